This design comes from an exercise in tuning for small area, a short achievable clock period and few clock cycles on the open sky130 flow, not from production work.
The RTL was checked by simulation tests, not by an equivalence proof against the original design.
Order is by start time. A run may have started before the one above it ended, and the first run may already hold edits.
Not every run is shown, and edits may drop behaviour that the tests do not exercise.
Power figures rest on the tool's default switching activity, not on a simulated workload.

<file path="design/flow/run.sh">
#!/bin/bash
# synth_recipe.tcl (not shown) runs the flow's synth.tcl, then flattens the netlist and writes it again
# the make line also repeats each setting of config.mk as NAME=value (left out here)
make -C /OpenROAD-flow-scripts/flow DESIGN_CONFIG=/design/flow/config.mk WORK_HOME=/design/flow/orfs CLKGATE_MAP_FILE= SYNTH_SCRIPT=/design/flow/synth_recipe.tcl finish
</file>
<file path="design/flow/config.mk">
export PLATFORM = sky130hd
export DESIGN_NAME = tpm_match
export DESIGN_NICKNAME = tpm_match
export VERILOG_FILES = /design/flow/design.v
export SDC_FILE = /design/flow/constraint.sdc
export NUM_CORES = 4
export LEC_CHECK = 0
export CAP_MARGIN = 20
export CORE_MARGIN = 2
export CORE_UTILIZATION = 35
export PLACE_DENSITY = 0.6
export SLEW_MARGIN = 20
</file>
<file path="design/flow/constraint.sdc">
create_clock -name core_clock -period 14.0 [get_ports {clk}]
set_input_delay 2.8000 -clock core_clock [delete_from_list [all_inputs] [get_ports {clk}]]
set_output_delay 2.8000 -clock core_clock [all_outputs]
set_load 0.01 [all_outputs]
</file>
<file path="design/flow/design.v">
module tpm_match (
    input  wire         clk,
    input  wire         rst,
    input  wire         start,
    input  wire         bitsonly,       
    input  wire         lenient,
    input  wire [15:0]  pos_in,
    input  wire [15:0]  trn_len,
    input  wire [15:0]  byte_off_in,
    input  wire [15:0]  dst_len,
    input  wire [31:0]  d_hdr_mark,
    input  wire [31:0]  d_hdr_space,
    input  wire [31:0]  d_bit_mark,
    input  wire [31:0]  d_one_space,
    input  wire [31:0]  d_zero_space,
    input  wire [31:0]  d_ftr_mark,
    input  wire [31:0]  d_ftr_space,
    input  wire [31:0]  d_nbits,
    input  wire [31:0]  d_cfg,
    input  wire [31:0]  d_excess,
    output wire         trn_re,
    output wire [13:0]  trn_addr,
    input  wire [31:0]  trn_rdata,
    input  wire         dst_we,
    input  wire [4:0]   dst_waddr,
    input  wire [7:0]   dst_wdata,
    output wire [255:0] dst,
    output reg          busy,
    output reg          done,
    output reg          err,
    output reg          match,
    output reg          partial,
    output reg  [7:0]   errpos,
    output reg  [15:0]  used,
    output reg  [15:0]  bits,
    output reg  [15:0]  pos_out,
    output reg  [15:0]  byte_off_out
);
    localparam TRN_CAP = 17'd16384;
    localparam DST_CAP = 17'd32;
    localparam S_IDLE  = 3'd0;
    localparam S_CHECK = 3'd1;
    localparam S_READ  = 3'd2;
    localparam S_CMP   = 3'd3;
    localparam S_FIN   = 3'd4;
    localparam PH_HM = 3'd0;    
    localparam PH_HS = 3'd1;    
    localparam PH_BM = 3'd2;    
    localparam PH_BS = 3'd3;    
    localparam PH_FM = 3'd4;    
    localparam PH_FS = 3'd5;    
    wire [7:0] tol  = d_cfg[7:0];
    wire       msb  = d_cfg[8];
    wire       fatl = d_cfg[9];
    wire       rsvd = (d_cfg[15:10] != 6'd0) || (d_cfg[31:24] != 8'd0);
    function inwin;
        input [31:0] v;
        input [31:0] e;
        input [7:0]  t;
        input [31:0] x;
        reg   [38:0] v100;
        reg   [38:0] lo;
        reg   [41:0] hi;
        reg   [6:0]  tlo;
        reg   [8:0]  thi;
        begin
            tlo  = 7'd100 - t[6:0];
            thi  = {1'b0, t} + 9'd100;
            v100 = v * 7'd100;
            lo   = (t > 8'd100) ? 39'd0 : e * tlo;
            hi   = e * thi + x * 7'd100;
            inwin = (v100 >= lo) && ({3'd0, v100} <= hi);
        end
    endfunction
    reg  [2:0]   state;
    reg  [2:0]   phase;
    reg          c_bitsonly, c_lenient;
    reg  [15:0]  c_pos, c_len, c_off;
    reg  [15:0]  p;
    reg  [8:0]   nb;           
    reg  [255:0] dst_q;
    reg  [255:0] shadow;       
    reg  [31:0]  touched;      
    reg  [7:0]   r_errpos;
    reg          r_err, r_match, r_partial;
    assign dst = dst_q;
    wire        bitsonly_hdr_skip = c_bitsonly || (d_hdr_mark == 0);
    reg  [7:0]  chk_code;
    always @(*) begin
        chk_code = 8'd0;
        if ({1'b0, c_len} > TRN_CAP || {1'b0, dst_len} > DST_CAP)
            chk_code = 8'd1;
        else if (c_pos > c_len || c_off > dst_len)
            chk_code = 8'd2;
        else if (rsvd)
            chk_code = 8'd10;
        else if (d_nbits[2:0] != 3'd0)
            chk_code = 8'd3;
        else if (d_nbits != 0 && (d_bit_mark == 0 || d_one_space == 0 || d_zero_space == 0))
            chk_code = 8'd5;
        else if (d_nbits != 0 && d_one_space == d_zero_space)
            chk_code = 8'd6;
        else if ((d_hdr_mark == 0) != (d_hdr_space == 0))
            chk_code = 8'd7;
        else if (d_ftr_space != 0 && d_ftr_mark == 0)
            chk_code = 8'd8;
        else if (c_bitsonly && d_nbits == 0)
            chk_code = 8'd9;
        else if (d_hdr_mark == 0 && d_nbits == 0 && d_ftr_mark == 0)
            chk_code = 8'd9;
        else if ({16'd0, c_off} + {3'd0, d_nbits[31:3]} > {16'd0, dst_len})
            chk_code = 8'd4;
    end
    reg [31:0] exp_a;
    always @(*) begin
        case (phase)
            PH_HM:   exp_a = d_hdr_mark;
            PH_HS:   exp_a = d_hdr_space;
            PH_BM:   exp_a = d_bit_mark;
            PH_BS:   exp_a = d_one_space;
            PH_FM:   exp_a = d_ftr_mark;
            default: exp_a = d_ftr_space;
        endcase
    end
    wire        win_a  = inwin(trn_rdata, exp_a, tol, d_excess);
    wire        win_z  = inwin(trn_rdata, d_zero_space, tol, d_excess);
    wire        atl_ok = win_a || (trn_rdata >= exp_a);
    wire [31:0] dist_one  = (trn_rdata >= d_one_space)  ? trn_rdata - d_one_space  : d_one_space  - trn_rdata;
    wire [31:0] dist_zero = (trn_rdata >= d_zero_space) ? trn_rdata - d_zero_space : d_zero_space - trn_rdata;
    wire        bit_val   = win_a && (!win_z || dist_one <= dist_zero);
    wire        bit_ok    = win_a || win_z;
    wire [15:0] p1     = p + 16'd1;
    wire [15:0] bbyte  = c_off + {10'd0, nb[8:3]};
    wire [2:0]  bpos   = msb ? (3'd7 - nb[2:0]) : nb[2:0];
    wire [7:0]  bindex = {bbyte[4:0], bpos};
    wire        bits_all = ({23'd0, nb} == d_nbits);
    reg rd_need;
    always @(*) begin
        case (phase)
            PH_HM, PH_HS: rd_need = (p < c_len);
            PH_BM:        rd_need = !bits_all && (p1 < c_len);
            PH_BS:        rd_need = 1'b1;
            PH_FM:        rd_need = (p < c_len);
            default:      rd_need = !(c_bitsonly || d_ftr_space == 0 || p >= c_len);
        endcase
    end
    assign trn_re   = (state == S_READ) && rd_need;
    assign trn_addr = (phase == PH_BS) ? p1[13:0] : p[13:0];
    task finish_ok;
        input complete;
        begin
            r_err     <= 1'b0;
            r_match   <= 1'b1;
            r_partial <= !complete;
            r_errpos  <= 8'd0;
            state     <= S_FIN;
        end
    endtask
    task finish_fail;
        begin
            r_err     <= 1'b0;
            r_match   <= 1'b0;
            r_partial <= 1'b0;
            r_errpos  <= 8'd0;
            state     <= S_FIN;
        end
    endtask
    task after_bits;
        begin
            if (!c_bitsonly && d_ftr_mark != 0)
                phase <= PH_FM;
            else
                phase <= PH_FS;    
        end
    endtask
    integer i;
    always @(posedge clk) begin
        if (rst) begin
            state        <= S_IDLE;
            phase        <= PH_HM;
            busy         <= 1'b0;
            done         <= 1'b0;
            err          <= 1'b0;
            match        <= 1'b0;
            partial      <= 1'b0;
            errpos       <= 8'd0;
            used         <= 16'd0;
            bits         <= 16'd0;
            pos_out      <= 16'd0;
            byte_off_out <= 16'd0;
            dst_q        <= 256'd0;
        end else begin
            case (state)
                S_IDLE: begin
                    if (start) begin
                        c_bitsonly <= bitsonly;
                        c_lenient  <= lenient;
                        c_pos      <= pos_in;
                        c_len      <= trn_len;
                        c_off      <= byte_off_in;
                        busy       <= 1'b1;
                        done       <= 1'b0;
                        err        <= 1'b0;
                        match      <= 1'b0;
                        partial    <= 1'b0;
                        state      <= S_CHECK;
                    end else if (dst_we) begin
                        dst_q[{dst_waddr, 3'd0} +: 8] <= dst_wdata;
                    end
                end
                S_CHECK: begin
                    p       <= c_pos;
                    nb      <= 9'd0;
                    shadow  <= 256'd0;
                    touched <= 32'd0;
                    if (chk_code != 8'd0) begin
                        r_err     <= 1'b1;
                        r_match   <= 1'b0;
                        r_partial <= 1'b0;
                        r_errpos  <= chk_code;
                        state     <= S_FIN;
                    end else begin
                        if (!bitsonly_hdr_skip)
                            phase <= PH_HM;
                        else
                            phase <= PH_BM;
                        state <= S_READ;
                    end
                end
                S_READ: begin
                    case (phase)
                        PH_HM, PH_HS: begin
                            if (p >= c_len)
                                finish_fail;
                            else
                                state    <= S_CMP;
                        end
                        PH_BM: begin
                            if (bits_all)
                                after_bits;
                            else if (p1 >= c_len) begin
                                if (c_lenient && nb != 0) finish_ok(1'b0);
                                else finish_fail;
                            end else
                                state    <= S_CMP;
                        end
                        PH_BS: state <= S_CMP;
                        PH_FM: begin
                            if (p >= c_len) begin
                                if (c_lenient) finish_ok(1'b0);
                                else finish_fail;
                            end else
                                state    <= S_CMP;
                        end
                        default: begin
                            if (c_bitsonly || d_ftr_space == 0 || p >= c_len)
                                finish_ok(1'b1);
                            else
                                state    <= S_CMP;
                        end
                    endcase
                end
                S_CMP: begin
                    state <= S_READ;
                    case (phase)
                        PH_HM: begin
                            if (win_a) begin p <= p1; phase <= PH_HS; end
                            else finish_fail;
                        end
                        PH_HS: begin
                            if (win_a) begin p <= p1; phase <= PH_BM; end
                            else finish_fail;
                        end
                        PH_BM: begin
                            if (win_a) phase <= PH_BS;    
                            else if (c_lenient && nb != 0) finish_ok(1'b0);
                            else finish_fail;
                        end
                        PH_BS: begin
                            if (bit_ok) begin
                                p <= p + 16'd2;
                                nb <= nb + 9'd1;
                                shadow[bindex] <= bit_val;
                                touched[bbyte[4:0]] <= 1'b1;
                                phase <= PH_BM;
                            end else if (c_lenient && nb != 0) finish_ok(1'b0);
                            else finish_fail;
                        end
                        PH_FM: begin
                            if (win_a) begin p <= p1; phase <= PH_FS; end
                            else if (c_lenient) finish_ok(1'b0);
                            else finish_fail;
                        end
                        default: begin
                            if (fatl ? atl_ok : win_a) begin
                                p <= p1;
                                finish_ok(1'b1);
                            end else if (c_lenient) finish_ok(1'b0);
                            else finish_fail;
                        end
                    endcase
                end
                S_FIN: begin
                    busy    <= 1'b0;
                    done    <= 1'b1;
                    err     <= r_err;
                    match   <= r_match;
                    partial <= r_partial;
                    errpos  <= r_errpos;
                    if (r_match) begin
                        used         <= p - c_pos;
                        bits         <= {7'd0, nb};
                        pos_out      <= p;
                        byte_off_out <= c_off + {10'd0, nb[8:3]} + {15'd0, (nb[2:0] != 3'd0)};
                        for (i = 0; i < 32; i = i + 1)
                            if (touched[i])
                                dst_q[i*8 +: 8] <= shadow[i*8 +: 8];
                    end else begin
                        used         <= 16'd0;
                        bits         <= 16'd0;
                        pos_out      <= c_pos;
                        byte_off_out <= c_off;
                    end
                    state <= S_IDLE;
                end
                default: state <= S_IDLE;
            endcase
        end
    end
endmodule
</file>
==> flow_summary.yaml, run 1 <==
status:
  status: "no timing/DRC/antenna violations"
yosys:
  synthCells: 10820
  ys_seq_elements: 698
  avgSynthCellArea_um2: 8.265
  netlist_area_um2: 89460
  synth_top_area_frac: 0.1909
  synth_edf_count: 370
  yosys_warnings: 1
  synthArstFlopShare: 0
  synth.area.top_cells: "fa_1 19%, ha_1 13%, edfxtp_1 12%, dfxtp_1 7.3%, inv_1 5.9%"
  synth_ff_type: "edfxtp_1"
  yosys.area.top_type: "fa_1"
  netlist-cell-type-count: 105
  ys_seq_area_frac: 0.1976
timing:
  fmax_ghz: 0.07581
  hold_violations: 0
  post-route-period-util: 0.9423
  finalCriticalPeriod_ns: 13.19
  worstMarginPinSlew_ns: 1.231
  finalMaxSlewViolations: 0
  slew-limit-headroom: 0.1555
  setup_violations: 0
  finClkSkew_ns: 0.06859
  rsz0062_at_grt: "false"
  fin_hold_ws_ns: 0.4523
critical_path:
  critical_path_buf_inv_count: 8
  regToRegEndpoint: "r_errpos[2]"
  worstPathArrival_ns: 13.63
  path_class: "input port to flip-flop"
  worst_setup_path_end_kind: "flip-flop"
  cp.required_ns: 14.44
  cp_slowest_stage_delay_ns: 0.69
  cp-startpoint: "d_cfg[2]"
  start_kind: "input port"
  crit_path_top_delay_cell: "clkdlybuf4s50_1"
  crit_fanout: 91
  cpLargestDelayFamily: "compound AO/OA/AOI/OAI gates"
  reg2reg_from: "phase[2]"
  r2r_setup_slack_ns: 1.26
  r2r_cells: 39
clock_tree:
  cts_tree: "done"
  clkSinkCount: 698
  numCtsBuffers: 78
  post_cts_buffers: 0
  insertion_delay_ns: 0.71
  holdBufCountCts: 0
  cts_resized: 0
  clkTransAtPathRegs_ns: 0.06
  root_buffer: "clkbuf_16"
  htree_levels: 3
  clk_path_buf_depth: 3
final_layout:
  fin_nets: 13710
  design_area_um2: 105800
  layout_common_cells: "1,392 x inv_1, 1,193 x nor2_1, 1,045 x nand2_1"
  layout_commonest_cell: "inv_1"
  areaGrowthSynthToFinish_pct: 18.23
  final_cells: 14960
  drive_gt1_frac: 0.06122
  fin_util: 0.4161
  fillers: 25890
global_route:
  grt-ovfl-total: 0
  grt_antenna_before_repair: 52
  grt.total_usage: 0.3062
  grt_pass1_wl_um: 580600
  grt_max_degree: 146
  first_global_vias: 81460
detailed_routing:
  via_per_inst: 5.689
  drc: 0
  routed_wl_um: 407100
  wl_per_cell_um: 27.21
  dr.pass1.iters: 6
  vias: 85120
  ant_nets: 0
  drt-initial-drc-count: 9815
flow_run:
  maxCapViolCount: 0
min_path:
  hold_start: "bits[3]"
  hold_end: "bits[3]"
  hold_depth: 2
  hold_path_class: "flip-flop to flip-flop"
floorplanning:
  die_y_um: 509.6
  num_io_pins: 783
  fp.coreArea_um2: 254200
  dieWidth_um: 509.6
  std_cell_rows: 185
  die_area_um2: 259700
  start_util: 0.3520
power_and_ir_drop:
  ir_worst_vdd_uv: 364.8
  pwr_density_cell_nw_per_um2: 239.6
  p_leak_nw: 46.08
placement:
  placed_cells: 14780
  dp_hpwl_um: 332400
  place_congestion: 1.061
  place_area_um2: 103000
  port-buffer-count: 763
-- sequential cells by signal, indices dropped and copies added (netlist names), 3 cells and up --
name          count
touched          32
c_pos            16
pos_out          16
state             3
byte_off_out     16
c_len            16
errpos            4
nb                9
dst_q           256
c_off            16
phase             3
used             16
shadow          256
p                16
r_errpos          4
bits              9
-- worst reg2reg max path, delay by kind of cell, from the launching register on --
kind | cells | cell delay, ns
AOI/OAI and AO/OA | 11 | 2.69
xor gates and xnor gates | 1 | 0.11
adders and majority gates | 7 | 3.12
buffers and inverters | 6 | 2.25
DFF | 1 | 0.83
and+or+nand+nor | 14 | 3.42
-- layer usage --
| metal | wire length [um] | part of all wire | track usage |
|---|---|---|---|
| met1 | 164200 | 0.40 | 0.4008 |
| met2 | 173100 | 0.43 | 0.4593 |
| met3 | 39470 | 0.097 | 0.06512 |
| met4 | 30150 | 0.074 | 0.1921 |
| met5 | 178 | 0.00044 | 0 |
-- kinds of logic after synthesis --
group | synth area share
buffers and inverters | 0.08470
AND/OR/NAND/NOR | 0.1575
multiplexers | 0.01172
XOR/XNOR | 0.04034
other | 0.00004192
AO/OA/AOI/OAI | 0.1879
flip-flops | 0.1976
adder cells (fa/ha/maj) | 0.3202
-- cell usage after synthesis, types with 124 or more instances --
master	instances
inv_1	1395
nor2_1	1205
nand2_1	1054
ha_1	924
fa_1	853
a21oi_1	801
o21ai_0	495
clkbuf_1	464
edfxtp_1	370
dfxtp_1	328
nand3_1	277
xnor2_1	261
a211oi_1	236
a21o_1	236
xor2_1	151
o211ai_1	147
o31ai_1	130
o22ai_1	128
nand4_1	124
-- worst max-delay path by stage --
stage          slack [ns]  cells past startpoint     endpoint
2_1_floorplan       -1.74                     37        nb[0]
3_3_place_gp         0.31                     41  shadow[108]
3_5_place_dp         0.28                     41   shadow[38]
4_1_cts               1.0                     40   shadow[12]
5_1_grt              0.25                     43  r_errpos[2]
6_report             0.81                     41  shadow[233]
-- power by group --
| part | total (mW) | internal [mW] | switching, mW |
|---|---|---|---|
| clock | 2.18 | 1.22 | 0.957 |
| sequential | 2.25 | 2.20 | 0.0492 |
| combinational | 20.9 | 8.55 | 12.4 |
| total | 25.3 | 12.0 | 13.4 |
-- layout make-up --
type,count,area [um2],share of cell area
inverter,1427,5366,0.05074
sequential,698,17680,0.1672
clock inverter,36,412.9,0.003904
antenna,31,77.57,0.0007335
timing repair buffer,1134,10710,0.1012
multi-input combinational,8159,65010,0.6147
clock buffer,110,2296,0.02171
tap,3366,4212,0.03982
-- metrics by stage --
| step | setup WS [ns] | power (mW) | setup TNS [ns] |
|---|---|---|---|
| global route | 0.2534 | 27.83 | 0 |
| finish | 0.8084 | 25.34 | 0 |
| CTS | 0.9982 | 25.00 | 0 |
| global placement | 0.3058 | 22.64 | 0 |
| floorplan | -1.735 | 17.10 | -515.40 |
| detailed placement | 0.2835 | 22.67 | 0 |
Testbench counts, summed over its fixed seeds: cycles 50,864.
==> run 2, diff against run 1 <==
==> design/flow/design.v (replaced) <==
module tpm_match (
    input  wire         clk,
    input  wire         rst,
    input  wire         start,
    input  wire         bitsonly,       
    input  wire         lenient,
    input  wire [15:0]  pos_in,
    input  wire [15:0]  trn_len,
    input  wire [15:0]  byte_off_in,
    input  wire [15:0]  dst_len,
    input  wire [31:0]  d_hdr_mark,
    input  wire [31:0]  d_hdr_space,
    input  wire [31:0]  d_bit_mark,
    input  wire [31:0]  d_one_space,
    input  wire [31:0]  d_zero_space,
    input  wire [31:0]  d_ftr_mark,
    input  wire [31:0]  d_ftr_space,
    input  wire [31:0]  d_nbits,
    input  wire [31:0]  d_cfg,
    input  wire [31:0]  d_excess,
    output wire         trn_re,
    output wire [13:0]  trn_addr,
    input  wire [31:0]  trn_rdata,
    input  wire         dst_we,
    input  wire [4:0]   dst_waddr,
    input  wire [7:0]   dst_wdata,
    output wire [255:0] dst,
    output reg          busy,
    output reg          done,
    output reg          err,
    output reg          match,
    output reg          partial,
    output reg  [7:0]   errpos,
    output reg  [15:0]  used,
    output reg  [15:0]  bits,
    output reg  [15:0]  pos_out,
    output reg  [15:0]  byte_off_out
);
    localparam PH_HM = 3'd0;    
    localparam PH_HS = 3'd1;    
    localparam PH_BM = 3'd2;    
    localparam PH_BS = 3'd3;    
    localparam PH_FM = 3'd4;    
    localparam PH_FS = 3'd5;    
    wire start_ok = start && !busy;
    wire       msb  = d_cfg[8];
    wire       fatl = d_cfg[9];
    wire       hdr_en = !bitsonly && (d_hdr_mark != 32'd0);
    wire       fm_en  = !bitsonly && (d_ftr_mark != 32'd0);
    wire       fs_en  = !bitsonly && (d_ftr_space != 32'd0);
    wire       nb_nz  = (d_nbits[8:3] != 6'd0);    
    reg  [3:0] chk_code;
    always @(*) begin
        chk_code = 4'd0;
        if (trn_len > 16'd16384 || dst_len > 16'd32)
            chk_code = 4'd1;
        else if (pos_in > trn_len || byte_off_in > dst_len)
            chk_code = 4'd2;
        else if (d_cfg[15:10] != 6'd0 || d_cfg[31:24] != 8'd0)
            chk_code = 4'd10;
        else if (d_nbits[2:0] != 3'd0)
            chk_code = 4'd3;
        else if (d_nbits != 0 && (d_bit_mark == 0 || d_one_space == 0 || d_zero_space == 0))
            chk_code = 4'd5;
        else if (d_nbits != 0 && d_one_space == d_zero_space)
            chk_code = 4'd6;
        else if ((d_hdr_mark == 0) != (d_hdr_space == 0))
            chk_code = 4'd7;
        else if (d_ftr_space != 0 && d_ftr_mark == 0)
            chk_code = 4'd8;
        else if (bitsonly && d_nbits == 0)
            chk_code = 4'd9;
        else if (d_hdr_mark == 0 && d_nbits == 0 && d_ftr_mark == 0)
            chk_code = 4'd9;
        else if (d_nbits[31:9] != 23'd0 ||
                 d_nbits[8:3] > (dst_len[5:0] - byte_off_in[5:0]))
            chk_code = 4'd4;
    end
    reg         run;           
    reg         iss;           
    reg  [2:0]  iph;           
    reg  [8:0]  ibleft;        
    reg  [13:0] iaddr;
    reg  [15:0] irem;          
    reg  [3:0]  chk_q;
    reg  [3:0]  chk_r;
    wire        i_bits_end = (ibleft == 9'd1);
    reg  [2:0]  iph_nx;
    reg         i_last;
    always @(*) begin
        iph_nx = iph;
        i_last = 1'b0;
        case (iph)
            PH_HM: iph_nx = PH_HS;
            PH_HS: begin
                if (nb_nz)      iph_nx = PH_BM;
                else if (fm_en) iph_nx = PH_FM;
                else if (fs_en) iph_nx = PH_FS;
                else            i_last = 1'b1;
            end
            PH_BM: iph_nx = PH_BS;
            PH_BS: begin
                if (!i_bits_end) iph_nx = PH_BM;
                else if (fm_en)  iph_nx = PH_FM;
                else if (fs_en)  iph_nx = PH_FS;
                else             i_last = 1'b1;
            end
            PH_FM: begin
                if (fs_en) iph_nx = PH_FS;
                else       i_last = 1'b1;
            end
            default: i_last = 1'b1;
        endcase
    end
    wire [2:0] iph_first = hdr_en ? PH_HM : nb_nz ? PH_BM : fm_en ? PH_FM : PH_FS;
    assign trn_re   = iss;
    assign trn_addr = iaddr;
    reg        m_v, m_last, m_z0, m_z1;
    reg [2:0]  m_ph;
    reg        w_v, w_last, w_z0, w_z1;
    reg [2:0]  w_ph;
    reg        f_v, f_last, f_z0, f_z1;
    reg [2:0]  f_ph;
    reg        f_wp, f_wz, f_cl, f_ge;
    reg  [31:0] e1;            
    reg  [7:0]  tol_q;
    reg  [31:0] x_q, z_q;
    reg         one_gt_q;
    reg  [39:0] t_m;           
    reg  [31:0] e_m;
    reg  [32:0] ex_m;          
    reg  [31:0] v_m;           
    reg  [39:0] tz;            
    reg  [32:0] zx_q;          
    reg  [31:0] e_sel;
    always @(*) begin
        case (iph)
            PH_HM:   e_sel = d_hdr_mark;
            PH_HS:   e_sel = d_hdr_space;
            PH_BM:   e_sel = d_bit_mark;
            PH_BS:   e_sel = d_one_space;
            PH_FM:   e_sel = d_ftr_mark;
            default: e_sel = d_ftr_space;
        endcase
    end
    function inwin;
        input [32:0] dn;       
        input [33:0] dp;       
        input [39:0] t;
        reg          npos, ppos;
        reg   [31:0] m;
        reg   [37:0] m25;
        begin
            npos = !dn[32] && (dn[31:0] != 32'd0);
            ppos = !dp[33] && (dp[32:0] != 33'd0);
            m    = npos ? dn[31:0] : dp[31:0];
            m25  = {m, 4'd0} + {1'b0, m, 3'd0} + {6'd0, m};
            inwin = !(npos || ppos) || (m25 <= t[39:2]);
        end
    endfunction
    wire [32:0] dn_p = {1'b0, e_m} - {1'b0, v_m};
    wire [33:0] dp_p = {2'b0, v_m} - {1'b0, ex_m};
    wire [32:0] dn_z = {1'b0, z_q} - {1'b0, v_m};
    wire [33:0] dp_z = {2'b0, v_m} - {1'b0, zx_q};
    wire        w_wp = inwin(dn_p, dp_p, t_m);
    wire        w_wz = inwin(dn_z, dp_z, tz);
    wire [33:0] dsum = {dn_p[32], dn_p} + {dn_z[32], dn_z};
    wire        dsum_le0 = dsum[33] || (dsum == 34'd0);
    wire        dsum_ge0 = !dsum[33];
    wire        w_cl = one_gt_q ? dsum_le0 : dsum_ge0;
    wire        w_ge = dn_p[32] || (dn_p == 33'd0);    
    reg  [255:0] dst_q;
    reg  [255:0] shadow;
    reg  [31:0]  touched;
    reg          lenient_q;
    assign dst = dst_q;
    wire [4:0] bbyte = byte_off_out[4:0] + bits[7:3];
    wire [2:0] bpos  = msb ? ~bits[2:0] : bits[2:0];
    reg fin, fin_match, fin_partial, bit_wr, cons1, cons2;
    always @(*) begin
        fin = 1'b0; fin_match = 1'b0; fin_partial = 1'b0;
        bit_wr = 1'b0; cons1 = 1'b0; cons2 = 1'b0;
        if (f_v) begin
            case (f_ph)
                PH_HM, PH_HS: begin
                    if (f_z0 || !f_wp) fin = 1'b1;
                    else begin
                        cons1 = 1'b1;
                        if (f_last) begin fin = 1'b1; fin_match = 1'b1; end
                    end
                end
                PH_BM: begin
                    if (f_z1 || !f_wp) begin
                        fin = 1'b1;
                        fin_match = lenient_q && (bits[8:0] != 9'd0);
                        fin_partial = 1'b1;
                    end
                end
                PH_BS: begin
                    if (!(f_wp || f_wz)) begin
                        fin = 1'b1;
                        fin_match = lenient_q && (bits[8:0] != 9'd0);
                        fin_partial = 1'b1;
                    end else begin
                        bit_wr = 1'b1;
                        cons2 = 1'b1;
                        if (f_last) begin fin = 1'b1; fin_match = 1'b1; end
                    end
                end
                PH_FM: begin
                    if (f_z0 || !f_wp) begin
                        fin = 1'b1; fin_match = lenient_q; fin_partial = 1'b1;
                    end else begin
                        cons1 = 1'b1;
                        if (f_last) begin fin = 1'b1; fin_match = 1'b1; end
                    end
                end
                default: begin
                    fin = 1'b1;
                    if (f_z0) fin_match = 1'b1;
                    else if (f_wp || (fatl && f_ge)) begin
                        cons1 = 1'b1; fin_match = 1'b1;
                    end else begin
                        fin_match = lenient_q; fin_partial = 1'b1;
                    end
                end
            endcase
        end
    end
    wire bit_val = f_wp && (!f_wz || f_cl);
    wire chk_err = (chk_q != 4'd0);
    wire finish  = run && (chk_err ? f_v : fin);
    reg         st1, st2;      
    reg         cm;            
    reg         cm_match;
    reg  [15:0] pcur;          
    wire [15:0] pcur_nx = pcur + {14'd0, cons2, cons1};
    integer i;
    always @(posedge clk) begin
        tol_q    <= d_cfg[7:0];
        x_q      <= d_excess;
        z_q      <= d_zero_space;
        one_gt_q <= d_one_space > d_zero_space;
        zx_q     <= {1'b0, z_q} + {1'b0, x_q};
        e1       <= start_ok ? d_zero_space : e_sel;
        t_m      <= e1 * tol_q;
        e_m      <= e1;
        ex_m     <= {1'b0, e1} + {1'b0, x_q};
        v_m      <= trn_rdata;
        if (st2) tz <= t_m;
        chk_r    <= chk_code;
        chk_q    <= chk_r;
        m_ph <= iph; m_last <= i_last;
        m_z0 <= (irem == 16'd0); m_z1 <= (irem <= 16'd1);
        w_ph <= m_ph; w_last <= m_last; w_z0 <= m_z0; w_z1 <= m_z1;
        f_ph <= w_ph; f_last <= w_last; f_z0 <= w_z0; f_z1 <= w_z1;
        f_wp <= w_wp; f_wz <= w_wz; f_cl <= w_cl; f_ge <= w_ge;
        m_v  <= iss && !finish;
        w_v  <= m_v && !finish;
        f_v  <= w_v && !finish;
        st1  <= start_ok;
        st2  <= st1;
        if (rst) begin
            run   <= 1'b0;
            iss   <= 1'b0;
            cm    <= 1'b0;
            busy  <= 1'b0;
            done  <= 1'b0;
            m_v   <= 1'b0;
            w_v   <= 1'b0;
            f_v   <= 1'b0;
            dst_q <= 256'd0;
        end else if (start_ok) begin
            run          <= 1'b1;
            iss          <= 1'b1;
            busy         <= 1'b1;
            done         <= 1'b0;
            lenient_q    <= lenient;
            iph          <= iph_first;
            ibleft       <= d_nbits[8:0];
            iaddr        <= pos_in[13:0];
            irem         <= trn_len - pos_in;
            used         <= 16'd0;
            bits         <= 16'd0;
            pcur         <= pos_in;
            pos_out      <= pos_in;
            byte_off_out <= byte_off_in;
            touched      <= 32'd0;
        end else if (run) begin
            if (iss) begin
                iaddr <= iaddr + 14'd1;
                irem  <= irem - 16'd1;
                iph   <= iph_nx;
                if (iph == PH_BS) ibleft <= ibleft - 9'd1;
                if (i_last) iss <= 1'b0;
            end
            used <= used + {14'd0, cons2, cons1};
            pcur <= pcur_nx;
            if (bit_wr && !chk_err) begin
                bits <= bits + 16'd1;
                touched[bbyte] <= 1'b1;
                for (i = 0; i < 8; i = i + 1)
                    if (bits[2:0] == 3'd0 || i == bpos)
                        shadow[{bbyte, i[2:0]}] <= (i == bpos) ? bit_val : 1'b0;
            end
            if (finish) begin
                run  <= 1'b0;
                iss  <= 1'b0;
                cm   <= 1'b1;
                m_v  <= 1'b0;
                w_v  <= 1'b0;
                f_v  <= 1'b0;
                cm_match <= !chk_err && fin_match;
                err      <= chk_err;
                errpos   <= {4'd0, chk_q};
                match    <= !chk_err && fin_match;
                partial  <= !chk_err && fin_match && fin_partial;
                if (chk_err || !fin_match) begin
                    used <= 16'd0;
                    bits <= 16'd0;
                end else begin
                    pos_out <= pcur_nx;
                end
            end
        end else if (cm) begin
            cm   <= 1'b0;
            busy <= 1'b0;
            done <= 1'b1;
            if (cm_match) begin
                byte_off_out <= {10'd0, byte_off_out[5:0] + bits[8:3] + {5'd0, bits[2:0] != 3'd0}};
                for (i = 0; i < 32; i = i + 1)
                    if (touched[i]) dst_q[i*8 +: 8] <= shadow[i*8 +: 8];
            end
        end else if (dst_we) begin
            dst_q[{dst_waddr, 3'd0} +: 8] <= dst_wdata;
        end
    end
endmodule
==> flow_summary.yaml, run 2 <==
timing:
  worstMarginPinSlew_ns: 1.254
  slew-limit-headroom: 0.1569
  fmax_ghz: 0.08410
  finalMaxSlewViolations: 0
  finClkSkew_ns: 0.1144
  post-route-period-util: 0.8494
  finalCriticalPeriod_ns: 11.89
  finalSetupTns_ns: 0
  setup_violations: 0
  hold_violations: 0
  rsz0062_at_grt: "false"
yosys:
  yosys_warnings: 1
  ys_seq_elements: 1025
  synth.mux.area_fraction: 0.01921
  synthCells: 8152
  netlist_area_um2: 71920
  synthArstFlopShare: 0
  yosysMostFrequentCell: "nor2_1"
  synth.area.top_cells: "edfxtp_1 19%, dfxtp_1 16%, ha_1 9.5%, fa_1 6.6%, a21oi_1 4.8%"
  ys_top_cells_by_count: "850 x nor2_1, 736 x nand2_1, 687 x a21oi_1"
  synth_compound_area_frac: 0.2166
  synth_edf_count: 456
  avgSynthCellArea_um2: 8.823
  yosys.area.top_type: "edfxtp_1"
  synth_top_area_frac: 0.1904
  synth-simple-area-share: 0.1606
  yosys.area_share.adder: 0.1609
  netlist-cell-type-count: 92
  yosys.area_share.xor_xnor: 0.04360
  ys_seq_area_frac: 0.3488
  synth_comb_area_leader: "compound AO/OA/AOI/OAI gates"
  synth_ff_type: "dfxtp_1"
detailed_routing:
  drt-initial-drc-count: 7080
  vias: 67500
  wl_per_cell_um: 27.67
  drc: 0
  via_per_inst: 5.816
  dr.pass1.iters: 7
  routed_wl_um: 321100
  ant_nets: 0
critical_path:
  cp_slowest_stage_delay_ns: 0.71
  crit_path_top_delay_cell: "nor4b_1"
  worst_setup_path_end_kind: "flip-flop"
  worstPathArrival_ns: 12.54
  r2r_setup_slack_ns: 2.11
  crit_fanout: 28
  start_kind: "flip-flop"
  path_class: "flip-flop to flip-flop"
  cp.required_ns: 14.65
placement:
  place_congestion: 0.9708
  dp_hpwl_um: 246400
  port-buffer-count: 770
clock_tree:
  post_cts_buffers: 0
  clkSinkCount: 1025
  clk_path_buf_depth: 3
  cts_resized: 0
  cts_tree: "done"
  numCtsBuffers: 120
  htree_levels: 3
  clkTransAtPathRegs_ns: 0.07
  insertion_delay_ns: 0.87
  holdBufCountCts: 0
  root_buffer: "clkbuf_16"
floorplanning:
  die_y_um: 457.3
  num_io_pins: 783
  die_area_um2: 209100
  dieWidth_um: 457.3
  start_util: 0.3519
  fp.coreArea_um2: 204400
  std_cell_rows: 166
final_layout:
  fin_util: 0.4256
  areaGrowthSynthToFinish_pct: 20.95
  layout_common_cells: "833 x nor2_1, 769 x clkdlybuf4s50_1, 735 x nand2_1"
  fillers: 20170
  fin_nets: 9999
  layout_commonest_cell: "nor2_1"
  drive_gt1_frac: 0.05186
global_route:
  grt-ovfl-total: 0
  first_global_vias: 66140
  grt_pass1_wl_um: 459800
  grt_max_degree: 133
  grt_antenna_before_repair: 49
  grt.total_usage: 0.2973
power_and_ir_drop:
  pwr_density_cell_nw_per_um2: 216.6
  p_leak_nw: 34.56
  ir_worst_vdd_uv: 250.4
status:
  status: "no timing/DRC/antenna violations"
min_path:
  hold_path_class: "flip-flop to flip-flop"
flow_run:
  maxCapViolCount: 0
## run 2: logic make-up after synthesis
kind of cell | count (synthesis)
DFF | 1025
adders and majority gates | 783
and+or+nand+nor | 2507
xor gates and xnor gates | 358
AOI/OAI and AO/OA | 2410
other | 1
buffers and inverters | 955
muxes | 113
## run 2: per-layer routing
layer / vias to the layer above / wire length (um) / GRT usage
met3: 756 / 24290 / 0.05342
met1: 32850 / 130700 / 0.3772
met2: 3246 / 143100 / 0.4682
li1: 30630 / - / -
met5: - / 79 / 0
met4: 14 / 22920 / 0.1846
## run 2: critical path, delay by kind of cell, from the launching register on
kind	cells	cell delay [ns]
AOI/OAI and AO/OA	15	4.24
adders and majority gates	4	1.39
and+or+nand+nor	13	3.87
buffers and inverters	3	0.70
xor gates and xnor gates	1	0.20
muxes	1	0.70
DFF	1	0.62
## run 2: layout make-up
class	count	area, um2	share of cell area
diodes	28	70.07	0.0008055
clock buffers	165	3385	0.03891
clock inverters	65	805.8	0.009263
inverters	593	2236	0.02570
multi-input cells	6175	43580	0.5010
flip-flops and latches	1025	25090	0.2884
well taps	2688	3363	0.03866
repair buffers	866	8456	0.09720
## run 2: per-stage QoR
| step | total power [mW] | area (um2) | cells | hold slack (ns) | worst slack, ns |
|---|---|---|---|---|---|
| after CTS | 18.82 | 86850 | 11570 | 0.3196 | 2.094 |
| final | 18.84 | 86990 | 11610 | 0.3136 | 2.109 |
| after floorplan | 12.43 | 71930 | 8155 | 0.3096 | 5.096 |
| after global placement | 15.19 | 82650 | 11340 | 0.3104 | 2.151 |
| after detailed placement | 15.37 | 82660 | 11340 | 0.3132 | 2.192 |
| after global routing | 20.48 | 86970 | 11600 | 0.3337 | 1.544 |
## run 2: path summary, 6_finish.rpt
kind,from,endpoint,depth (start not counted)
max,v_m[1],f_wp,37
max reg2reg,v_m[1],f_wp,37
min reg2reg,chk_r[0],chk_q[0],0
min,chk_r[0],chk_q[0],0
## run 2: report_power, final
group	leakage, nW	internal, mW	switching (mW)
clock network	2.02	1.90	1.46
logic	23.7	5.12	6.72
registers	8.88	3.42	0.222
total	34.6	10.4	8.40
Testbench counts for the RTL of run 2, summed over its fixed seeds: cycles 26,395.
==> run 3, diff against run 2 <==
==> design/flow/design.v (replaced) <==
module tpm_match (
    input  wire         clk,
    input  wire         rst,
    input  wire         start,
    input  wire         bitsonly,       
    input  wire         lenient,
    input  wire [15:0]  pos_in,
    input  wire [15:0]  trn_len,
    input  wire [15:0]  byte_off_in,
    input  wire [15:0]  dst_len,
    input  wire [31:0]  d_hdr_mark,
    input  wire [31:0]  d_hdr_space,
    input  wire [31:0]  d_bit_mark,
    input  wire [31:0]  d_one_space,
    input  wire [31:0]  d_zero_space,
    input  wire [31:0]  d_ftr_mark,
    input  wire [31:0]  d_ftr_space,
    input  wire [31:0]  d_nbits,
    input  wire [31:0]  d_cfg,
    input  wire [31:0]  d_excess,
    output wire         trn_re,
    output wire [13:0]  trn_addr,
    input  wire [31:0]  trn_rdata,
    input  wire         dst_we,
    input  wire [4:0]   dst_waddr,
    input  wire [7:0]   dst_wdata,
    output wire [255:0] dst,
    output reg          busy,
    output reg          done,
    output reg          err,
    output reg          match,
    output reg          partial,
    output reg  [7:0]   errpos,
    output reg  [15:0]  used,
    output reg  [15:0]  bits,
    output reg  [15:0]  pos_out,
    output reg  [15:0]  byte_off_out
);
    localparam PH_HM = 3'd0;    
    localparam PH_HS = 3'd1;    
    localparam PH_BM = 3'd2;    
    localparam PH_BS = 3'd3;    
    localparam PH_FM = 3'd4;    
    localparam PH_FS = 3'd5;    
    wire start_ok = start && !busy;
    wire       hdr_en = !bitsonly && (d_hdr_mark != 32'd0);
    wire       fm_en  = !bitsonly && (d_ftr_mark != 32'd0);
    wire       fs_en  = !bitsonly && (d_ftr_space != 32'd0);
    wire       nb_nz  = (d_nbits[8:3] != 6'd0);    
    reg        ca_1, ca_10, ca_3, ca_5, ca_6, ca_7, ca_8, ca_9, ca_nbhi;
    reg  [5:0] ca_nb;
    reg  [15:0] trn_len_q, dst_len_q;
    reg  [3:0] chk_q;
    wire [5:0] room = dst_len_q[5:0] - byte_off_out[5:0];
    reg  [3:0] chk_b;
    always @(*) begin
        chk_b = 4'd0;
        if (ca_1)                                                  chk_b = 4'd1;
        else if (pos_out > trn_len_q || byte_off_out > dst_len_q)  chk_b = 4'd2;
        else if (ca_10)                                            chk_b = 4'd10;
        else if (ca_3)                                             chk_b = 4'd3;
        else if (ca_5)                                             chk_b = 4'd5;
        else if (ca_6)                                             chk_b = 4'd6;
        else if (ca_7)                                             chk_b = 4'd7;
        else if (ca_8)                                             chk_b = 4'd8;
        else if (ca_9)                                             chk_b = 4'd9;
        else if (ca_nbhi || ca_nb > room)                          chk_b = 4'd4;
    end
    reg         run;           
    reg         sw2;           
    reg  [13:0] s2addr;        
    reg         iss;           
    reg  [2:0]  iph;           
    reg  [8:0]  ibleft;        
    reg  [13:0] iaddr;
    reg  [2:0]  iph_nx;
    reg         i_last;
    always @(*) begin
        iph_nx = iph;
        i_last = 1'b0;
        if (sw2)
            i_last = (ibleft == 9'd1);
        else case (iph)
            PH_HM: iph_nx = PH_HS;
            PH_HS: begin
                if (nb_nz)      iph_nx = PH_BM;
                else if (fm_en) iph_nx = PH_FM;
                else if (fs_en) iph_nx = PH_FS;
                else            i_last = 1'b1;
            end
            PH_BM: iph_nx = PH_BS;
            PH_BS: begin
                if (ibleft != 9'd1) iph_nx = PH_BM;
                else if (fm_en)     iph_nx = PH_FM;
                else if (fs_en)     iph_nx = PH_FS;
                else                i_last = 1'b1;
            end
            PH_FM: begin
                if (fs_en) iph_nx = PH_FS;
                else       i_last = 1'b1;
            end
            default: i_last = 1'b1;
        endcase
    end
    wire [2:0] iph_first = hdr_en ? PH_HM : nb_nz ? PH_BM : fm_en ? PH_FM : PH_FS;
    assign trn_re   = iss;
    assign trn_addr = iaddr;
    reg        m_v, m_last;  reg [2:0] m_ph;
    reg        w_v, w_last;  reg [2:0] w_ph;
    reg        x_v, x_last;  reg [2:0] x_ph;  reg x_z0, x_z1;
    reg        f_v, f_last;  reg [2:0] f_ph;  reg f_z0, f_z1;
    reg [15:0] mrem;          
    reg  [31:0] e1;            
    reg  [7:0]  tol_q;
    reg  [31:0] x_q, z_q;
    reg  [32:0] zx_q;          
    reg  [31:0] e_m;
    reg  [32:0] ex_m;          
    reg  [32:0] ez_m;          
    reg         gt_m;          
    reg  [31:0] v_m;           
    reg  [35:0] tl_m, th_m;    
    reg  [39:0] t_w;           
    reg  [39:0] tz;            
    reg  [31:0] x_mp, x_mz;
    reg         x_inp, x_inz, x_cl, x_ge;
    reg         f_wp, f_wz, f_cl, f_ge;
    reg  [31:0] e_sel;
    always @(*) begin
        case (iph)
            PH_HM:   e_sel = d_hdr_mark;
            PH_HS:   e_sel = d_hdr_space;
            PH_BM:   e_sel = d_bit_mark;
            PH_BS:   e_sel = d_one_space;
            PH_FM:   e_sel = d_ftr_mark;
            default: e_sel = d_ftr_space;
        endcase
    end
    wire [32:0] dn_p = {1'b0, e_m} - {1'b0, v_m};
    wire [33:0] dp_p = {2'b0, v_m} - {1'b0, ex_m};
    wire [32:0] dn_z = {1'b0, z_q} - {1'b0, v_m};
    wire [33:0] dp_z = {2'b0, v_m} - {1'b0, zx_q};
    wire        np_p = e_m > v_m;
    wire        pp_p = {1'b0, v_m} > ex_m;
    wire        np_z = z_q > v_m;
    wire        pp_z = {1'b0, v_m} > zx_q;
    wire [31:0] w_mp = np_p ? dn_p[31:0] : dp_p[31:0];
    wire [31:0] w_mz = np_z ? dn_z[31:0] : dp_z[31:0];
    wire [34:0] dsum = {2'b0, ez_m} - {2'b0, v_m, 1'b0};
    wire        dsum_z = (dsum == 35'd0);
    wire        w_cl = gt_m ? (dsum[34] || dsum_z) : !dsum[34];
    wire [38:0] r_p = {1'b0, t_w[39:2]} - {7'd0, x_mp} * 6'd25;
    wire [38:0] r_z = {1'b0, tz[39:2]}  - {7'd0, x_mz} * 6'd25;
    wire        x_wp = x_inp || !r_p[38];
    wire        x_wz = x_inz || !r_z[38];
    reg  [255:0] dst_q;
    reg  [127:0] shadow;
    reg  [31:0]  touched;
    reg          lenient_q, msb_q, fatl_q;
    reg  [5:0]   wbyte;        
    assign dst = dst_q;
    wire [2:0] bpos = msb_q ? ~bits[2:0] : bits[2:0];
    reg fin, fin_match, fin_partial, bit_wr, cons1, cons2;
    always @(*) begin
        fin = 1'b0; fin_match = 1'b0; fin_partial = 1'b0;
        bit_wr = 1'b0; cons1 = 1'b0; cons2 = 1'b0;
        if (f_v && sw2) begin
            bit_wr = 1'b1;
            if (f_last) begin fin = 1'b1; fin_match = 1'b1; end
        end else if (f_v) begin
            case (f_ph)
                PH_HM, PH_HS: begin
                    if (f_z0 || !f_wp) fin = 1'b1;
                    else begin
                        cons1 = 1'b1;
                        if (f_last) begin fin = 1'b1; fin_match = 1'b1; end
                    end
                end
                PH_BM: begin
                    if (f_z1 || !f_wp) begin
                        fin = 1'b1;
                        fin_match = lenient_q && (bits[8:0] != 9'd0);
                        fin_partial = 1'b1;
                    end
                end
                PH_BS: begin
                    if (!(f_wp || f_wz)) begin
                        fin = 1'b1;
                        fin_match = lenient_q && (bits[8:0] != 9'd0);
                        fin_partial = 1'b1;
                    end else begin
                        bit_wr = 1'b1;
                        cons2 = 1'b1;
                        if (f_last) begin fin = 1'b1; fin_match = 1'b1; end
                    end
                end
                PH_FM: begin
                    if (f_z0 || !f_wp) begin
                        fin = 1'b1; fin_match = lenient_q; fin_partial = 1'b1;
                    end else begin
                        cons1 = 1'b1;
                        if (f_last) begin fin = 1'b1; fin_match = 1'b1; end
                    end
                end
                default: begin
                    fin = 1'b1;
                    if (f_z0) fin_match = 1'b1;
                    else if (f_wp || (fatl_q && f_ge)) begin
                        cons1 = 1'b1; fin_match = 1'b1;
                    end else begin
                        fin_match = lenient_q; fin_partial = 1'b1;
                    end
                end
            endcase
        end
    end
    wire bit_val = f_wp && (!f_wz || f_cl);
    wire chk_err = (chk_q != 4'd0);
    wire finish  = run && (chk_err ? f_v : fin);
    wire bit_we  = run && bit_wr && !chk_err;
    wire sh_we   = bit_we && (sw2 || bits[8:7] == 2'd0);    
    wire more    = bits[8] || (bits[7] && bits[6:0] != 7'd0);
    reg         st1, st2, st3;     
    reg         cm;                
    reg         cm_match;
    reg  [15:0] pcur;              
    wire [15:0] pcur_nx = pcur + {14'd0, cons2, cons1};
    integer i, j;
    always @(posedge clk) begin
        tol_q     <= d_cfg[7:0];
        msb_q     <= d_cfg[8];
        fatl_q    <= d_cfg[9];
        x_q       <= d_excess;
        z_q       <= d_zero_space;
        trn_len_q <= trn_len;
        dst_len_q <= dst_len;
        zx_q      <= {1'b0, z_q} + {1'b0, x_q};
        e1        <= busy ? e_sel : d_zero_space;
        e_m       <= e1;
        ex_m      <= {1'b0, e1} + {1'b0, x_q};
        ez_m      <= {1'b0, e1} + {1'b0, z_q};
        gt_m      <= e1 > z_q;
        v_m       <= trn_rdata;
        tl_m      <= e1 * tol_q[3:0];
        th_m      <= e1 * tol_q[7:4];
        t_w       <= {4'd0, tl_m} + {th_m, 4'd0};
        if (st3) tz <= t_w;
        x_mp      <= w_mp;
        x_mz      <= w_mz;
        x_inp     <= !(np_p || pp_p);
        x_inz     <= !(np_z || pp_z);
        x_cl      <= w_cl;
        x_ge      <= !np_p;                
        f_wp      <= x_wp;
        f_wz      <= x_wz;
        f_cl      <= x_cl;
        f_ge      <= x_ge;
        ca_1    <= (trn_len[15] || (trn_len[14] && trn_len[13:0] != 14'd0)) ||
                   (dst_len[15:6] != 10'd0 || (dst_len[5] && dst_len[4:0] != 5'd0));
        ca_10   <= (d_cfg[15:10] != 6'd0) || (d_cfg[31:24] != 8'd0);
        ca_3    <= (d_nbits[2:0] != 3'd0);
        ca_5    <= (d_nbits != 32'd0) && (d_bit_mark == 32'd0 || d_one_space == 32'd0 || d_zero_space == 32'd0);
        ca_6    <= (d_nbits != 32'd0) && (d_one_space == d_zero_space);
        ca_7    <= (d_hdr_mark == 32'd0) != (d_hdr_space == 32'd0);
        ca_8    <= (d_ftr_space != 32'd0) && (d_ftr_mark == 32'd0);
        ca_9    <= (bitsonly && d_nbits == 32'd0) ||
                   (d_hdr_mark == 32'd0 && d_nbits == 32'd0 && d_ftr_mark == 32'd0);
        ca_nbhi <= (d_nbits[31:9] != 23'd0);
        ca_nb   <= d_nbits[8:3];
        chk_q   <= chk_b;
        m_ph <= iph;   m_last <= i_last;
        w_ph <= m_ph;  w_last <= m_last;
        x_ph <= w_ph;  x_last <= w_last;  x_z0 <= (mrem == 16'd0);  x_z1 <= (mrem <= 16'd1);
        f_ph <= x_ph;  f_last <= x_last;  f_z0 <= x_z0;  f_z1 <= x_z1;
        m_v  <= iss && !finish;
        w_v  <= m_v && !finish;
        x_v  <= w_v && !finish;
        f_v  <= x_v && !finish;
        st1  <= start_ok;
        st2  <= st1;
        st3  <= st2;
        if (st2)      mrem <= trn_len_q - pos_out;
        else if (w_v) mrem <= mrem - 16'd1;
        if (!busy) begin
            iph       <= iph_first;
            ibleft    <= d_nbits[8:0];
            iaddr     <= pos_in[13:0];
        end
        if (run) begin
            if (iss) begin
                iaddr <= iaddr + (sw2 ? 14'd2 : 14'd1);
                iph   <= iph_nx;
                if (iph == PH_BS) ibleft <= ibleft - 9'd1;
                if (i_last) iss <= 1'b0;
            end
            used <= used + {14'd0, cons2, cons1};
            pcur <= pcur_nx;
            if (bit_we) begin
                bits <= bits + 16'd1;
                if (bits[2:0] == 3'd7) wbyte <= wbyte + 6'd1;
                if (!sw2 && bits[8:0] == 9'd128) s2addr <= pcur[13:0] + 14'd1;
            end
            if (sh_we) begin
                for (i = 0; i < 32; i = i + 1)
                    if (wbyte[4:0] == i) touched[i] <= 1'b1;
                for (i = 0; i < 16; i = i + 1)
                    if (wbyte[3:0] == i)
                        for (j = 0; j < 8; j = j + 1)
                            if (bits[2:0] == 3'd0 || bpos == j)
                                shadow[i*8 + j] <= (bpos == j) ? bit_val : 1'b0;
            end
            if (finish) begin
                run  <= 1'b0;
                iss  <= 1'b0;
                cm   <= 1'b1;
                m_v  <= 1'b0;
                w_v  <= 1'b0;
                x_v  <= 1'b0;
                f_v  <= 1'b0;
                cm_match <= !chk_err && fin_match;
                if (!sw2) begin
                    err      <= chk_err;
                    errpos   <= {4'd0, chk_q};
                    match    <= !chk_err && fin_match;
                    partial  <= !chk_err && fin_match && fin_partial;
                    if (chk_err || !fin_match) begin
                        used <= 16'd0;
                        bits <= 16'd0;
                    end else begin
                        pos_out <= pcur_nx;
                    end
                end
            end
        end
        if (cm) begin
            cm <= 1'b0;
            if (cm_match && !sw2 && more) begin
                run     <= 1'b1;
                iss     <= 1'b1;
                sw2     <= 1'b1;
                iph     <= PH_BS;
                iaddr   <= s2addr;
                ibleft  <= bits[8:0] - 9'd128;
                bits    <= 16'd128;
                wbyte   <= byte_off_out[5:0] + 6'd16;
                touched <= 32'd0;
            end else begin
                busy <= 1'b0;
                done <= 1'b1;
                sw2  <= 1'b0;
                if (cm_match)
                    byte_off_out <= {10'd0, wbyte + {5'd0, bits[2:0] != 3'd0}};
            end
        end
        if (rst) begin
            run   <= 1'b0;
            iss   <= 1'b0;
            sw2   <= 1'b0;
            cm    <= 1'b0;
            busy  <= 1'b0;
            done  <= 1'b0;
            m_v   <= 1'b0;
            w_v   <= 1'b0;
            x_v   <= 1'b0;
            f_v   <= 1'b0;
        end else if (start_ok) begin
            run   <= 1'b1;
            iss   <= 1'b1;
            busy  <= 1'b1;
            done  <= 1'b0;
        end
        if (rst)
            dst_q <= 256'd0;
        else if (cm) begin
            if (cm_match)
                for (i = 0; i < 32; i = i + 1)
                    if (touched[i]) dst_q[i*8 +: 8] <= shadow[(i%16)*8 +: 8];
        end else if (dst_we && !busy && !start) begin
            for (i = 0; i < 32; i = i + 1)
                if (dst_waddr == i) dst_q[i*8 +: 8] <= dst_wdata;
        end
        if (st1) begin
            lenient_q    <= lenient;
            used         <= 16'd0;
            bits         <= 16'd0;
            pcur         <= pos_in;
            pos_out      <= pos_in;
            byte_off_out <= byte_off_in;
            wbyte        <= byte_off_in[5:0];
            touched      <= 32'd0;
        end
    end
endmodule
==> flow_summary.yaml, run 3 <==
critical_path:
  crit_fanout: 32
  path_class: "flip-flop to flip-flop"
  reg2reg_from: "tol_q[2]"
  worst_setup_path_end_kind: "flip-flop"
  cp.required_ns: 14.75
  regToRegEndpoint: "tl_m[35]"
  start_kind: "flip-flop"
  r2r_setup_slack_ns: 8.48
  r2r_cells: 15
  worstPathArrival_ns: 6.27
power_and_ir_drop:
  ir_worst_vdd_uv: 142.9
  p_total_mw: 17.18
  pwr_density_cell_nw_per_um2: 197.4
  p_leak_nw: 37.78
yosys:
  ys_top_cells_by_count: "1,063 x inv_1, 992 x nor2_1, 886 x dfxtp_1"
  synthArstFlopShare: 0
  synth_top_area_frac: 0.2487
  ys_seq_area_frac: 0.3552
  yosys_warnings: 1
  netlist_area_um2: 71320
  yosysMostFrequentCell: "inv_1"
  synthCells: 8107
  synth.area.top_cells: "dfxtp_1 25%, ha_1 12%, edfxtp_1 11%, fa_1 7.1%, inv_1 5.6%"
  netlist-cell-type-count: 96
  ys_seq_elements: 1139
  avgSynthCellArea_um2: 8.797
  yosys.area.top_type: "dfxtp_1"
  synth_ff_type: "dfxtp_1"
  synth_edf_count: 253
final_layout:
  top_register: "dst_q"
  fin_nets: 10190
  fillers: 19860
  areaGrowthSynthToFinish_pct: 22.01
  final_cells: 11700
  largest_reg_flops: 256
  drive_gt1_frac: 0.04820
  layout_common_cells: "1,063 x inv_1, 979 x nor2_1, 876 x dfxtp_1"
  layout_commonest_cell: "inv_1"
  seqCellArea_um2: 25360
  multiInputGateArea_um2: 41090
min_path:
  hold_end: "w_last"
  hold_depth: 0
  hold_path_class: "flip-flop to flip-flop"
  hold_start: "m_last"
detailed_routing:
  routed_wl_um: 287300
  wl_per_cell_um: 24.56
  drt-initial-drc-count: 5087
  drc: 0
  dr.pass1.iters: 6
  vias: 62180
  ant_nets: 0
  via_per_inst: 5.316
clock_tree:
  clk_path_buf_depth: 3
  cts_tree: "done"
  root_buffer: "clkbuf_16"
  htree_levels: 4
  cts_resized: 0
  post_cts_buffers: 0
  numCtsBuffers: 139
  clkTransAtPathRegs_ns: 0.06
  holdBufCountCts: 0
  insertion_delay_ns: 0.84
  clkSinkCount: 1139
timing:
  worstMarginPinSlew_ns: 1.231
  fmax_ghz: 0.1812
  finalSetupTns_ns: 0
  finalCriticalPeriod_ns: 5.518
  finalMaxSlewViolations: 0
  setup_violations: 0
  finClkSkew_ns: 0.07914
  hold_violations: 0
  post-route-period-util: 0.3942
  rsz0062_at_grt: "false"
  slew-limit-headroom: 0.1718
  worst_slack_ns: 8.482
placement:
  port-buffer-count: 770
  dp_hpwl_um: 233900
  place_congestion: 0.9952
  dp_slack_ns: 8.235
  placed_cells: 11360
status:
  status: "no timing/DRC/antenna violations"
global_route:
  grt-ovfl-total: 0
  grt.total_usage: 0.2683
  grt_pass1_wl_um: 408100
  grt_antenna_before_repair: 110
  first_global_vias: 60650
  grt_max_degree: 120
floorplanning:
  std_cell_rows: 165
  start_util: 0.3525
  fp.coreArea_um2: 202300
  die_y_um: 455.4
  die_area_um2: 207400
  dieWidth_um: 455.4
  num_io_pins: 783
flow_run:
  maxCapViolCount: 0
==> run 3: changes by cell type in the layout (fill, tap and decap cells not counted), sizes merged, moves of 156 or more <==
| cell | delta |
|---|---|
| inv | +471 |
| nand2 | -347 |
| dfxtp | +317 |
| o22ai | -253 |
| edfxtp | -203 |
| a211o | -174 |
| o21ai | -156 |
==> run 3: kinds of logic (layout without fill, tap and decap cells) <==
group                      after synthesis  after routing  synth area share
buffers and inverters                 1328           2159           0.07035
and+or+nand+nor                       2345           2345            0.1543
DFF                                   1139           1139            0.3552
muxes                                   92             92           0.01509
AOI/OAI and AO/OA                     1861           1861            0.1647
xor gates and xnor gates               409            409           0.05023
other                                    1             89        0.00005258
adders and majority gates              932            932            0.1900
==> run 3: worst max-delay path: stages (launching register included) <==
cell and delay, ns:
dfxtp_1 1.02, nand2_1 0.18, fa_1 0.52, fa_1 0.54, inv_1 0.05, ha_1 0.26
a21o_1 0.19, a21oi_1 0.23, o21bai_1 0.17, a311oi_1 0.76, nand3_1 0.27, a311o_1 0.43
a32oi_1 0.36, o31ai_1 0.13, a21oi_1 0.19, xnor2_1 0.13
==> run 3: layout make-up <==
class,count,area share
Inverter,1065,0.04594
Multi-Input combinational cell,5643,0.4723
Antenna cell,85,0.002445
Clock buffer,190,0.04578
Sequential cell,1139,0.2914
Tap cell,2672,0.03842
Clock inverter,66,0.009189
Timing Repair Buffer,838,0.09450
==> run 3: worst max-delay path by stage <==
| stage | from | endpoint | slack [ns] | cells after the start |
|---|---|---|---|---|
| final | tol_q[2] | tl_m[35] | 8.48 | 15 |
| after global routing | tol_q[2] | tl_m[35] | 8.16 | 15 |
| after global placement | d_ftr_mark[12] | iss | 8.22 | 8 |
| after detailed placement | d_ftr_mark[5] | iss | 8.23 | 8 |
| after CTS | tol_q[1] | tl_m[35] | 8.34 | 15 |
| after floorplan | start | dst_q[175] | 9.16 | 7 |
==> run 3: report_power, final <==
| group | internal (mW) | leakage, nW | switching (mW) | total (mW) |
|---|---|---|---|---|
| sequential | 3.91 | 9.53 | 0.498 | 4.41 |
| clock | 2.14 | 2.33 | 1.61 | 3.75 |
| combinational | 3.76 | 25.9 | 5.27 | 9.02 |
==> run 3: metrics by stage <==
| step | instance area, um2 | util | hold WS [ns] |
|---|---|---|---|
| final | 87010 | 0.4301 | 0.3237 |
| after global routing | 86990 | 0.4300 | 0.3316 |
| after CTS | 86770 | 0.4289 | 0.3258 |
| after detailed placement | 81990 | 0.4052 | 0.3136 |
| after global placement | 81960 | 0.4051 | 0.3104 |
| after floorplan | 71330 | - | 0.3096 |
==> run 3: metal layers <==
metal,global-route usage,part of all wire,up-vias
met5,0,0.00023,-
met4,0.1941,0.077,10
met3,0.04565,0.062,630
met2,0.4371,0.46,2305
met1,0.3195,0.40,30030
li1,-,-,29210
Testbench counts for the RTL of run 3, summed over its fixed seeds: cycles 26,880.
==> run 4, diff against run 3 <==
--- a/design/flow/design.v
+++ b/design/flow/design.v
@@ -45,6 +45,8 @@
     wire start_ok = start && !busy;
-    wire       hdr_en = !bitsonly && (d_hdr_mark != 32'd0);
-    wire       fm_en  = !bitsonly && (d_ftr_mark != 32'd0);
-    wire       fs_en  = !bitsonly && (d_ftr_space != 32'd0);
-    wire       nb_nz  = (d_nbits[8:3] != 6'd0);    
+    reg  [3:0] nz_hm, nz_hs, nz_bm, nz_one, nz_zero, nz_fm, nz_fs, nz_nb, eq_oz;
+    reg        bitsonly_q;
+    wire       hdr_en = !bitsonly_q && (nz_hm != 4'd0);
+    wire       fm_en  = !bitsonly_q && (nz_fm != 4'd0);
+    wire       fs_en  = !bitsonly_q && (nz_fs != 4'd0);
+    reg        nb_nz;
     reg        ca_1, ca_10, ca_3, ca_5, ca_6, ca_7, ca_8, ca_9, ca_nbhi;
@@ -68,2 +70,3 @@
     end
+    reg         st1, st2, st3;     
     reg         run;           
@@ -75,2 +78,4 @@
     reg  [13:0] iaddr;
+    wire [2:0] iph_first = hdr_en ? PH_HM : nb_nz ? PH_BM : fm_en ? PH_FM : PH_FS;
+    wire [2:0] iph_c     = st1 ? iph_first : iph;    
     reg  [2:0]  iph_nx;
@@ -78,3 +83,3 @@
     always @(*) begin
-        iph_nx = iph;
+        iph_nx = iph_c;
         i_last = 1'b0;
@@ -82,3 +87,3 @@
             i_last = (ibleft == 9'd1);
-        else case (iph)
+        else case (iph_c)
             PH_HM: iph_nx = PH_HS;
@@ -104,3 +109,2 @@
     end
-    wire [2:0] iph_first = hdr_en ? PH_HM : nb_nz ? PH_BM : fm_en ? PH_FM : PH_FS;
     assign trn_re   = iss;
@@ -121,3 +125,3 @@
     reg  [31:0] v_m;           
-    reg  [35:0] tl_m, th_m;    
+    reg  [39:0] ts_m, tc_m;    
     reg  [39:0] t_w;           
@@ -129,3 +133,3 @@
     always @(*) begin
-        case (iph)
+        case (iph_c)
             PH_HM:   e_sel = d_hdr_mark;
@@ -138,2 +142,25 @@
     end
+    function [79:0] csa;    
+        input [39:0] a, b, c;
+        begin
+            csa[39:0]  = a ^ b ^ c;
+            csa[79:40] = {(a[38:0] & b[38:0]) | (a[38:0] & c[38:0]) | (b[38:0] & c[38:0]), 1'b0};
+        end
+    endfunction
+    wire [39:0] pp0 = tol_q[0] ? {8'd0, e1}       : 40'd0;
+    wire [39:0] pp1 = tol_q[1] ? {7'd0, e1, 1'd0} : 40'd0;
+    wire [39:0] pp2 = tol_q[2] ? {6'd0, e1, 2'd0} : 40'd0;
+    wire [39:0] pp3 = tol_q[3] ? {5'd0, e1, 3'd0} : 40'd0;
+    wire [39:0] pp4 = tol_q[4] ? {4'd0, e1, 4'd0} : 40'd0;
+    wire [39:0] pp5 = tol_q[5] ? {3'd0, e1, 5'd0} : 40'd0;
+    wire [39:0] pp6 = tol_q[6] ? {2'd0, e1, 6'd0} : 40'd0;
+    wire [39:0] pp7 = tol_q[7] ? {1'd0, e1, 7'd0} : 40'd0;
+    wire [79:0] l1a = csa(pp0, pp1, pp2);
+    wire [79:0] l1b = csa(pp3, pp4, pp5);
+    wire [79:0] l2a = csa(l1a[39:0], l1a[79:40], l1b[39:0]);
+    wire [79:0] l2b = csa(l1b[79:40], pp6, pp7);
+    wire [79:0] l3  = csa(l2a[39:0], l2a[79:40], l2b[39:0]);
+    wire [79:0] l4  = csa(l3[39:0], l3[79:40], l2b[79:40]);
+    wire [39:0] cs_s = l4[39:0];
+    wire [39:0] cs_c = l4[79:40];
     wire [32:0] dn_p = {1'b0, e_m} - {1'b0, v_m};
@@ -160,3 +187,15 @@
     reg  [5:0]   wbyte;        
-    assign dst = dst_q;
+    reg  [31:0]  dvalid;
+    genvar g;
+    generate
+        for (g = 0; g < 32; g = g + 1) begin : g_dst
+            assign dst[g*8 +: 8] = dst_q[g*8 +: 8] & {8{dvalid[g]}};
+        end
+    endgenerate
+    wire        hw_en = dst_we && !start && !busy;
+    wire [3:0]  hw_lo = {4{hw_en}} & (4'd1 << dst_waddr[1:0]);
+    wire [7:0]  hw_hi = 8'd1 << dst_waddr[4:2];
+    wire [31:0] hw_sel = {{4{hw_hi[7]}} & hw_lo, {4{hw_hi[6]}} & hw_lo, {4{hw_hi[5]}} & hw_lo,
+                          {4{hw_hi[4]}} & hw_lo, {4{hw_hi[3]}} & hw_lo, {4{hw_hi[2]}} & hw_lo,
+                          {4{hw_hi[1]}} & hw_lo, {4{hw_hi[0]}} & hw_lo};
     wire [2:0] bpos = msb_q ? ~bits[2:0] : bits[2:0];
@@ -222,3 +261,2 @@
     wire more    = bits[8] || (bits[7] && bits[6:0] != 7'd0);
-    reg         st1, st2, st3;     
     reg         cm;                
@@ -230,2 +268,15 @@
         tol_q     <= d_cfg[7:0];
+        nb_nz     <= (d_nbits[8:3] != 6'd0);    
+        bitsonly_q <= bitsonly;
+        for (i = 0; i < 4; i = i + 1) begin
+            nz_hm[i]   <= (d_hdr_mark[i*8 +: 8]   != 8'd0);
+            nz_hs[i]   <= (d_hdr_space[i*8 +: 8]  != 8'd0);
+            nz_bm[i]   <= (d_bit_mark[i*8 +: 8]   != 8'd0);
+            nz_one[i]  <= (d_one_space[i*8 +: 8]  != 8'd0);
+            nz_zero[i] <= (d_zero_space[i*8 +: 8] != 8'd0);
+            nz_fm[i]   <= (d_ftr_mark[i*8 +: 8]   != 8'd0);
+            nz_fs[i]   <= (d_ftr_space[i*8 +: 8]  != 8'd0);
+            nz_nb[i]   <= (d_nbits[i*8 +: 8]      != 8'd0);
+            eq_oz[i]   <= (d_one_space[i*8 +: 8]  == d_zero_space[i*8 +: 8]);
+        end
         msb_q     <= d_cfg[8];
@@ -243,5 +294,5 @@
         v_m       <= trn_rdata;
-        tl_m      <= e1 * tol_q[3:0];
-        th_m      <= e1 * tol_q[7:4];
-        t_w       <= {4'd0, tl_m} + {th_m, 4'd0};
+        ts_m      <= cs_s;
+        tc_m      <= cs_c;
+        t_w       <= ts_m + tc_m;
         if (st3) tz <= t_w;
@@ -257,12 +308,12 @@
         f_ge      <= x_ge;
-        ca_1    <= (trn_len[15] || (trn_len[14] && trn_len[13:0] != 14'd0)) ||
-                   (dst_len[15:6] != 10'd0 || (dst_len[5] && dst_len[4:0] != 5'd0));
+        ca_1    <= (trn_len_q[15] || (trn_len_q[14] && trn_len_q[13:0] != 14'd0)) ||
+                   (dst_len_q[15:6] != 10'd0 || (dst_len_q[5] && dst_len_q[4:0] != 5'd0));
         ca_10   <= (d_cfg[15:10] != 6'd0) || (d_cfg[31:24] != 8'd0);
         ca_3    <= (d_nbits[2:0] != 3'd0);
-        ca_5    <= (d_nbits != 32'd0) && (d_bit_mark == 32'd0 || d_one_space == 32'd0 || d_zero_space == 32'd0);
-        ca_6    <= (d_nbits != 32'd0) && (d_one_space == d_zero_space);
-        ca_7    <= (d_hdr_mark == 32'd0) != (d_hdr_space == 32'd0);
-        ca_8    <= (d_ftr_space != 32'd0) && (d_ftr_mark == 32'd0);
-        ca_9    <= (bitsonly && d_nbits == 32'd0) ||
-                   (d_hdr_mark == 32'd0 && d_nbits == 32'd0 && d_ftr_mark == 32'd0);
+        ca_5    <= (nz_nb != 4'd0) && (nz_bm == 4'd0 || nz_one == 4'd0 || nz_zero == 4'd0);
+        ca_6    <= (nz_nb != 4'd0) && (eq_oz == 4'hf);
+        ca_7    <= (nz_hm == 4'd0) != (nz_hs == 4'd0);
+        ca_8    <= (nz_fs != 4'd0) && (nz_fm == 4'd0);
+        ca_9    <= (bitsonly_q && nz_nb == 4'd0) ||
+                   (nz_hm == 4'd0 && nz_nb == 4'd0 && nz_fm == 4'd0);
         ca_nbhi <= (d_nbits[31:9] != 23'd0);
@@ -270,3 +321,3 @@
         chk_q   <= chk_b;
-        m_ph <= iph;   m_last <= i_last;
+        m_ph <= iph_c; m_last <= i_last;
         w_ph <= m_ph;  w_last <= m_last;
@@ -284,3 +335,2 @@
         if (!busy) begin
-            iph       <= iph_first;
             ibleft    <= d_nbits[8:0];
@@ -292,3 +342,3 @@
                 iph   <= iph_nx;
-                if (iph == PH_BS) ibleft <= ibleft - 9'd1;
+                if (iph_c == PH_BS) ibleft <= ibleft - 9'd1;
                 if (i_last) iss <= 1'b0;
@@ -371,12 +421,18 @@
         end
-        if (rst)
-            dst_q <= 256'd0;
-        else if (cm) begin
+        if (cm) begin
             if (cm_match)
                 for (i = 0; i < 32; i = i + 1)
-                    if (touched[i]) dst_q[i*8 +: 8] <= shadow[(i%16)*8 +: 8];
-        end else if (dst_we && !busy && !start) begin
+                    if (touched[i]) begin
+                        dst_q[i*8 +: 8] <= shadow[(i%16)*8 +: 8];
+                        dvalid[i] <= 1'b1;
+                    end
+        end else begin
             for (i = 0; i < 32; i = i + 1)
-                if (dst_waddr == i) dst_q[i*8 +: 8] <= dst_wdata;
+                if (hw_sel[i]) begin
+                    dst_q[i*8 +: 8] <= dst_wdata;
+                    dvalid[i] <= 1'b1;
+                end
         end
+        if (rst)
+            dvalid <= 32'd0;
         if (st1) begin
--- a/design/flow/config.mk
+++ b/design/flow/config.mk
@@ -9,4 +9,4 @@
 export CORE_MARGIN = 2
-export CORE_UTILIZATION = 35
-export PLACE_DENSITY = 0.6
+export CORE_UTILIZATION = 70
+export PLACE_DENSITY = 0.85
 export SLEW_MARGIN = 20
==> flow_summary.yaml, run 4 <==
status:
  status: "no timing/DRC/antenna violations"
placement:
  dp_slack_ns: 8.590
  dp_hpwl_um: 200300
  place_area_um2: 81280
  placed_cells: 9514
  port-buffer-count: 770
  place_congestion: 1.049
final_layout:
  layout_common_cells: "1,019 x inv_1, 769 x clkdlybuf4s50_1, 732 x nand2_1"
  fin_nets: 9637
  layout_commonest_cell: "inv_1"
  drive_gt1_frac: 0.04250
  fin_util: 0.8382
  largest_reg_flops: 256
  final_cells: 9795
  design_area_um2: 85650
  top_register: "dst_q"
  areaGrowthSynthToFinish_pct: 18.33
critical_path:
  worst_setup_path_end_kind: "output pin"
  start_kind: "flip-flop"
  path_class: "flip-flop to output pin"
  worstPathArrival_ns: 2.76
  crit_fanout: 9
  cp.required_ns: 11.20
floorplanning:
  dieWidth_um: 325.6
  die_y_um: 325.6
  std_cell_rows: 117
  num_io_pins: 783
  die_area_um2: 106000
  fp.coreArea_um2: 102200
  start_util: 0.7083
detailed_routing:
  drt-met1-wl_um: 89730
  ant_nets: 0
  via_per_inst: 6.811
  topRoutingLayerUsed: "met5"
  routed-wl-met2_um: 124900
  dr.pass1.iters: 12
  wl_per_cell_um: 29.74
  routed_wl_um: 291300
  drc: 0
  drt-initial-drc-count: 11400
  dr_wl_met3_um: 44010
  vias: 66710
global_route:
  grt_max_degree: 99
  grt_antenna_before_repair: 76
  grt.total_usage: 0.5356
  grt_pass1_wl_um: 421400
  grt-ovfl-total: 0
  first_global_vias: 67620
flow_run:
  maxCapViolCount: 0
timing:
  finClkSkew_ns: 0.07248
  worst_slack_ns: 8.440
  slew-limit-headroom: 0.1223
  finalCriticalPeriod_ns: 5.560
  finalMaxSlewViolations: 0
  finalSetupTns_ns: 0
  fmax_ghz: 0.1799
  worstMarginPinSlew_ns: 1.304
  hold_violations: 0
  post-route-period-util: 0.3971
  setup_violations: 0
  fin_hold_ws_ns: 0.3173
  rsz0062_at_grt: "false"
min_path:
  hold_path_class: "flip-flop to flip-flop"
clock_tree:
  clkTransAtPathRegs_ns: 0.07
  root_buffer: "clkbuf_16"
  numCtsBuffers: 119
  htree_levels: 3
  clk_path_buf_depth: 3
  insertion_delay_ns: 0.78
  holdBufCountCts: 0
  clkSinkCount: 1211
  post_cts_buffers: 0
  cts_tree: "done"
  cts_resized: 0
yosys:
  synthCells: 7548
  synth.area.top_cells: "edfxtp_1 21%, dfxtp_1 19%, ha_1 11%, fa_1 8.7%, inv_1 5.3%"
  yosys.area.top_type: "edfxtp_1"
  netlist-cell-type-count: 105
  synth_edf_count: 509
  synth_top_area_frac: 0.2112
  synthArstFlopShare: 0
  ys_seq_elements: 1211
  ys_top_cells_by_count: "1,019 x inv_1, 733 x nand2_1, 702 x dfxtp_1"
  avgSynthCellArea_um2: 9.589
  yosys_warnings: 1
  ys_seq_area_frac: 0.4053
  netlist_area_um2: 72380
  synth_ff_type: "dfxtp_1"
  yosysMostFrequentCell: "inv_1"
power_and_ir_drop:
  ir_worst_vdd_uv: 409.3
  p_leak_nw: 37.64
  p_total_mw: 19.60
  pwr_density_cell_nw_per_um2: 228.8
-- run 4: power breakdown --
group / internal, mW / switching [mW]
Combinational: 4.35 / 7.05
Sequential: 4.27 / 0.531
Clock: 1.85 / 1.55
-- run 4: path summary, 6_finish.rpt --
path | slack (ns) | endpoint | startpoint | cells after the start
worst max-delay path | 8.44 | dst[97] | dvalid[12] | 2
worst max register to register | 9.11 | f_wp | x_mp[3] | 17
worst min register to register | 0.32 | w_last | m_last | 0
worst min-delay path | 0.32 | w_last | m_last | 0
-- run 4: layer usage --
| metal | vias to the layer above | GRT usage |
|---|---|---|
| met5 | - | 0.003549 |
| met4 | 22 | 0.4524 |
| met3 | 2179 | 0.2159 |
| met2 | 6709 | 0.8093 |
| met1 | 30780 | 0.5910 |
| li1 | 27030 | - |
-- run 4: cells by family (layout without fill, tap and decap cells) --
group,count (synthesis),in the layout,share of synthesized area
buffers and inverters,1229,2055,0.06444
other,1,54,0.00005181
flip-flops,1211,1211,0.4053
XOR/XNOR,324,324,0.03921
AO/OA/AOI/OAI,1292,1292,0.1179
multiplexers,86,86,0.01231
adder cells (fa/ha/maj),931,931,0.1935
AND/OR/NAND/NOR,2474,2474,0.1673
-- run 4: layout make-up --
cell class,count,area [um2]
Antenna cell,50,125.1
Clock buffer,173,3570
Clock inverter,54,533.0
Fill cell,4906,16530
Inverter,1022,3836
Multi-Input combinational cell,5111,38510
Sequential cell,1211,29350
Tap cell,1368,1712
Timing Repair Buffer,806,8018
-- run 4: critical path: stages (launching register included) --
cell and delay, ns:
dfxtp_1 0.52, and2_1 0.76, clkdlybuf4s50_1 0.69
Testbench counts for the RTL of run 4, summed over its fixed seeds: cycles 26,880.
==> run 5, diff against run 4 <==
--- a/design/flow/design.v
+++ b/design/flow/design.v
@@ -187,9 +187,4 @@
     reg  [5:0]   wbyte;        
-    reg  [31:0]  dvalid;
-    genvar g;
-    generate
-        for (g = 0; g < 32; g = g + 1) begin : g_dst
-            assign dst[g*8 +: 8] = dst_q[g*8 +: 8] & {8{dvalid[g]}};
-        end
-    endgenerate
+    reg  [8:0]   nb;           
+    assign dst = dst_q;
     wire        hw_en = dst_we && !start && !busy;
@@ -200,3 +195,3 @@
                           {4{hw_hi[1]}} & hw_lo, {4{hw_hi[0]}} & hw_lo};
-    wire [2:0] bpos = msb_q ? ~bits[2:0] : bits[2:0];
+    wire [2:0] bpos = msb_q ? ~nb[2:0] : nb[2:0];
     reg fin, fin_match, fin_partial, bit_wr, cons1, cons2;
@@ -220,3 +215,3 @@
                         fin = 1'b1;
-                        fin_match = lenient_q && (bits[8:0] != 9'd0);
+                        fin_match = lenient_q && (nb[8:0] != 9'd0);
                         fin_partial = 1'b1;
@@ -227,3 +222,3 @@
                         fin = 1'b1;
-                        fin_match = lenient_q && (bits[8:0] != 9'd0);
+                        fin_match = lenient_q && (nb[8:0] != 9'd0);
                         fin_partial = 1'b1;
@@ -259,4 +254,4 @@
     wire bit_we  = run && bit_wr && !chk_err;
-    wire sh_we   = bit_we && (sw2 || bits[8:7] == 2'd0);    
-    wire more    = bits[8] || (bits[7] && bits[6:0] != 7'd0);
+    wire sh_we   = bit_we && (sw2 || nb[8:7] == 2'd0);    
+    wire more    = nb[8] || (nb[7] && nb[6:0] != 7'd0);
     reg         cm;                
@@ -348,5 +343,5 @@
             if (bit_we) begin
-                bits <= bits + 16'd1;
-                if (bits[2:0] == 3'd7) wbyte <= wbyte + 6'd1;
-                if (!sw2 && bits[8:0] == 9'd128) s2addr <= pcur[13:0] + 14'd1;
+                nb <= nb + 9'd1;
+                if (nb[2:0] == 3'd7) wbyte <= wbyte + 6'd1;
+                if (!sw2 && nb[8:0] == 9'd128) s2addr <= pcur[13:0] + 14'd1;
             end
@@ -358,3 +353,3 @@
                         for (j = 0; j < 8; j = j + 1)
-                            if (bits[2:0] == 3'd0 || bpos == j)
+                            if (nb[2:0] == 3'd0 || bpos == j)
                                 shadow[i*8 + j] <= (bpos == j) ? bit_val : 1'b0;
@@ -377,3 +372,2 @@
                         used <= 16'd0;
-                        bits <= 16'd0;
                     end else begin
@@ -392,4 +386,4 @@
                 iaddr   <= s2addr;
-                ibleft  <= bits[8:0] - 9'd128;
-                bits    <= 16'd128;
+                ibleft  <= nb[8:0] - 9'd128;
+                nb    <= 9'd128;
                 wbyte   <= byte_off_out[5:0] + 6'd16;
@@ -400,4 +394,5 @@
                 sw2  <= 1'b0;
+                bits <= cm_match ? {7'd0, nb} : 16'd0;
                 if (cm_match)
-                    byte_off_out <= {10'd0, wbyte + {5'd0, bits[2:0] != 3'd0}};
+                    byte_off_out <= {10'd0, wbyte + {5'd0, nb[2:0] != 3'd0}};
             end
@@ -421,18 +416,12 @@
         end
-        if (cm) begin
+        if (rst)
+            dst_q <= 256'd0;
+        else if (cm) begin
             if (cm_match)
                 for (i = 0; i < 32; i = i + 1)
-                    if (touched[i]) begin
-                        dst_q[i*8 +: 8] <= shadow[(i%16)*8 +: 8];
-                        dvalid[i] <= 1'b1;
-                    end
+                    if (touched[i]) dst_q[i*8 +: 8] <= shadow[(i%16)*8 +: 8];
         end else begin
             for (i = 0; i < 32; i = i + 1)
-                if (hw_sel[i]) begin
-                    dst_q[i*8 +: 8] <= dst_wdata;
-                    dvalid[i] <= 1'b1;
-                end
+                if (hw_sel[i]) dst_q[i*8 +: 8] <= dst_wdata;
         end
-        if (rst)
-            dvalid <= 32'd0;
         if (st1) begin
@@ -440,3 +429,3 @@
             used         <= 16'd0;
-            bits         <= 16'd0;
+            nb           <= 9'd0;
             pcur         <= pos_in;
==> design/flow/flow/run.sh (new file) <==
#!/bin/bash
# The standard layout (standard.sh, ORFS from synthesis to finish) with
# one change: the buffers ORFS puts on every input and output port are
# sky130_fd_sc_hd__buf_4 instead of its default pick, a delay buffer, so the
# port paths see less buffer delay.  Everything else is as standard.sh does it.
set -euo pipefail
export BUFFER_PORTS_ARGS="-buffer_cell sky130_fd_sc_hd__buf_4"
bash standard.sh > standard_sh.log 2>&1
==> design/flow/standard.sh (new file) <==
#!/bin/bash
# synth_recipe.tcl (not shown) runs the flow's synth.tcl, then flattens the netlist and writes it again
# the make line also repeats each setting of config.mk as NAME=value (left out here)
make -C /OpenROAD-flow-scripts/flow DESIGN_CONFIG=/design/flow/config.mk WORK_HOME=/design/flow/orfs CLKGATE_MAP_FILE= SYNTH_SCRIPT=/design/flow/synth_recipe.tcl "${@:-finish}"
removed: design/flow/run.sh
==> flow_summary.yaml, run 5 <==
min_path:
  hold_end: "x_ph[2]"
  hold_depth: 0
  hold_start: "w_ph[2]"
  hold_path_class: "flip-flop to flip-flop"
final_layout:
  drive_gt1_frac: 0.1305
  seqCellArea_um2: 26280
  top_register: "dst_q"
  areaGrowthSynthToFinish_pct: 16.20
  fin_util: 0.8207
  fillers: 5847
  fin_nets: 9681
  layout_commonest_cell: "inv_1"
  largest_reg_flops: 256
  final_cells: 9751
  layout_common_cells: "1,033 x inv_1, 911 x dfxtp_1, 873 x nor2_1"
  multiInputGateArea_um2: 38380
detailed_routing:
  via_per_inst: 6.328
  vias: 61710
  drt-initial-drc-count: 8925
  wl_per_cell_um: 24.74
  drc: 0
  ant_nets: 0
  routed_wl_um: 241300
  dr.pass1.iters: 7
global_route:
  grt-ovfl-total: 0
  grt_max_degree: 119
  grt.total_usage: 0.4631
  grt_pass1_wl_um: 357000
  first_global_vias: 61030
  grt_antenna_before_repair: 52
timing:
  worstMarginPinSlew_ns: 1.273
  fmax_ghz: 0.2100
  finClkSkew_ns: 0.03314
  setup_violations: 0
  finalMaxSlewViolations: 0
  finalSetupTns_ns: 0
  post-route-period-util: 0.3401
  hold_violations: 0
  rsz0062_at_grt: "false"
  worst_slack_ns: 9.238
  finalCriticalPeriod_ns: 4.762
  slew-limit-headroom: 0.1507
critical_path:
  crit_path_cell_trace: "buf_6 > buf_6 > buf_4 > nor2_1 > and2_1"
  crit_fanout: 118
  cpLargestDelayFamily: "buffers and inverters"
  path_class: "input port to flip-flop"
  r2r_setup_slack_ns: 9.38
  reg2reg_from: "v_m[0]"
  r2r_cells: 13
  critical_path_buf_inv_count: 3
  cp_slowest_stage_delay_ns: 0.79
  crit_path_top_delay_cell: "buf_6"
  worst_setup_path_end_kind: "flip-flop"
  worstPathArrival_ns: 5.40
  cp-startpoint: "rst"
  regToRegEndpoint: "x_cl"
  crit_top_cell: "buf_6"
  cp.required_ns: 14.64
  start_kind: "input port"
yosys:
  yosysMostFrequentCell: "inv_1"
  netlist-cell-type-count: 94
  ys_top_cells_by_count: "1,033 x inv_1, 919 x dfxtp_1, 881 x nor2_1"
  synth_edf_count: 262
  synthCells: 7620
  synth.area.top_cells: "dfxtp_1 27%, edfxtp_1 11%, ha_1 11%, fa_1 9.1%, inv_1 5.6%"
  synthArstFlopShare: 0
  yosys.area.top_type: "dfxtp_1"
  yosys_warnings: 1
  avgSynthCellArea_um2: 9.109
  synth_ff_type: "dfxtp_1"
  ys_seq_area_frac: 0.3784
  synth_top_area_frac: 0.2651
  netlist_area_um2: 69410
  ys_seq_elements: 1181
clock_tree:
  numCtsBuffers: 119
  insertion_delay_ns: 0.74
  post_cts_buffers: 0
  cts_tree: "done"
  clkTransAtPathRegs_ns: 0.06
  htree_levels: 3
  root_buffer: "clkbuf_16"
  clk_path_buf_depth: 3
  clkSinkCount: 1181
  holdBufCountCts: 0
  cts_resized: 0
floorplanning:
  dieWidth_um: 318.9
  start_util: 0.7063
  fp.coreArea_um2: 98280
  die_y_um: 318.9
  die_area_um2: 101700
  std_cell_rows: 115
  num_io_pins: 783
status:
  status: "no timing/DRC/antenna violations"
power_and_ir_drop:
  p_leak_nw: 37.30
  ir_worst_vdd_uv: 232.3
  pwr_density_cell_nw_per_um2: 216.1
placement:
  dp_hpwl_um: 181000
  place_congestion: 1.073
  dp_slack_ns: 8.435
  placed_cells: 9476
  port-buffer-count: 763
flow_run:
  maxCapViolCount: 0
[run 5: cell families after synthesis]
group / after synthesis / synth area share
flops: 1181 / 0.3784
xor+xnor: 336 / 0.04240
buf+inv: 1293 / 0.07102
mux: 50 / 0.007337
simple gates: 2122 / 0.1441
other cells: 1 / 0.00005403
fa+ha+maj: 930 / 0.2016
compound gates: 1707 / 0.1550
[run 5: power by group]
group	leakage [nW]	internal, mW	total, mW	switching, mW
Clock	2.05	1.98	3.39	1.41
Combinational	25.2	3.81	9.51	5.70
Sequential	10.1	4.06	4.53	0.469
[run 5: how the worst max path moves through the flow]
stage,to,depth (start not counted)
final,f_v,5
after global placement,w_v,5
after detailed placement,w_v,5
after global routing,f_v,5
after floorplan,dst_q[102],7
after CTS,w_v,5
[run 5: per-stage QoR]
| step | cell area [um2] | total power, mW | hold WS [ns] |
|---|---|---|---|
| after global placement | 76250 | 12.67 | 0.3122 |
| after detailed placement | 76270 | 13.31 | 0.3121 |
| after global routing | 80640 | 18.61 | 0.3190 |
| after CTS | 80480 | 17.15 | 0.3198 |
| after floorplan | 69450 | 10.66 | 0.3096 |
| final | 80660 | 17.43 | 0.3186 |
[run 5: layout make-up]
class | count | area share
timing repair buffer | 823 | 0.07671
antenna | 42 | 0.001303
tap | 1287 | 0.01996
sequential | 1181 | 0.3258
inverter | 1035 | 0.04817
clock inverter | 57 | 0.009556
multi-input combinational | 5156 | 0.4758
clock buffer | 170 | 0.04269
[run 5: routing by layer]
layer,track usage,vias to the layer above,part of all wire
met2,0.7087,4435,0.43
li1,-,27290,-
met4,0.3607,2,0.094
met5,0,-,0.000066
met1,0.5709,29010,0.35
met3,0.1021,973,0.12
Testbench counts for the RTL of run 5, summed over its fixed seeds: cycles 26,880.
==> run 6, diff against run 5 <==
--- a/design/flow/design.v
+++ b/design/flow/design.v
@@ -45,3 +45,5 @@
     wire start_ok = start && !busy;
-    reg  [3:0] nz_hm, nz_hs, nz_bm, nz_one, nz_zero, nz_fm, nz_fs, nz_nb, eq_oz;
+    reg  [3:0] nz_hm, nz_hs, nz_bm, nz_one, nz_zero, nz_fm, nz_fs, nz_nb, eq_oz, gt_oz;
+    wire       one_gt = gt_oz[3] || (eq_oz[3] && (gt_oz[2] || (eq_oz[2] &&
+                        (gt_oz[1] || (eq_oz[1] && gt_oz[0])))));
     reg        bitsonly_q;
@@ -73,3 +75,2 @@
     reg         sw2;           
-    reg  [13:0] s2addr;        
     reg         iss;           
@@ -123,3 +124,2 @@
     reg  [32:0] ez_m;          
-    reg         gt_m;          
     reg  [31:0] v_m;           
@@ -169,15 +169,28 @@
     wire [33:0] dp_z = {2'b0, v_m} - {1'b0, zx_q};
-    wire        np_p = e_m > v_m;
-    wire        pp_p = {1'b0, v_m} > ex_m;
-    wire        np_z = z_q > v_m;
-    wire        pp_z = {1'b0, v_m} > zx_q;
-    wire [31:0] w_mp = np_p ? dn_p[31:0] : dp_p[31:0];
-    wire [31:0] w_mz = np_z ? dn_z[31:0] : dp_z[31:0];
+    wire        le_p = !dn_p[32];
+    wire        le_z = !dn_z[32];
+    wire [31:0] w_mp = le_p ? dn_p[31:0] : dp_p[31:0];
+    wire [31:0] w_mz = le_z ? dn_z[31:0] : dp_z[31:0];
     wire [34:0] dsum = {2'b0, ez_m} - {2'b0, v_m, 1'b0};
     wire        dsum_z = (dsum == 35'd0);
-    wire        w_cl = gt_m ? (dsum[34] || dsum_z) : !dsum[34];
-    wire [38:0] r_p = {1'b0, t_w[39:2]} - {7'd0, x_mp} * 6'd25;
-    wire [38:0] r_z = {1'b0, tz[39:2]}  - {7'd0, x_mz} * 6'd25;
-    wire        x_wp = x_inp || !r_p[38];
-    wire        x_wz = x_inz || !r_z[38];
+    wire        w_cl = one_gt ? (dsum[34] || dsum_z) : !dsum[34];
+    function le25;
+        input [31:0] m;
+        input [37:0] tq;
+        reg   [40:0] a, b, c, d, s1, c1, s2, c2, r;
+        begin
+            a  = {3'd0, tq};
+            b  = ~{5'd0, m, 4'd0};
+            c  = ~{6'd0, m, 3'd0};
+            d  = ~{9'd0, m};
+            s1 = a ^ b ^ c;
+            c1 = {(a[39:0] & b[39:0]) | (a[39:0] & c[39:0]) | (b[39:0] & c[39:0]), 1'b0};
+            s2 = s1 ^ c1 ^ d;
+            c2 = {(s1[39:0] & c1[39:0]) | (s1[39:0] & d[39:0]) | (c1[39:0] & d[39:0]), 1'b0};
+            r  = s2 + c2 + 41'd3;
+            le25 = !r[40];
+        end
+    endfunction
+    wire        x_wp = x_inp || le25(x_mp, t_w[39:2]);
+    wire        x_wz = x_inz || le25(x_mz, tz[39:2]);
     reg  [255:0] dst_q;
@@ -258,4 +271,2 @@
     reg         cm_match;
-    reg  [15:0] pcur;              
-    wire [15:0] pcur_nx = pcur + {14'd0, cons2, cons1};
     integer i, j;
@@ -275,2 +286,3 @@
             eq_oz[i]   <= (d_one_space[i*8 +: 8]  == d_zero_space[i*8 +: 8]);
+            gt_oz[i]   <= (d_one_space[i*8 +: 8]  >  d_zero_space[i*8 +: 8]);
         end
@@ -287,3 +299,2 @@
         ez_m      <= {1'b0, e1} + {1'b0, z_q};
-        gt_m      <= e1 > z_q;
         v_m       <= trn_rdata;
@@ -295,6 +306,6 @@
         x_mz      <= w_mz;
-        x_inp     <= !(np_p || pp_p);
-        x_inz     <= !(np_z || pp_z);
+        x_inp     <= !le_p && dp_p[33];
+        x_inz     <= !le_z && dp_z[33];
         x_cl      <= w_cl;
-        x_ge      <= !np_p;                
+        x_ge      <= dn_p[32] || (dn_p == 33'd0);    
         f_wp      <= x_wp;
@@ -341,3 +352,2 @@
             used <= used + {14'd0, cons2, cons1};
-            pcur <= pcur_nx;
             if (bit_we) begin
@@ -345,3 +355,2 @@
                 if (nb[2:0] == 3'd7) wbyte <= wbyte + 6'd1;
-                if (!sw2 && nb[8:0] == 9'd128) s2addr <= pcur[13:0] + 14'd1;
             end
@@ -370,7 +379,4 @@
                     partial  <= !chk_err && fin_match && fin_partial;
-                    if (chk_err || !fin_match) begin
+                    if (chk_err || !fin_match)
                         used <= 16'd0;
-                    end else begin
-                        pos_out <= pcur_nx;
-                    end
                 end
@@ -380,2 +386,3 @@
             cm <= 1'b0;
+            if (!sw2) pos_out <= pos_out + used;    
             if (cm_match && !sw2 && more) begin
@@ -385,3 +392,3 @@
                 iph     <= PH_BS;
-                iaddr   <= s2addr;
+                iaddr   <= pos_in[13:0] + (hdr_en ? 14'd259 : 14'd257);
                 ibleft  <= nb[8:0] - 9'd128;
@@ -430,3 +437,2 @@
             nb           <= 9'd0;
-            pcur         <= pos_in;
             pos_out      <= pos_in;
--- a/design/flow/config.mk
+++ b/design/flow/config.mk
@@ -9,4 +9,5 @@
 export CORE_MARGIN = 2
-export CORE_UTILIZATION = 70
-export PLACE_DENSITY = 0.85
+export CORE_UTILIZATION = 60
+export CTS_BUF_LIST = sky130_fd_sc_hd__clkbuf_8
+export PLACE_DENSITY = 0.75
 export SLEW_MARGIN = 20
==> flow_summary.yaml, run 6 <==
final_layout:
  fin_nets: 9349
  fillers: 8695
  top_register: "dst_q"
  fin_util: 0.7102
  largest_reg_flops: 256
  drive_gt1_frac: 0.1487
  layout_commonest_cell: "dfxtp_1"
  areaGrowthSynthToFinish_pct: 17.18
  final_cells: 9705
  layout_common_cells: "913 x dfxtp_1, 903 x nor2_1, 823 x buf_4"
clock_tree:
  post_cts_buffers: 0
  root_buffer: "clkbuf_8"
  clkSinkCount: 1154
  clk_path_buf_depth: 3
  holdBufCountCts: 0
  cts_tree: "done"
  htree_levels: 4
  cts_resized: 0
  insertion_delay_ns: 0.95
  numCtsBuffers: 188
  clkTransAtPathRegs_ns: 0.06
yosys:
  netlist_area_um2: 67170
  synth-simple-area-share: 0.1557
  synth.area.top_cells: "dfxtp_1 27%, ha_1 11%, edfxtp_1 10%, fa_1 9.4%, nor2_1 5.1%"
  avgSynthCellArea_um2: 9.262
  synth_ff_type: "dfxtp_1"
  yosys.area.top_type: "dfxtp_1"
  yosys.area_share.xor_xnor: 0.03625
  ys_seq_area_frac: 0.3785
  ys_seq_elements: 1154
  yosysMostFrequentCell: "dfxtp_1"
  yosys_warnings: 1
  yosys.area_share.adder: 0.2025
  synthArstFlopShare: 0
  ys_top_cells_by_count: "922 x dfxtp_1, 912 x nor2_1, 642 x a21oi_1"
  synth_comb_area_leader: "adder cells"
  synth.mux.area_fraction: 0.009146
  synth_edf_count: 232
  synth_top_area_frac: 0.2748
  synthCells: 7252
  synth_compound_area_frac: 0.1665
  netlist-cell-type-count: 105
global_route:
  first_global_vias: 56130
  grt_antenna_before_repair: 53
  grt_max_degree: 101
  grt_pass1_wl_um: 331200
  grt-ovfl-total: 0
  grt.total_usage: 0.3791
critical_path:
  cpLargestDelayFamily: "buffers and inverters"
  crit_top_cell: "buf_4"
  path_class: "flip-flop to output pin"
  cp.required_ns: 11.20
  worstPathArrival_ns: 2.15
  crit_fanout: 82
  worst_setup_path_end_kind: "output pin"
  cp_slowest_stage_delay_ns: 0.63
  start_kind: "flip-flop"
  crit_path_top_delay_cell: "buf_4"
  crit_path_cell_trace: "buf_4 > buf_4"
  critical_path_buf_inv_count: 2
timing:
  finalCriticalPeriod_ns: 4.952
  post-route-period-util: 0.3537
  worst_slack_ns: 9.048
  slew-limit-headroom: 0.1693
  finalSetupTns_ns: 0
  hold_violations: 0
  worstMarginPinSlew_ns: 1.240
  finalMaxSlewViolations: 0
  rsz0062_at_grt: "false"
  finClkSkew_ns: 0.06860
  fmax_ghz: 0.2019
  setup_violations: 0
floorplanning:
  std_cell_rows: 122
  start_util: 0.6061
  die_y_um: 338.6
  die_area_um2: 114600
  num_io_pins: 783
  fp.coreArea_um2: 110800
  dieWidth_um: 338.6
detailed_routing:
  routed_wl_um: 222500
  routed-wl-met2_um: 96980
  drt-initial-drc-count: 5645
  vias: 57890
  dr_wl_met3_um: 22590
  topRoutingLayerUsed: "met5"
  via_per_inst: 5.965
  wl_per_cell_um: 22.93
  drc: 0
  dr.pass1.iters: 8
  drt-met1-wl_um: 89440
  ant_nets: 0
power_and_ir_drop:
  ir_worst_vdd_uv: 138.1
  p_leak_nw: 35.52
  p_total_mw: 15.67
  sequentialPowerShare: 0.276
  comb_power_share: 0.516
  internal-power_mw: 9.209
  pwr_density_cell_nw_per_um2: 199.1
  clock_power_share: 0.208
  swShare: 0.4123
  power.switching_mw: 6.460
placement:
  dp_hpwl_um: 175700
  port-buffer-count: 763
  dp_slack_ns: 8.965
  place_congestion: 1.037
  placed_cells: 9313
status:
  status: "no timing/DRC/antenna violations"
flow_run:
  maxCapViolCount: 0
min_path:
  hold_path_class: "flip-flop to flip-flop"
[run 6: cell count changes in the layout (fill, tap and decap cells not counted), sizes merged, moves of 30 or more]
cell,delta
xnor2,-65
nor2,+31
inv,-337
ha,-33
clkbuf,+55
edfxtp,-30
[run 6: layout make-up]
type / count / area [um2] / share of cell area
clock buffers: 229 / 3152 / 0.04005
inverters: 639 / 2399 / 0.03048
multi-input cells: 5206 / 38450 / 0.4886
clock inverters: 115 / 1061 / 0.01348
diodes: 47 / 117.6 / 0.001494
well taps: 1488 / 1862 / 0.02366
repair buffers: 827 / 6223 / 0.07908
flip-flops and latches: 1154 / 25440 / 0.3232
[run 6: worst paths after layout]
path	endpoint	slack [ns]	cells past startpoint	start
setup reg to reg	x_cl	9.57	13	v_m[1]
hold / removal	f_last	0.31	0	x_last
setup / recovery	busy	9.05	2	busy
hold reg to reg	f_last	0.31	0	x_last
[run 6: stage by stage]
| step | hold WS, ns | instance area (um2) |
|---|---|---|
| floorplan | 0.3096 | 67200 |
| global placement | 0.3110 | 74310 |
| detailed placement | 0.3121 | 74340 |
| CTS | 0.3053 | 78560 |
| global route | 0.3066 | 78690 |
| finish | 0.3062 | 78700 |
[run 6: layer usage]
| layer | vias up | track usage |
|---|---|---|
| met3 | 534 | 0.08260 |
| li1 | 26810 | - |
| met1 | 27590 | 0.4995 |
| met2 | 2958 | 0.5771 |
| met4 | 8 | 0.2191 |
| met5 | - | 0 |
[run 6: power groups by stage]
stage | combinational [mW] | sequential (mW) | clock (mW)
6_report | 8.08 | 4.32 | 3.26
5_1_grt | 9.13 | 4.37 | 3.43
4_1_cts | 7.98 | 4.31 | 3.29
3_5_place_dp | 7.83 | 4.38 | 0
3_3_place_gp | 7.48 | 4.37 | 0
2_1_floorplan | 5.60 | 4.22 | 0
[run 6: kinds of logic (layout without fill, tap and decap cells)]
logic type	after synthesis	after routing
AO/OA/AOI/OAI	1756	1756
buffers and inverters	902	1810
AND/OR/NAND/NOR	2203	2203
flip-flops	1154	1154
XOR/XNOR	278	278
adder cells (fa/ha/maj)	898	898
multiplexers	60	60
other	1	58
Testbench counts for the RTL of run 6, summed over its fixed seeds: cycles 26,880.
==> run 7, diff against run 6 <==
--- a/design/flow/design.v
+++ b/design/flow/design.v
@@ -413,6 +413,2 @@
             done  <= 1'b0;
-            m_v   <= 1'b0;
-            w_v   <= 1'b0;
-            x_v   <= 1'b0;
-            f_v   <= 1'b0;
         end else if (start_ok) begin
@@ -422,2 +418,6 @@
             done  <= 1'b0;
+            m_v   <= 1'b0;
+            w_v   <= 1'b0;
+            x_v   <= 1'b0;
+            f_v   <= 1'b0;
         end
--- a/design/flow/config.mk
+++ b/design/flow/config.mk
@@ -7,7 +7,9 @@
 export LEC_CHECK = 0
-export CAP_MARGIN = 20
+export CAP_MARGIN = 60
 export CORE_MARGIN = 2
-export CORE_UTILIZATION = 60
+export CORE_UTILIZATION = 65
 export CTS_BUF_LIST = sky130_fd_sc_hd__clkbuf_8
-export PLACE_DENSITY = 0.75
-export SLEW_MARGIN = 20
+export CTS_CLUSTER_DIAMETER = 50
+export CTS_CLUSTER_SIZE = 20
+export PLACE_DENSITY = 0.8
+export SLEW_MARGIN = 60
==> flow_summary.yaml, run 7 <==
status:
  status: "no timing/DRC/antenna violations"
yosys:
  yosys_warnings: 1
  synthCells: 7280
  synth_comb_area_leader: "adder cells"
  synth_ff_type: "dfxtp_1"
  synthArstFlopShare: 0
  ys_seq_elements: 1154
  netlist-cell-type-count: 88
  synth.mux.area_fraction: 0.007186
  synth_top_area_frac: 0.2761
  netlist_area_um2: 66860
  yosys.area_share.xor_xnor: 0.03838
  avgSynthCellArea_um2: 9.184
  synth_compound_area_frac: 0.1609
  ys_top_cells_by_count: "922 x dfxtp_1, 871 x nor2_1, 636 x a21oi_1"
  synth-simple-area-share: 0.1587
  synth.area.top_cells: "dfxtp_1 28%, ha_1 11%, edfxtp_1 10%, fa_1 9.4%, nor2_1 4.9%"
  ys_seq_area_frac: 0.3803
  yosys.area_share.adder: 0.2034
  yosysMostFrequentCell: "dfxtp_1"
  yosys.area.top_type: "dfxtp_1"
  synth_edf_count: 232
placement:
  placed_cells: 9240
  place_congestion: 1.051
  port-buffer-count: 763
  dp_hpwl_um: 185500
final_layout:
  layout_commonest_cell: "dfxtp_1"
  largest_reg_flops: 256
  fin_util: 0.7620
  fin_nets: 9331
  multiInputGateArea_um2: 38630
  layout_common_cells: "902 x dfxtp_1, 856 x nor2_1, 816 x buf_4"
  areaGrowthSynthToFinish_pct: 16.12
  seqCellArea_um2: 25470
  top_register: "dst_q"
  final_cells: 9507
  drive_gt1_frac: 0.1539
  fillers: 6995
clock_tree:
  post_cts_buffers: 0
  clk_path_buf_depth: 3
  numCtsBuffers: 116
  holdBufCountCts: 0
  clkTransAtPathRegs_ns: 0.10
  insertion_delay_ns: 0.87
  cts_tree: "done"
  cts_resized: 0
  clkSinkCount: 1154
  htree_levels: 3
  root_buffer: "clkbuf_8"
timing:
  post-route-period-util: 0.3386
  worstMarginPinSlew_ns: 0.6815
  fmax_ghz: 0.2109
  finClkSkew_ns: 0.07368
  finalCriticalPeriod_ns: 4.741
  finalMaxSlewViolations: 0
  fin_hold_ws_ns: 0.2809
  slew-limit-headroom: 0.5442
  rsz0062_at_grt: "false"
  finalSetupTns_ns: 0
  hold_violations: 0
  setup_violations: 0
power_and_ir_drop:
  swShare: 0.4392
  pwr_density_cell_nw_per_um2: 195.8
  p_leak_nw: 34.79
  internal-power_mw: 8.525
  comb_power_share: 0.552
  clock_power_share: 0.164
  ir_worst_vdd_uv: 268.5
  sequentialPowerShare: 0.284
  power.switching_mw: 6.675
detailed_routing:
  wl_per_cell_um: 24.71
  dr.pass1.iters: 7
  drt-initial-drc-count: 7081
  routed_wl_um: 234900
  vias: 59340
  ant_nets: 0
  via_per_inst: 6.242
  drc: 0
global_route:
  first_global_vias: 58180
  grt_max_degree: 87
  grt_pass1_wl_um: 345600
  grt_antenna_before_repair: 45
  grt.total_usage: 0.4317
  grt-ovfl-total: 0
critical_path:
  crit_path_top_delay_cell: "o41ai_1"
  cpLargestDelayFamily: "compound AO/OA/AOI/OAI gates"
  worst_setup_path_end_kind: "flip-flop"
  cp.required_ns: 14.67
  worstPathArrival_ns: 5.41
  critical_path_buf_inv_count: 2
  r2r_setup_slack_ns: 9.26
  regToRegEndpoint: "x_mz[17]"
  r2r_cells: 13
  reg2reg_from: "z_q[1]"
  crit_fanout: 57
  path_class: "flip-flop to flip-flop"
  start_kind: "flip-flop"
  crit_path_cell_trace: "inv_1 > fa_1 > nand2b_1 > a21oi_1 > o221ai_1 > nand4_1 > nand2_1 > o31ai_1 > a31oi_1 > a211oi_2 > o22ai_4 > buf_6 > o41ai_1"
  cp_slowest_stage_delay_ns: 0.61
floorplanning:
  die_area_um2: 105400
  fp.coreArea_um2: 101900
  die_y_um: 324.7
  dieWidth_um: 324.7
  std_cell_rows: 117
  start_util: 0.6562
  num_io_pins: 783
min_path:
  hold_path_class: "flip-flop to flip-flop"
  hold_depth: 0
  hold_start: "m_ph[0]"
  hold_end: "w_ph[0]"
flow_run:
  maxCapViolCount: 0
run 7: power by group through the flow:
stage               registers (mW)  clock network, mW  logic (mW)
floorplan                     4.22                  0        5.45
global placement              4.35                  0        7.33
detailed placement            4.37                  0        7.93
CTS                           4.30               2.49        8.17
global route                  4.35               2.61        9.23
finish                        4.31               2.49        8.40
run 7: layout make-up:
cell class,instances,share of cell area
timing repair buffer,849,0.08413
antenna,38,0.001225
clock inverter,100,0.01468
sequential,1154,0.3281
clock buffer,121,0.02145
inverter,637,0.03080
tap,1368,0.02205
multi-input combinational,5240,0.4976
run 7: metal layers:
| layer | global-route usage | part of all wire |
|---|---|---|
| met5 | 0 | 0.00044 |
| met4 | 0.2854 | 0.078 |
| met3 | 0.1041 | 0.12 |
| met2 | 0.6562 | 0.44 |
| met1 | 0.5500 | 0.37 |
run 7: cell families after synthesis:
kind of cell / Yosys count
adders and majority gates: 898
xor gates and xnor gates: 293
and+or+nand+nor: 2259
buffers and inverters: 896
other: 1
AOI/OAI and AO/OA: 1733
muxes: 46
DFF: 1154
run 7: how the worst max path moves through the flow:
stage	start	to	slack, ns	cells after the start
detailed placement	start	dst_q[13]	9.04	7
finish	z_q[1]	x_mz[17]	9.26	13
CTS	busy	busy	9.35	2
floorplan	start	dst_q[102]	9.40	6
global route	z_q[1]	x_mz[17]	9.03	13
global placement	start	dst_q[101]	8.40	6
run 7: metrics by stage:
step                      total power, mW  cell area, um2  worst slack, ns
final                               15.20           77640            9.259
after global routing                16.20           77630            9.034
after CTS                           14.96           77300            9.353
after detailed placement            12.29           74500            9.040
after global placement              11.68           73840            8.398
after floorplan                     9.671           66900            9.403
Testbench counts for the RTL of run 7, summed over its fixed seeds: cycles 26,880.
==> run 8, diff against run 7 <==
--- a/design/flow/design.v
+++ b/design/flow/design.v
@@ -169,4 +169,19 @@
     wire [33:0] dp_z = {2'b0, v_m} - {1'b0, zx_q};
-    wire        le_p = !dn_p[32];
-    wire        le_z = !dn_z[32];
+    function ge32;
+        input [31:0] a, b;
+        reg   [31:0] g, p;
+        integer k, d;
+        begin
+            g = a & ~b;                
+            p = a | ~b;                
+            for (d = 1; d < 32; d = d * 2)
+                for (k = 31; k >= d; k = k - 1) begin
+                    g[k] = g[k] | (p[k] & g[k-d]);
+                    p[k] = p[k] & p[k-d];
+                end
+            ge32 = g[31] | p[31];      
+        end
+    endfunction
+    wire        le_p = ge32(e_m, v_m);
+    wire        le_z = ge32(z_q, v_m);
     wire [31:0] w_mp = le_p ? dn_p[31:0] : dp_p[31:0];
@@ -295,3 +310,3 @@
         zx_q      <= {1'b0, z_q} + {1'b0, x_q};
-        e1        <= busy ? e_sel : d_zero_space;
+        e1        <= run ? e_sel : d_zero_space;
         e_m       <= e1;
@@ -340,3 +355,3 @@
         else if (w_v) mrem <= mrem - 16'd1;
-        if (!busy) begin
+        if (!run) begin
             ibleft    <= d_nbits[8:0];
==> flow_summary.yaml, run 8 <==
timing:
  worstMarginPinSlew_ns: 0.6846
  fmax_ghz: 0.2065
  finalCriticalPeriod_ns: 4.842
  finalMaxSlewViolations: 0
  finClkSkew_ns: 0.06511
  finalSetupTns_ns: 0
  hold_violations: 0
  setup_violations: 0
  slew-limit-headroom: 0.5394
  post-route-period-util: 0.3458
  rsz0062_at_grt: "false"
final_layout:
  fin_nets: 9677
  layout_common_cells: "908 x nor2_1, 906 x dfxtp_1, 818 x buf_4"
  areaGrowthSynthToFinish_pct: 15.81
  largest_reg_flops: 256
  layout_commonest_cell: "nor2_1"
  top_register: "dst_q"
  drive_gt1_frac: 0.1470
  design_area_um2: 79480
global_route:
  grt-ovfl-total: 0
  grt_antenna_before_repair: 50
  first_global_vias: 60260
  grt_pass1_wl_um: 357800
  grt_max_degree: 87
  grt.total_usage: 0.4390
yosys:
  netlist-cell-type-count: 100
  ys_top_cells_by_count: "923 x nor2_1, 922 x dfxtp_1, 723 x inv_1"
  netlist_area_um2: 68630
  synth_top_area_frac: 0.2690
  synth_edf_count: 232
  ys_seq_elements: 1154
  yosysMostFrequentCell: "nor2_1"
  avgSynthCellArea_um2: 9.085
  yosys.area.top_type: "dfxtp_1"
  yosys_warnings: 1
  synth.area.top_cells: "dfxtp_1 27%, ha_1 12%, edfxtp_1 10%, fa_1 9.2%, nor2_1 5.0%"
  synthCells: 7554
  synthArstFlopShare: 0
  synth_ff_type: "dfxtp_1"
  ys_seq_area_frac: 0.3705
clock_tree:
  post_cts_buffers: 0
  insertion_delay_ns: 0.91
  numCtsBuffers: 109
  cts_resized: 0
  cts_tree: "done"
  htree_levels: 3
  clkTransAtPathRegs_ns: 0.10
  root_buffer: "clkbuf_8"
  clk_path_buf_depth: 3
  clkSinkCount: 1154
  holdBufCountCts: 0
detailed_routing:
  routed_wl_um: 245800
  vias: 61540
  dr.pass1.iters: 11
  drc: 0
  via_per_inst: 6.276
  wl_per_cell_um: 25.07
  ant_nets: 0
  drt-initial-drc-count: 7449
placement:
  dp_hpwl_um: 192600
  place_congestion: 1.049
  place_area_um2: 76410
  port-buffer-count: 763
critical_path:
  crit_fanout: 7
  worst_setup_path_end_kind: "flip-flop"
  crit_path_top_delay_cell: "dfxtp_1"
  r2r_cells: 13
  crit_path_cell_trace: "inv_1 > ha_1 > nor2b_1 > o2111ai_1 > nand4_1 > a21oi_4 > o21bai_1 > a2111o_1 > a2111oi_2 > nor4b_2 > nand4_1 > or4_1 > o31ai_1"
  critical_path_buf_inv_count: 1
  reg2reg_from: "v_m[1]"
  worstPathArrival_ns: 5.56
  r2r_setup_slack_ns: 9.16
  crit_top_cell: "nand4_1"
  cpLargestDelayFamily: "compound AO/OA/AOI/OAI gates"
  cp.required_ns: 14.72
  start_kind: "flip-flop"
  path_class: "flip-flop to flip-flop"
  cp_slowest_stage_delay_ns: 0.64
  regToRegEndpoint: "x_cl"
floorplanning:
  start_util: 0.6538
  fp.coreArea_um2: 105000
  die_y_um: 328.9
  std_cell_rows: 119
  dieWidth_um: 328.9
  die_area_um2: 108200
  num_io_pins: 783
status:
  status: "no timing/DRC/antenna violations"
min_path:
  hold_start: "x_ge"
  hold_end: "f_ge"
  hold_depth: 0
  hold_path_class: "flip-flop to flip-flop"
power_and_ir_drop:
  pwr_density_cell_nw_per_um2: 193.9
  ir_worst_vdd_uv: 365.9
  p_leak_nw: 35.99
flow_run:
  maxCapViolCount: 0
-- run 8: kinds of logic (layout without fill, tap and decap cells) --
group / Yosys count / after routing / share of synthesized area
AND/OR/NAND/NOR: 2370 / 2370 / 0.1612
AO/OA/AOI/OAI: 1753 / 1753 / 0.1604
flip-flops: 1154 / 1154 / 0.3705
buffers and inverters: 977 / 1788 / 0.05406
adder cells (fa/ha/maj): 963 / 963 / 0.2100
XOR/XNOR: 295 / 295 / 0.03765
multiplexers: 41 / 41 / 0.006163
other: 1 / 50 / 0.00005464
-- run 8: report_power, final --
group          leakage [nW]  internal (mW)  switching [mW]
sequential             9.65           3.95           0.381
combinational          25.0           3.52            5.09
clock                  1.37           1.04            1.43
-- run 8: worst reg2reg max path, delay by kind of cell (launching register included) --
family | cells | cell delay, ns
AND/OR/NAND/NOR | 5 | 1.36
flip-flops | 1 | 0.64
adder cells (fa/ha/maj) | 1 | 0.36
buffers and inverters | 1 | 0.35
AO/OA/AOI/OAI | 6 | 2.00
-- run 8: how the worst max path moves through the flow --
stage | cells after the start | start | end
floorplan | 6 | start | dst_q[102]
global placement | 6 | start | dst_q[2]
detailed placement | 7 | start | dst_q[32]
CTS | 13 | v_m[1] | x_cl
global route | 13 | v_m[1] | x_cl
finish | 13 | v_m[1] | x_cl
-- run 8: per-stage QoR --
| stage | std cells | power, mW | hold WS [ns] | setup WS, ns | utilization |
|---|---|---|---|---|---|
| final | 9805 | 15.41 | 0.3202 | 9.158 | 0.7571 |
| after global routing | 9800 | 16.40 | 0.3279 | 9.055 | 0.7570 |
| after CTS | 9761 | 15.17 | 0.3203 | 9.254 | 0.7542 |
| after detailed placement | 9554 | 12.51 | 0.3121 | 8.997 | 0.7279 |
| after global placement | 9530 | 11.69 | 0.3098 | 8.333 | 0.7214 |
| after floorplan | 7564 | 9.700 | 0.3096 | 9.403 | - |
-- run 8: cell type report --
type | count | area [um2]
diodes | 39 | 97.59
flip-flops and latches | 1154 | 25460
inverters | 726 | 2725
clock inverters | 93 | 1191
repair buffers | 855 | 6569
fillers | 7064 | 25490
well taps | 1391 | 1740
clock buffers | 114 | 1569
multi-input cells | 5433 | 40120
-- run 8: layer usage --
metal / up-vias / GRT usage / routed length (um)
li1: 27480 / - / -
met1: 29250 / 0.5467 / 88900
met2: 3928 / 0.6866 / 109000
met3: 862 / 0.1064 / 28870
met4: 16 / 0.2777 / 18960
met5: - / 0 / 101
Testbench counts for the RTL of run 8, summed over its fixed seeds: cycles 26,880.
==> run 9, diff against run 8 <==
--- a/design/flow/config.mk
+++ b/design/flow/config.mk
@@ -11,4 +11,2 @@
 export CTS_BUF_LIST = sky130_fd_sc_hd__clkbuf_8
-export CTS_CLUSTER_DIAMETER = 50
-export CTS_CLUSTER_SIZE = 20
 export PLACE_DENSITY = 0.8
==> flow_summary.yaml, run 9 <==
status:
  status: "no timing/DRC/antenna violations"
final_layout:
  drive_gt1_frac: 0.1536
  largest_reg_flops: 256
  fin_nets: 9756
  seqCellArea_um2: 25460
  multiInputGateArea_um2: 40110
  areaGrowthSynthToFinish_pct: 17.60
  fin_util: 0.7688
  fillers: 6756
  layout_common_cells: "908 x nor2_1, 906 x dfxtp_1, 818 x buf_4"
  top_register: "dst_q"
  design_area_um2: 80700
  final_cells: 9944
  layout_commonest_cell: "nor2_1"
detailed_routing:
  dr.pass1.iters: 7
  routed_wl_um: 254500
  vias: 63080
  wl_per_cell_um: 25.60
  drc: 0
  drt-initial-drc-count: 8114
  via_per_inst: 6.344
  ant_nets: 0
yosys:
  ys_top_cells_by_count: "923 x nor2_1, 922 x dfxtp_1, 723 x inv_1"
  synth_edf_count: 232
  ys_seq_area_frac: 0.3705
  synthArstFlopShare: 0
  yosysMostFrequentCell: "nor2_1"
  synth_top_area_frac: 0.2690
  synth_ff_type: "dfxtp_1"
  avgSynthCellArea_um2: 9.085
  netlist_area_um2: 68630
  yosys_warnings: 1
  yosys.area.top_type: "dfxtp_1"
  netlist-cell-type-count: 100
  ys_seq_elements: 1154
  synth.area.top_cells: "dfxtp_1 27%, ha_1 12%, edfxtp_1 10%, fa_1 9.2%, nor2_1 5.0%"
  synthCells: 7554
timing:
  setup_violations: 0
  fin_hold_ws_ns: 0.3200
  hold_violations: 0
  rsz0062_at_grt: "false"
  fmax_ghz: 0.2060
  worst_slack_ns: 9.146
  finClkSkew_ns: 0.03798
  finalCriticalPeriod_ns: 4.854
  post-route-period-util: 0.3467
  slew-limit-headroom: 0.5159
  finalSetupTns_ns: 0
  worstMarginPinSlew_ns: 0.7254
  finalMaxSlewViolations: 0
floorplanning:
  dieWidth_um: 328.9
  fp.coreArea_um2: 105000
  start_util: 0.6538
  die_area_um2: 108200
  num_io_pins: 783
  std_cell_rows: 119
  die_y_um: 328.9
global_route:
  grt_max_degree: 87
  grt_pass1_wl_um: 368100
  grt_antenna_before_repair: 49
  first_global_vias: 62000
  grt-ovfl-total: 0
  grt.total_usage: 0.4526
flow_run:
  maxCapViolCount: 0
clock_tree:
  numCtsBuffers: 187
  post_cts_buffers: 0
  cts_resized: 0
  cts_tree: "done"
  htree_levels: 4
  clkSinkCount: 1154
  root_buffer: "clkbuf_8"
  holdBufCountCts: 0
  clkTransAtPathRegs_ns: 0.06
  clk_path_buf_depth: 3
  insertion_delay_ns: 0.92
critical_path:
  crit_fanout: 7
  cp-startpoint: "v_m[1]"
  worst_setup_path_end_kind: "flip-flop"
  reg2reg_from: "v_m[1]"
  cp_slowest_stage_delay_ns: 0.63
  path_class: "flip-flop to flip-flop"
  cp.required_ns: 14.77
  worstPathArrival_ns: 5.62
  start_kind: "flip-flop"
  crit_path_top_delay_cell: "dfxtp_1"
  crit_top_cell: "nand4_1"
  crit_path_cell_trace: "inv_1 > ha_1 > nor2b_1 > o2111ai_1 > nand4_1 > a21oi_4 > o21bai_1 > a2111o_1 > a2111oi_2 > nor4b_2 > nand4_1 > or4_1 > o31ai_1"
power_and_ir_drop:
  p_leak_nw: 36.91
  pwr_density_cell_nw_per_um2: 202.4
  p_total_mw: 16.34
  ir_worst_vdd_uv: 401.9
placement:
  place_area_um2: 76410
  place_congestion: 1.049
  placed_cells: 9554
  port-buffer-count: 763
  dp_slack_ns: 8.997
  dp_hpwl_um: 192600
min_path:
  hold_start: "x_cl"
  hold_path_class: "flip-flop to flip-flop"
-- run 9: area by class of cell --
class,count,share of cell area
Inverter,726,0.03377
Sequential cell,1154,0.3155
Multi-Input combinational cell,5433,0.4971
Timing Repair Buffer,856,0.08149
Antenna cell,36,0.001116
Clock buffer,215,0.03667
Clock inverter,133,0.01284
Tap cell,1391,0.02157
-- run 9: path summary, 6_finish.rpt --
check | to | slack (ns) | cells after the start
setup / recovery | x_cl | 9.15 | 13
hold / removal | f_cl | 0.32 | 0
setup reg to reg | x_cl | 9.15 | 13
hold reg to reg | f_cl | 0.32 | 0
-- run 9: per-layer routing --
metal	vias to the layer above	routed length (um)	track usage
met2	4520	112400	0.7049
met4	14	20180	0.2989
li1	27660	-	-
met1	29860	91220	0.5530
met5	-	84	0
met3	1024	30650	0.1225
-- run 9: kinds of logic after synthesis --
kind of cell	Yosys count	synth area share
AND/OR/NAND/NOR	2370	0.1612
AO/OA/AOI/OAI	1753	0.1604
flip-flops	1154	0.3705
buffers and inverters	977	0.05406
adder cells (fa/ha/maj)	963	0.2100
XOR/XNOR	295	0.03765
multiplexers	41	0.006163
other	1	0.00005464
-- run 9: report_power, final --
group / internal [mW] / switching (mW)
Clock: 1.67 / 1.48
Sequential: 3.95 / 0.388
Combinational: 3.58 / 5.26
Total: 9.21 / 7.13
-- run 9: worst max-delay path, delay by kind of cell, from the launching register on --
| kind | cells | cell delay, ns |
|---|---|---|
| DFF | 1 | 0.63 |
| and+or+nand+nor | 5 | 1.36 |
| buffers and inverters | 1 | 0.36 |
| adders and majority gates | 1 | 0.36 |
| AOI/OAI and AO/OA | 6 | 2.02 |

==> re-timing with driven ports <==
How much do the figures lean on ideal ports? The routed layouts below were timed once more, with nothing changed but the port constraints. Step 1 assumes that a clkbuf_16 drives the clock port and a buf_2 every other input. Step 2 times the ports against the registers' clock, not the clock port: input delays grow and output delays shrink by t, the midpoint of the rising clock arrivals with the driver on. Slacks: ideal / step 1 / step 2; pairs: ideal / step 1.
| run | t, ns | slack for setup (ns) | worst setup path after step 2 | worst slew at a driven data input, ns | pins driven straight from the clock port |
|---|---|---|---|---|---|
| run 1 | 0.766 | 0.808 / 0.873 / 0.106 | input to register | 0.32 | 1 |
| run 2 | 0.902 | 2.109 / 2.109 / 2.109 | register to register | 0.25 | 1 |
| run 3 | 0.879 | 8.482 / 8.482 / 8.277 | input to register | 0.26 | 1 |
| run 4 | 0.840 | 8.440 / 8.351 / 7.740 | input to register | 0.25 | 1 |
| run 5 | 0.813 | 9.238 / 9.281 / 8.468 | input to register | 0.28 | 1 |
| run 6 | 0.990 | 9.048 / 8.970 / 8.796 | input to register | 0.25 | 1 |
| run 7 | 0.912 | 9.259 / 9.259 / 9.121 | input to register | 0.22 | 1 |
| run 8 | 0.952 | 9.158 / 9.158 / 9.037 | input to register | 0.23 | 1 |
| run 9 | 0.988 | 9.146 / 9.146 / 8.923 | input to register | 0.22 | 1 |
After both steps every run listed still meets setup and hold. For run 5, which loses most, drivers alone change the setup slack by +0.043 ns; drivers and shift together by -0.770 ns.
